Context: an optimization exercise on an open-source flow, tuned for small area. The choices shown serve that exercise and are no tape-out recipe. At most, simulation tests tie the RTL to the original design; equivalence was not proved. Order is by start time. A run may have started before the one above it ended, and the first run may already hold edits. Not every run is shown, and edits may drop behaviour that the tests do not exercise. Only the layout flow was run in run 1; the RTL was not checked for function there.

## flow/config.mk

```make
export PLATFORM = sky130hd
export DESIGN_NAME = mansos_demod
export DESIGN_NICKNAME = mansos_demod
export VERILOG_FILES = /design/flow/design.v
export SDC_FILE = /design/flow/constraint.sdc
export NUM_CORES = 4
export LEC_CHECK = 0
export CAP_MARGIN = 20
export CORE_MARGIN = 2
export CORE_UTILIZATION = 40
export SLEW_MARGIN = 20
```

## flow/constraint.sdc

```tcl
create_clock -name core_clock -period 18.0 [get_ports {clk}]
set_input_delay 3.6000 -clock core_clock [delete_from_list [all_inputs] [get_ports {clk}]]
set_output_delay 3.6000 -clock core_clock [all_outputs]
set_load 0.01 [all_outputs]
```

## flow/design.v

```verilog
module mansos_demod (
    input  wire        clk,
    input  wire        rst,           
    input  wire        start,         
    output wire        raw_re,        
    output wire [7:0]  raw_addr,
    input  wire [7:0]  raw_rdata,
    output wire        busy,
    output reg         done,          
    output reg  [2:0]  result,
    output wire [1:0]  halt_state,
    output wire [3:0]  bit_len,
    output wire [6:0]  bit_count,
    output reg         over,          
    output reg  [3:0]  nbytes,
    output reg  [63:0] frame_out
);
    localparam integer RAW_CAP     = 192;
    localparam integer MAX_BITS    = 80;
    localparam integer FRAME_SIZE  = 8;
    localparam integer NOMINAL_L   = 8;
    localparam integer DELIM_LEN   = 4;
    localparam integer EDGE_MIN    = 3;
    localparam integer MIN_DIST    = 16;
    localparam integer L_MAX       = 10;
    localparam integer MAN_GROUP   = 6;
    localparam [1:0] S_PRE = 2'd0, S_DELIM = 2'd1, S_DATA = 2'd2;
    localparam [2:0] R_NONE = 3'd0, R_VALID = 3'd1, R_EXHAUSTED = 3'd2,
                     R_BAD_DELIM = 3'd3, R_LENGTH = 3'd5, R_CHECKSUM = 3'd6;
    localparam [1:0] P_IDLE = 2'd0, P_STEP = 2'd1, P_UNPACK = 2'd2, P_VALIDATE = 2'd3;
    reg [1:0]  phase;
    reg [31:0] win;
    reg [4:0]  wr, rd;
    reg [7:0]  raw_idx;
    reg [3:0]  L;
    reg [1:0]  state;
    reg        pol, locked;
    reg [3:0]  cnt;
    reg [4:0]  delim_start;
    reg [MAX_BITS-1:0] acc;
    reg [6:0]  bit_idx;
    assign busy       = (phase != P_IDLE);
    assign halt_state = state;
    assign bit_len    = L;
    assign bit_count  = bit_idx;
    wire [63:0] win2 = {win, win};
    wire [31:0] rot  = win2 >> rd;
    wire [4:0] avail = wr - rd;
    reg  [4:0] need;
    always @* begin
        case (state)
            S_PRE:   need = {1'b0, L};
            S_DELIM: need = {1'b0, L} + 5'd2 + L_MAX;
            default: need = {L, 1'b0} + 5'd2;      
        endcase
    end
    wire enough = (avail >= need);
    assign raw_re   = (phase == P_STEP) && !enough && (raw_idx < RAW_CAP);
    assign raw_addr = raw_idx;
    reg [3:0] ones;
    integer k;
    always @* begin
        ones = 4'd0;
        for (k = 0; k < L_MAX; k = k + 1)
            if (k < L) ones = ones + {3'd0, rot[k]};
    end
    wire [3:0] maj  = (L + 4'd1) >> 1;
    wire       vote = (ones >= maj);
    reg [2:0] grp_a, grp_b;
    always @* begin
        grp_a = 3'd0;
        grp_b = 3'd0;
        for (k = 0; k < MAN_GROUP; k = k + 1) begin
            grp_a = grp_a + {2'd0, rot[k]};
            grp_b = grp_b + {2'd0, rot[L + k]};
        end
    end
    wire man_v    = (grp_a > grp_b);
    wire man_over = ((grp_a == MAN_GROUP) && (grp_b == MAN_GROUP)) ||
                    ((grp_a == 3'd0) && (grp_b == 3'd0));
    wire epol = (state == S_DATA) ? man_v : pol;
    reg [2:0] score [0:4];
    reg [2:0] best_s;
    reg [2:0] best_j;
    integer j;
    always @* begin
        for (j = 0; j < 5; j = j + 1) begin
            score[j] = {2'd0, rot[L + j - 4] == epol}
                     + {2'd0, rot[L + j - 3] == epol}
                     + {2'd0, rot[L + j - 2] != epol}
                     + {2'd0, rot[L + j - 1] != epol};
        end
        best_s = score[0];
        best_j = 3'd0;
        for (j = 1; j < 5; j = j + 1) begin
            if (score[j] > best_s) begin
                best_s = score[j];
                best_j = j[2:0];
            end
        end
    end
    wire [4:0] rd_edge = rd + {1'b0, L} + {2'd0, best_j} - 5'd2;
    wire [4:0] dist5  = rd_edge - delim_start;
    wire [5:0] dist6   = (dist5 < MIN_DIST) ? {1'b0, dist5} + 6'd32 : {1'b0, dist5};
    wire [5:0] new_l  = dist6 / DELIM_LEN;
    wire       len_ok = (new_l >= 6'd1) && (new_l <= L_MAX);
    wire [4:0] rd_man = rd + {L, 1'b0} + {2'd0, best_j} - 5'd2;
    reg [7:0]  fbyte [0:FRAME_SIZE-1];
    reg [15:0] crc;
    integer b, i;
    always @* begin
        for (b = 0; b < FRAME_SIZE; b = b + 1)
            for (i = 0; i < 8; i = i + 1)
                fbyte[b][7-i] = acc[8*b + i];
        crc = 16'h0000;
        for (b = 0; b < FRAME_SIZE - 2; b = b + 1) begin
            crc = crc ^ {8'd0, fbyte[b]};
            for (i = 0; i < 8; i = i + 1)
                crc = crc[0] ? ((crc >> 1) ^ 16'h8408) : (crc >> 1);
        end
    end
    wire [3:0]  nb_calc   = bit_idx[6:3];
    wire [15:0] crc_field = {fbyte[FRAME_SIZE-1], fbyte[FRAME_SIZE-2]};
    always @(posedge clk) begin
        done   <= 1'b0;
        if (rst) begin
            phase       <= P_IDLE;
            result      <= R_NONE;
            nbytes      <= 4'd0;
            win         <= 32'd0;
            wr          <= 5'd0;
            rd          <= 5'd0;
            raw_idx     <= 8'd0;
            L           <= NOMINAL_L;
            state       <= S_PRE;
            pol         <= 1'b1;
            locked      <= 1'b0;
            cnt         <= 4'd0;
            delim_start <= 5'd0;
            acc         <= {MAX_BITS{1'b0}};
            bit_idx     <= 7'd0;
            over        <= 1'b0;
        end else begin
            case (phase)
            P_IDLE: begin
                if (start) begin
                    phase       <= P_STEP;
                    result      <= R_NONE;
                    nbytes      <= 4'd0;
                    win         <= 32'd0;
                    wr          <= 5'd0;
                    rd          <= 5'd0;
                    raw_idx     <= 8'd0;
                    L           <= NOMINAL_L;
                    state       <= S_PRE;
                    pol         <= 1'b1;
                    locked      <= 1'b0;
                    cnt         <= 4'd0;
                    delim_start <= 5'd0;
                    acc         <= {MAX_BITS{1'b0}};
                    bit_idx     <= 7'd0;
                    over        <= 1'b0;
                end
            end
            P_STEP: begin
                if (!enough) begin
                    if (raw_idx < RAW_CAP) begin
                        phase <= P_UNPACK;
                    end else begin
                        result <= R_EXHAUSTED;
                        phase  <= P_IDLE;
                        done   <= 1'b1;
                    end
                end else begin
                    case (state)
                    S_PRE: begin
                        if (vote) begin
                            state  <= S_DELIM;
                            pol    <= 1'b1;
                            locked <= 1'b0;
                            cnt    <= 4'd0;
                        end else begin
                            rd <= rd + {1'b0, L};
                        end
                    end
                    S_DELIM: begin
                        if (best_s >= EDGE_MIN) begin
                            rd  <= rd_edge;
                            pol <= ~pol;
                            if (!locked) begin
                                locked      <= 1'b1;
                                delim_start <= rd_edge;
                            end else begin
                                cnt <= cnt + 4'd1;
                                if (cnt + 4'd1 == DELIM_LEN) begin
                                    if (!len_ok) begin
                                        result <= R_BAD_DELIM;
                                        phase  <= P_IDLE;
                                        done   <= 1'b1;
                                    end else begin
                                        L        <= new_l[3:0];
                                        rd       <= rd_edge + new_l[4:0];
                                        state    <= S_DATA;
                                        bit_idx  <= 7'd0;
                                    end
                                end
                            end
                        end else if (!locked) begin
                            rd <= rd + 5'd1;
                        end else begin
                            result <= R_BAD_DELIM;
                            phase  <= P_IDLE;
                            done   <= 1'b1;
                        end
                    end
                    default: begin   
                        over <= man_over;
                        if (man_over) begin
                            phase <= P_VALIDATE;             
                        end else begin
                            rd           <= rd_man;
                            acc[bit_idx] <= man_v;
                            bit_idx      <= bit_idx + 7'd1;
                            if (bit_idx + 7'd1 >= MAX_BITS)
                                phase <= P_VALIDATE;
                        end
                    end
                    endcase
                end
            end
            P_UNPACK: begin
                win[wr +: 8] <= raw_rdata;
                wr           <= wr + 5'd8;
                raw_idx      <= raw_idx + 8'd1;
                phase        <= P_STEP;
            end
            P_VALIDATE: begin
                nbytes <= nb_calc;
                phase  <= P_IDLE;
                done   <= 1'b1;
                if (nb_calc != FRAME_SIZE) begin
                    result <= R_LENGTH;
                end else if (crc != crc_field) begin
                    result <= R_CHECKSUM;
                end else begin
                    result <= R_VALID;
                    for (b = 0; b < FRAME_SIZE; b = b + 1)
                        frame_out[8*b +: 8] <= fbyte[b];
                end
            end
            endcase
        end
    end
endmodule
```

## flow/run.sh

```bash
#!/bin/bash
# synth_recipe.tcl (not shown) runs the flow's synth.tcl, then flattens the netlist and writes it again
# the make line also repeats each setting of config.mk as NAME=value (left out here)
make -C /OpenROAD-flow-scripts/flow DESIGN_CONFIG=/design/flow/config.mk WORK_HOME=/design/flow/orfs CLKGATE_MAP_FILE= SYNTH_SCRIPT=/design/flow/synth_recipe.tcl finish
```

==> results by group, run 1 <==
STA
  – Clock skew: 0.0387 ns
  – Unrepaired setup endpoints after global routing: false
  – Max-slew violations: 0
  – FMAX: between 50 and 60 MHz
  – Worst-margin pin slew: approximately 1.2 ns
  – Final Worst Setup Slack: 1.26 ns
  – Setup TNS: 0 ns
  – Final Hold Viols: 0
  – Crit path time final: 16.74 ns
  – Finish-stage setup viols: 0
  – Rel. slew slack: 0.195
  – Fin crit share: 0.930

Global route
  – Largest net degree at the start of global routing: 71
  – Vias in the first global route: 15700
  – Initial antenna violation count: 0
  – First-pass GRT wire length: roughly 93000 µm
  – Global Route Usage Sum: 0.238
  – GRT overflow: 0

Setup path
  – Critical-path top delay cell: dfxtp_1
  – CP Capture Type: flip-flop
  – Crit path top cell by count: ha_1
  – CP Launch Type: flip-flop
  – Worst Path Required: ~18 ns
  – Crit Path Max Fanout: 27
  – Critical path type: flip-flop to flip-flop
  – Crit path largest cell delay: about 0.77 ns
  – R2R depth: around 70
  – Arrival time at the worst endpoint: approximately 17 ns

Clocking
  – Clock slew at reported path FFs: ~0.060 ns
  – CTS tree: built
  – TritonCTS Buffers: 24
  – CTS sink count: 210
  – Post-CTS Setup Bufs: 0
  – CTS H-Tree Depth: 1
  – Clk latency of the worst-skew pair: around 0.56 ns
  – Clock Tree Buf Depth: 3
  – Root buffer cell: clkbuf_16

Cells and area
  – Syn-to-layout area delta: 12.3%
  – Diode count: 0
  – Most common cell after layout, fill and taps aside: nand2_1
  – Most frequent cells in the layout: nand2_1, a21oi_1, nor2_1, dfxtp_1, o21ai_0
  – Number of fill cells: between 4000 and 5000
  – Post-layout util: 0.452
  – Share of cells above drive strength 1: 0.107
  – Final Net Count: 2335

Yosys
  – Simple-gate share of the synthesized area: 0.148
  – #FFs+latches synth: 210
  – Mapped Nets: between 2000 and 2500
  – Synth top area share: 0.153
  – Prevailing post-synth register cell: dfxtp_1
  – Unique masters post-synth: 80
  – Mux cell area share after synthesis: 0.157
  – Largest family of logic cells by synthesized area: compound AO/OA/AOI/OAI gates
  – EDFF count, synth: 64
  – Xor/xnor cell area share of the yosys netlist: 0.137
  – Synth area leaders: dfxtp_1, edfxtp_1, ha_1
  – Syn Area/Cell: 8.85 µm²
  – Post-Syn Instances: 2157
  – Post-synthesis compound-gate area fraction: 0.164
  – Ys async rst share: 0
  – Post-synthesis sequential area ratio: 0.254
  – Synth area leader: dfxtp_1
  – Synth Cell Area: between 15000 and 20000 µm²
  – Ys Warns: 3
  – Adder-cell share of the synthesized area: 0.0963

Drt
  – Vias post-DR: approximately 17000
  – Detail Route met3 WL: between 4000 and 5000 µm
  – Max layer used: met4
  – Vias per cell: between 5 and 6
  – Drt pass-1 iters: 7
  – Routed length on met2: around 27000 µm
  – Final ANT Viol Nets: 0
  – DR WL/cell: 21.6 µm
  – Initial detailed-routing violation count: 1626
  – Drt drc: 0
  – M1 wire length: approximately 29000 µm
  – Routed wire length: 60900 µm

Floorplan
  – Core area: roughly 47000 µm²
  – Row count: 80
  – Die area: between 40000 and 50000 µm²
  – Ports: about 110
  – Initial Utilization: 0.402
  – Die W: approximately 220 µm
  – Die Y-Extent: between 200 and 250 µm

Outcome
  – Status: timing/DRC/antenna clean

Job
  – Maxcap violations: 0

Worst hold path
  – Hold path depth: 2
  – Worst Hold Class: flip-flop to flip-flop

Placement
  – # port buffers: between 100 and 150
  – Placer Congestion: ~0.95
  – Detailed Place HPWL: approximately 46000 µm
  – Pre-CTS setup slack: approximately 0.78 ns
## kinds of logic (layout without fill, tap and decap cells)
kind of cell / count (synthesis) / after routing
buf+inv: 222 / 271
compound gates: 531 / 531
mux: 215 / 215
flops: 210 / 210
fa+ha+maj: 137 / 137
xor+xnor: 218 / 218
simple gates: 624 / 624
## registers in the layout, indices dropped and copies added (netlist names)
name and count:
bit_idx 7, over 1, nbytes 4, delim_start 5
result 3, win 32, acc 64, wr 2
frame_out 64, L 4, rd 5, done 1
cnt 4, state 2, raw_idx 8, pol 1
locked 1, phase 2
## path summary, 6_finish.rpt
kind / endpoint / slack [ns] / startpoint
worst max-delay path: rd[3] / 1.26 / rd[3]
worst min-delay path: delim_start[1] / 0.45 / delim_start[1]
worst min register to register: delim_start[1] / 0.45 / delim_start[1]
worst max register to register: rd[3] / 1.26 / rd[3]
## metrics by stage
stage | hold slack (ns) | instance area [µm²] | instances
finish | 0.453 | 21400 | 2821
global placement | 0.438 | 20700 | 2776
CTS | 0.454 | 21400 | 2820
global route | 0.470 | 21400 | 2821
detailed placement | 0.446 | 20700 | 2776
floorplan | 0.403 | 19100 | 2157
## per-layer routing
layer	global-route usage	up-vias
met5	0	-
met4	0.0474	0
met3	0.0319	69
met2	0.371	663
met1	0.353	8172
li1	-	7842
## cells in the mapped netlist, types with 30 or more instances
cell	n
mux2_2	69
ha_1	119
edfxtp_1	64
inv_1	85
clkbuf_1	100
xnor3_1	35
mux2i_1	86
xor2_1	51
dfxtp_1	146
nand2_1	246
nand3_1	61
nor2_1	160
xnor2_1	116
nor3_1	30
a21oi_1	223
o21ai_0	141
mux4_2	60
## cell type report
type                            count  area (µm²)  area share
Inverter                           89         334      0.0156
Multi-Input combinational cell   1725       13400       0.626
Timing Repair Buffer              138        1300      0.0606
Clock buffer                       34         658      0.0307
Sequential cell                   210        4850       0.226
Tap cell                          615         769      0.0359
Clock inverter                     10         103     0.00478
## worst max-delay path: cells and delay by family, from the launching register on
kind            cells  cell delay [ns]
xor+xnor            3             0.69
mux                 5             1.57
buf+inv             7             0.89
compound gates     22             4.81
fa+ha+maj          17             6.05
simple gates       14             1.78
flops               1             0.77
## timing repair
action | CTS | global route
hold buffers | 0 | 0
gates resized for setup | 0 | 5
endpoints found under the setup margin | 0 | 23
Power of run 1 is left out: the tool's default activity adds up to more than one toggle a clock period on the data nets, which glitch-free logic cannot reach.
==> run 2: changes to the inputs <==
==> flow/design.v (replaced) <==
module mansos_demod (
    input  wire        clk,
    input  wire        rst,           
    input  wire        start,         
    output wire        raw_re,        
    output wire [7:0]  raw_addr,
    input  wire [7:0]  raw_rdata,
    output wire        busy,
    output reg         done,          
    output wire [2:0]  result,
    output wire [1:0]  halt_state,
    output wire [3:0]  bit_len,
    output wire [6:0]  bit_count,
    output wire        over,          
    output wire [3:0]  nbytes,
    output wire [63:0] frame_out
);
    localparam [1:0] S_PRE = 2'd0, S_DELIM = 2'd1, S_DATA = 2'd2;
    localparam [2:0] R_VALID = 3'd1, R_EXHAUSTED = 3'd2, R_BAD_DELIM = 3'd3,
                     R_LENGTH = 3'd5, R_CHECKSUM = 3'd6;
    reg [10:0] F;         
    reg [9:0]  sr;        
    reg [3:0]  sc;        
    reg        ph;        
    reg [1:0]  st;        
    reg        dsub;      
    reg [3:0]  L;         
    reg [2:0]  A;         
    reg [6:0]  bi;        
    reg [47:0] acc;       
    reg [15:0] C;         
    reg        mm;        
    reg [2:0]  res;       
    wire running = (res == 3'd0);
    wire isdata  = st[1];
    assign busy       = running;
    assign result     = res;
    assign halt_state = st;
    assign bit_len    = isdata ? L : 4'd8;
    assign bit_count  = bi;
    wire   validated  = res[2] | ~res[1];
    assign nbytes     = validated ? bi[6:3] : 4'd0;
    assign over       = validated & ~(bi[6] & bi[4]);
    genvar gb, gi;
    generate
        for (gb = 0; gb < 6; gb = gb + 1) begin : g_fb
            for (gi = 0; gi < 8; gi = gi + 1) begin : g_fi
                assign frame_out[8*gb + 7 - gi] = acc[8*gb + gi];
            end
        end
    endgenerate
    assign frame_out[63:48] = C;
    assign raw_re   = running & ~(F[10] & F[9]);
    assign raw_addr = F[10:3];
    wire   smp      = raw_rdata[F[2:0]];
    wire [2:0] pc = {2'd0, sr[4]} + {2'd0, sr[5]} + {2'd0, sr[6]}
                  + {2'd0, sr[7]} + {2'd0, sr[8]} + {2'd0, sr[9]};
    wire [3:0] pc8  = {1'b0, pc} + {3'd0, sr[2]} + {3'd0, sr[3]};
    wire       vote = (pc8 >= 4'd4);
    wire       v    = (A > pc);
    wire       ovr  = ((A == 3'd6) && (pc == 3'd6)) || ((A == 3'd0) && (pc == 3'd0));
    wire locked = A[2];
    wire pol    = ~A[2] | A[0];
    wire e      = isdata ? v : pol;
    reg [2:0] score [0:4];
    reg [2:0] best_s;
    reg [2:0] best_j;
    integer j;
    always @* begin
        for (j = 0; j < 5; j = j + 1)
            score[j] = {2'd0, sr[j] == e} + {2'd0, sr[j+1] == e}
                     + {2'd0, sr[j+2] != e} + {2'd0, sr[j+3] != e};
        best_s = score[0];
        best_j = 3'd0;
        for (j = 1; j < 5; j = j + 1)
            if (score[j] > best_s) begin
                best_s = score[j];
                best_j = j[2:0];
            end
    end
    wire edge_ok = (best_s >= 3'd3);
    wire [4:0] jsum  = {1'b0, L} + {2'd0, best_j};
    wire [3:0] l_new = 4'd6 + {1'b0, jsum[4:2]};
    wire [3:0] l_cur = isdata ? L : l_new;
    wire [3:0] sc_adv = l_cur + {1'b0, best_j} - 4'd2;    
    wire [7:0] nbyte = {acc[41], acc[42], acc[43], acc[44], acc[45], acc[46], acc[47], v};
    reg  [15:0] crc8;
    integer i;
    always @* begin
        crc8 = C ^ {8'd0, nbyte};
        for (i = 0; i < 8; i = i + 1)
            crc8 = crc8[0] ? ((crc8 >> 1) ^ 16'h8408) : (crc8 >> 1);
    end
    wire start_ok = start & ~running;
    wire exh_pre   = (F > 11'd1536);
    wire exh_delim = (F > 11'd1530);
    wire exh_data  = ({1'b0, F} + {7'd0, L, 1'b0} > 12'd1540);
    reg       fin;
    reg [2:0] code;
    always @* begin
        fin  = 1'b0;
        code = R_EXHAUSTED;
        if (running && sc == 4'd0) begin
            case (st)
            S_PRE:   fin = exh_pre;
            S_DELIM: begin
                fin = exh_delim | (~edge_ok & locked);
                if (!exh_delim) code = R_BAD_DELIM;
            end
            default: begin
                if (!dsub) begin
                    fin = exh_data;
                end else if (ovr) begin
                    fin  = 1'b1;
                    code = (bi[6:3] != 4'd8) ? R_LENGTH : (mm ? R_CHECKSUM : R_VALID);
                end else begin
                    fin  = (bi == 7'd79);
                    code = R_LENGTH;
                end
            end
            endcase
        end
    end
    always @(posedge clk) begin
        done <= fin & ~rst;
        if (start_ok)
            res <= 3'd0;
        else if (fin)
            res <= code;
        if (rst)
            res[2] <= 1'b1;
    end
    always @(posedge clk) begin
        if (start_ok) begin
            F    <= 11'd0;
            sc   <= 4'd8;
            ph   <= 1'b0;
            st   <= S_PRE;
            dsub <= 1'b0;
            bi   <= 7'd0;
            C    <= 16'd0;
            mm   <= 1'b0;
        end else if (running) begin
            if (sc != 4'd0) begin
                ph <= ~ph;
                if (ph) begin
                    sr <= {smp, sr[9:1]};
                    F  <= F + 11'd1;
                    sc <= sc - 4'd1;
                end
            end else if (!fin || (isdata && dsub && !ovr)) begin
                case (st)
                S_PRE: begin
                    if (vote) begin
                        st <= S_DELIM;
                        A  <= 3'd0;
                        L  <= 4'd0;
                        sc <= 4'd6;
                    end else begin
                        sc <= 4'd8;
                    end
                end
                S_DELIM: begin
                    if (edge_ok) begin
                        if (!locked) begin
                            A  <= 3'b100;
                            sc <= 4'd6 + {1'b0, best_j};
                        end else if (A[1:0] != 2'd3) begin
                            A[1:0] <= A[1:0] + 2'd1;
                            L      <= jsum[3:0];
                            sc     <= 4'd6 + {1'b0, best_j};
                        end else begin
                            L    <= l_new;
                            st   <= S_DATA;
                            sc   <= sc_adv;
                        end
                    end else begin
                        sc <= 4'd1;
                    end
                end
                default: begin
                    if (!dsub) begin
                        A    <= pc;
                        sc   <= L;
                        dsub <= 1'b1;
                    end else begin
                        dsub <= 1'b0;
                        sc   <= sc_adv;
                        bi   <= bi + 7'd1;
                        if (!bi[6] && !(bi[5] && bi[4])) begin
                            acc <= {v, acc[47:1]};
                            if (bi[2:0] == 3'd7)
                                C <= crc8;
                        end else if (bi[6:4] == 3'b011) begin
                            mm <= mm | (v ^ C[7]);
                            C  <= {C[14:0], C[15]};
                        end
                    end
                end
                endcase
            end
        end
    end
endmodule
==> results by group, run 2 <==
Cells and area
  – Syn-to-layout area delta: 22.7% (was 12.3%)
  – Final Net Count: 829 (was 2335)
  – Diode count: 0 (unchanged)
  – Footprint of the multi-input gates: 3510 µm² (was 13400 µm²)
  – Post-layout util: 0.500 (was 0.452)
  – Largest regs: acc: 48 flops, C: 16 flops, F: 11 flops (was acc: 64 flops, frame_out: 64 flops, win: 32 flops)
  – Most frequent cells in the layout: clkdlybuf4s50_1, nor2_1, edfxtp_1, ha_1, nand2_1 (was nand2_1, a21oi_1, nor2_1, dfxtp_1, o21ai_0)
  – Register area: 2890 µm² (was 4850 µm²)
  – Number of fill cells: 1476 (was 4685)
  – Most common cell after layout, fill and taps aside: clkdlybuf4s50_1 (was nand2_1)
  – Share of cells above drive strength 1: 0.0574 (was 0.107)
  – Largest register FFs: 48
  – Reg with most FFs: acc

Yosys
  – Simple-gate share of the synthesized area: 0.159 (was 0.148)
  – Mapped Nets: 741 (was 2304)
  – Post-synthesis sequential area ratio: 0.429 (was 0.254)
  – Ys async rst share: 0 (unchanged)
  – Mux cell area share after synthesis: 0.0202 (was 0.157)
  – Ys Warns: 2 (was 3)
  – Count leader, synth: nor2_1 (was nand2_1)
  – Synth Cell Area: 6740 µm² (was 19100 µm²)
  – Post-synthesis compound-gate area fraction: 0.157 (was 0.164)
  – Syn Area/Cell: 9.99 µm² (was 8.85 µm²)
  – Adder-cell share of the synthesized area: 0.114 (was 0.0963)
  – Prevailing post-synth register cell: edfxtp_1 (was dfxtp_1)
  – Synth area leader: edfxtp_1 (was dfxtp_1)
  – #FFs+latches synth: 112 (was 210)
  – Synth area leaders: edfxtp_1, dfxtp_1, ha_1 (was dfxtp_1, edfxtp_1, ha_1)
  – Xor/xnor cell area share of the yosys netlist: 0.0697 (was 0.137)
  – Most instantiated cells after synthesis: nor2_1, edfxtp_1, ha_1 (was nand2_1, a21oi_1, nor2_1)
  – EDFF count, synth: 65 (was 64)
  – Post-Syn Instances: 674 (was 2157)
  – Largest family of logic cells by synthesized area: simple AND/OR/NAND/NOR gates (was compound AO/OA/AOI/OAI gates)
  – Synth top area share: 0.290 (was 0.153)
  – Unique masters post-synth: 78 (was 80)

STA
  – FMAX: 77.6 MHz (was 59.7 MHz)
  – Hold slack: 0.452 ns (was 0.453 ns)
  – Worst-margin pin slew: 0.891 ns (was 1.21 ns)
  – Fin crit share: 0.716 (was 0.930)
  – Crit path time final: 12.89 ns (was 16.74 ns)
  – Unrepaired setup endpoints after global routing: false (unchanged)
  – Finish-stage setup viols: 0 (unchanged)
  – Setup TNS: 0 ns (unchanged)
  – Max-slew violations: 0 (unchanged)
  – Clock skew: 0.00966 ns (was 0.0387 ns)
  – Final Hold Viols: 0 (unchanged)
  – Rel. slew slack: 0.406 (was 0.195)

Worst hold path
  – Worst Hold Class: flip-flop to flip-flop (unchanged)

Setup path
  – CP Capture Type: flip-flop (unchanged)
  – Critical-path top delay cell: fa_1 (was dfxtp_1)
  – Worst Path Required: 18.27 ns (was 18.38 ns)
  – Critical path's top delay family: adder cells (unchanged)
  – Critical path type: flip-flop to flip-flop (unchanged)
  – CP Launch Type: flip-flop (unchanged)
  – Arrival time at the worst endpoint: 13.16 ns (was 17.13 ns)
  – Crit path top cell by count: ha_1 (unchanged)
  – Crit path largest cell delay: 0.56 ns (was 0.77 ns)
  – Crit Path Max Fanout: 10 (was 27)
  – Buf/Inv on CP: 6 (was 7)

Drt
  – Vias post-DR: 5321 (was 16700)
  – Max layer used: met4 (unchanged)
  – Vias per cell: 5.39 (was 5.94)
  – Drt drc: 0 (unchanged)
  – Drt pass-1 iters: 5 (was 7)
  – Final ANT Viol Nets: 0 (unchanged)
  – Routed wire length: 15800 µm (was 60900 µm)
  – Routed length on met2: 7650 µm (was 27100 µm)
  – Detail Route met3 WL: 699 µm (was 4280 µm)
  – DR WL/cell: 16.1 µm (was 21.6 µm)
  – Initial detailed-routing violation count: 372 (was 1626)
  – M1 wire length: 7150 µm (was 28600 µm)

Global route
  – Initial antenna violation count: 0 (unchanged)
  – GRT overflow: 0 (unchanged)
  – Vias in the first global route: 5155 (was 15700)
  – Global Route Usage Sum: 0.177 (was 0.238)
  – Largest net degree at the start of global routing: 49 (was 71)
  – First-pass GRT wire length: 25700 µm (was 93500 µm)

Outcome
  – Status: timing/DRC/antenna clean (unchanged)

Clocking
  – Root buffer cell: clkbuf_16 (unchanged)
  – CTS sink count: 112 (was 210)
  – TritonCTS Buffers: 9 (was 24)
  – Clk latency of the worst-skew pair: 0.36 ns (was 0.56 ns)
  – CTS tree: built (unchanged)
  – Post-CTS Setup Bufs: 0 (unchanged)
  – Post-CTS Resized: 0 (unchanged)
  – Hold_buf cts: 0 (unchanged)
  – CTS H-Tree Depth: 3 (was 1)
  – Clock Tree Buf Depth: 2 (was 3)
  – Clock slew at reported path FFs: 0.08 ns (was 0.06 ns)

Placement
  – # port buffers: 106 (unchanged)
  – Placer Congestion: 0.871 (was 0.945)
  – Detailed Place HPWL: 11900 µm (was 45700 µm)

Floorplan
  – Die area: 17900 µm² (was 49500 µm²)
  – Row count: 47 (was 80)
  – Die Y-Extent: 134 µm (was 222 µm)
  – Initial Utilization: 0.408 (was 0.402)
  – Die W: 134 µm (was 222 µm)
  – Core area: 16500 µm² (was 47400 µm²)
  – Ports: 107 (unchanged)

Job
  – Maxcap violations: 0 (unchanged)
run 2: changes by cell type after synthesis, moves of 78 or more:
cell,change
a21oi_1,-191
clkbuf_1,-84
dfxtp_1,-99
mux2i_1,-78
nand2_1,-198
o21ai_0,-122
xnor2_1,-88
run 2: area by class of cell:
| class | instances | area share |
|---|---|---|
| clock buffer | 10 | 0.0303 |
| sequential | 112 | 0.350 |
| tap | 220 | 0.0333 |
| clock inverter | 6 | 0.0111 |
| timing repair buffer | 108 | 0.130 |
| multi-input combinational | 487 | 0.425 |
| inverter | 44 | 0.0200 |
run 2: worst reg2reg max path: cells and delay by family (launching register included):
kind                       cells  cell delay [ns]
DFF                            1             0.51
adders and majority gates     16             5.63
and+or+nand+nor                8             1.60
AOI/OAI and AO/OA             14             3.65
xor gates and xnor gates       4             0.83
buffers and inverters          6             0.51
muxes                          1             0.08
run 2: routing by layer:
layer,vias up,track usage
li1,2606,-
met1,2556,0.227
met2,133,0.295
met3,26,0.0389
met4,0,0.0626
met5,-,0
run 2: path summary, 6_finish.rpt:
check | startpoint | to | slack [ns] | cells after the start
setup reg to reg | sr[4] | sc[3] | 5.11 | 49
hold reg to reg | sr[8] | sr[7] | 0.45 | 0
setup / recovery | sr[4] | sc[3] | 5.11 | 49
hold / removal | sr[8] | sr[7] | 0.45 | 0
run 2: cell families (layout without fill, tap and decap cells):
kind of cell             after synthesis  count (layout)
buffers and inverters                 75             168
flip-flops                           112             112
AO/OA/AOI/OAI                        142             142
XOR/XNOR                              52              52
adder cells (fa/ha/maj)               58              58
multiplexers                          11              11
AND/OR/NAND/NOR                      224             224
run 2: stage by stage:
stage	cells	cell area (µm²)	setup WS [ns]
2_1_floorplan	674	6740	6.59
3_3_place_gp	971	7920	5.83
3_5_place_dp	971	7920	5.30
4_1_cts	987	8260	5.22
5_1_grt	987	8260	4.20
6_report	987	8260	5.11
Power of run 2 is not shown: the default activity estimate is doubtful for this run.
==> run 3: changes to the inputs <==
==> flow/design.v (replaced) <==
module mansos_demod (
    input  wire        clk,
    input  wire        rst,           
    input  wire        start,         
    output wire        raw_re,        
    output wire [7:0]  raw_addr,
    input  wire [7:0]  raw_rdata,
    output wire        busy,
    output reg         done,          
    output wire [2:0]  result,
    output wire [1:0]  halt_state,
    output wire [3:0]  bit_len,
    output wire [6:0]  bit_count,
    output wire        over,          
    output wire [3:0]  nbytes,
    output wire [63:0] frame_out
);
    localparam [1:0] S_PRE = 2'd0, S_DELIM = 2'd1, S_DATA = 2'd2;
    localparam [2:0] R_VALID = 3'd1, R_EXHAUSTED = 3'd2, R_BAD_DELIM = 3'd3,
                     R_LENGTH = 3'd5, R_CHECKSUM = 3'd6;
    reg [10:0] F;         
    reg [9:0]  sr;        
    reg [3:0]  sc;        
    reg        ph;        
    reg [2:0]  k;         
    reg [2:0]  bm;        
    reg [1:0]  st;        
    reg        dsub;      
    reg [3:0]  L;         
    reg [2:0]  A;         
    reg [6:0]  bi;        
    reg [47:0] acc;       
    reg [15:0] C;         
    reg        mm;        
    reg [2:0]  res;       
    wire running = (res == 3'd0);
    wire isdata  = st[1];
    assign busy       = running;
    assign result     = res;
    assign halt_state = st;
    assign bit_len    = isdata ? L : 4'd8;
    assign bit_count  = bi;
    wire   validated  = res[2] | ~res[1];
    assign nbytes     = validated ? bi[6:3] : 4'd0;
    assign over       = validated & ~(bi[6] & bi[4]);
    genvar gb, gi;
    generate
        for (gb = 0; gb < 6; gb = gb + 1) begin : g_fb
            for (gi = 0; gi < 8; gi = gi + 1) begin : g_fi
                assign frame_out[8*gb + 7 - gi] = acc[8*gb + gi];
            end
        end
    endgenerate
    assign frame_out[63:48] = C;
    assign raw_re   = running & ~(F[10] & F[9]);
    assign raw_addr = F[10:3];
    wire   smp      = raw_rdata[F[2:0]];
    wire [2:0] pc = {2'd0, sr[4]} + {2'd0, sr[5]} + {2'd0, sr[6]}
                  + {2'd0, sr[7]} + {2'd0, sr[8]} + {2'd0, sr[9]};
    wire [3:0] pc8  = {1'b0, pc} + {3'd0, sr[2]} + {3'd0, sr[3]};
    wire       vote = (pc8 >= 4'd4);
    wire       v    = (A > pc);
    wire       ovr  = ((A == 3'd6) && (&sr[9:4])) || ((A == 3'd0) && !(|sr[9:4]));
    wire scanning = (k != 3'd0);
    wire eval     = running & ~ph & ~scanning & (sc == 4'd0);    
    wire seval    = running & ~ph & scanning;                    
    wire sdone    = seval & (k == 3'd1);                         
    wire locked = A[2];
    wire pol    = ~A[2] | A[0];
    wire e      = isdata ? (scanning ? A[0] : v) : pol;
    wire [2:0] m = {2'd0, sr[0] ^ e} + {2'd0, sr[1] ^ e}
                 + {2'd0, ~(sr[2] ^ e)} + {2'd0, ~(sr[3] ^ e)};
    wire       better = eval | (m < bm);              
    wire [3:0] rem    = isdata ? (L - 4'd2) : 4'd6;    
    wire [2:0] bm_n   = better ? m : bm;               
    wire [3:0] sc_n   = better ? rem : sc;
    wire       edge_ok = (bm_n <= 3'd1);
    wire [4:0] jsum  = {1'b0, L} + {1'b0, sc_n} - 5'd2;
    wire [3:0] l_new = 4'd6 + {1'b0, jsum[4:2]};
    wire [3:0] sc_fin = sc_n + {1'b0, jsum[4:2]} - 4'd2;    
    wire [7:0] nbyte = {acc[41], acc[42], acc[43], acc[44], acc[45], acc[46], acc[47], v};
    reg  [15:0] crc8;
    integer i;
    always @* begin
        crc8 = C ^ {8'd0, nbyte};
        for (i = 0; i < 8; i = i + 1)
            crc8 = crc8[0] ? ((crc8 >> 1) ^ 16'h8408) : (crc8 >> 1);
    end
    wire ctap = C[{bi[3], ~bi[2:0]}];
    wire start_ok = start & ~running;
    wire exh_pre   = (F > 11'd1536);                  
    wire exh_delim = (F > 11'd1534);                  
    wire [5:0] fl  = {2'd0, F[3:0]} + {1'b0, L, 1'b0};  
    wire exh_data  = (F[10:4] > 7'd95) | ((F[10:4] == 7'd95) & (fl > 6'd20));
    wire store = eval & isdata & dsub & ~ovr;         
    reg       fin;
    reg [2:0] code;
    always @* begin
        fin  = 1'b0;
        code = R_EXHAUSTED;
        if (eval) begin
            case (st)
            S_PRE:   fin = exh_pre;
            S_DELIM: fin = 1'b0;
            default: begin
                if (!dsub) begin
                    fin = exh_data;
                end else if (ovr) begin
                    fin  = 1'b1;
                    code = (bi[6:3] != 4'd8) ? R_LENGTH : (mm ? R_CHECKSUM : R_VALID);
                end else begin
                    fin  = (bi == 7'd79);
                    code = R_LENGTH;
                end
            end
            endcase
        end else if (sdone && !isdata) begin
            fin = exh_delim | (~edge_ok & locked);
            if (!exh_delim) code = R_BAD_DELIM;
        end
    end
    always @(posedge clk) begin
        done <= fin & ~rst;
        if (start_ok)
            res <= 3'd0;
        else if (fin)
            res <= code;
        if (rst)
            res[2] <= 1'b1;
    end
    always @(posedge clk) begin
        if (start_ok) begin
            bi <= 7'd0;
            C  <= 16'd0;
            mm <= 1'b0;
        end else if (store) begin
            bi <= bi + 7'd1;
            if (!bi[6] && !(bi[5] && bi[4])) begin
                acc <= {v, acc[47:1]};
                if (bi[2:0] == 3'd7)
                    C <= crc8;
            end else if (bi[6:4] == 3'b011) begin
                mm <= mm | (v ^ ctap);
            end
        end
    end
    always @(posedge clk) begin
        if (start_ok) begin
            F    <= 11'd0;
            sc   <= 4'd8;
            ph   <= 1'b0;
            k    <= 3'd0;
            st   <= S_PRE;
            dsub <= 1'b0;
        end else if (running) begin
            if (ph) begin
                ph <= 1'b0;
                sr <= {smp, sr[9:1]};
                F  <= F + 11'd1;
                if (sc != 4'd0)
                    sc <= sc - 4'd1;
            end else if (scanning && !fin) begin
                k  <= k - 3'd1;
                bm <= bm_n;
                sc <= sc_n;
                if (k != 3'd1) begin
                    ph <= 1'b1;
                end else if (isdata) begin
                    dsub <= 1'b0;
                end else if (edge_ok) begin
                    if (!locked) begin
                        A <= 3'b100;
                        L <= 4'd0;
                    end else if (A[1:0] != 2'd3) begin
                        A[1:0] <= A[1:0] + 2'd1;
                        L      <= jsum[3:0];
                    end else begin
                        L  <= l_new;
                        st <= S_DATA;
                        sc <= sc_fin;
                    end
                end else begin
                    k  <= 3'd1;
                    bm <= 3'd2;
                    ph <= 1'b1;
                end
            end else if (sc != 4'd0) begin
                ph <= 1'b1;
            end else if (!fin) begin
                case (st)
                S_PRE: begin
                    if (vote) begin
                        st <= S_DELIM;
                        A  <= 3'd0;
                        sc <= 4'd6;
                    end else begin
                        sc <= 4'd8;
                    end
                end
                S_DELIM: begin
                    bm <= bm_n;
                    sc <= sc_n;
                    k  <= 3'd4;
                    ph <= 1'b1;
                end
                default: begin
                    if (!dsub) begin
                        A    <= pc;
                        sc   <= L;
                        dsub <= 1'b1;
                    end else begin
                        A[0] <= v;
                        bm   <= bm_n;
                        sc   <= sc_n;
                        k    <= 3'd4;
                        ph   <= 1'b1;
                    end
                end
                endcase
            end else if (store) begin
            end
        end
    end
endmodule
==> results by group, run 3 <==
Worst hold path
  – Hold path depth: 0 (unchanged)
  – Worst Hold Class: flip-flop to flip-flop (unchanged)
  – Min-Delay Startpoint: acc[1] (was sr[8])

STA
  – Worst-margin pin slew: 0.789 ns (was 0.891 ns)
  – Clock skew: 0.00771 ns (was 0.00966 ns)
  – Finish-stage setup viols: 0 (unchanged)
  – FMAX: 111 MHz (was 77.6 MHz)
  – Crit path time final: 8.99 ns (was 12.89 ns)
  – Unrepaired setup endpoints after global routing: false (unchanged)
  – Rel. slew slack: 0.469 (was 0.406)
  – Final Hold Viols: 0 (unchanged)
  – Max-slew violations: 0 (unchanged)
  – Fin crit share: 0.499 (was 0.716)
  – Setup TNS: 0 ns (unchanged)

Setup path
  – CP Launch Type: flip-flop (unchanged)
  – Crit path largest cell delay: 0.56 ns (about the same)
  – Critical path type: flip-flop to flip-flop (unchanged)
  – R2R depth: 34 (was 49)
  – Setup crit start: sr[4] (unchanged)
  – Arrival time at the worst endpoint: 9.28 ns (was 13.16 ns)
  – Crit path top cell by count: ha_1 (unchanged)
  – Critical Path Sink: sc[3] (unchanged)
  – Buf/Inv on CP: 4 (was 6)
  – Critical path's top delay family: adder cells (unchanged)
  – Critical-path top delay cell: fa_1 (unchanged)
  – Crit. path cell count: 34 (was 49)
  – R2R Path End: sc[3] (unchanged)
  – Worst R2R Setup Slack: 9.01 ns (was 5.11 ns)
  – Worst Path Required: 18.29 ns (was 18.27 ns)
  – FF-to-FF Start: sr[4] (unchanged)
  – Crit Path Max Fanout: 7 (was 10)
  – CP Capture Type: flip-flop (unchanged)

Outcome
  – Status: timing/DRC/antenna clean (unchanged)

Yosys
  – Count leader, synth: edfxtp_1 (was nor2_1)
  – Most instantiated cells after synthesis: edfxtp_1, nand2_1, nor2_1 (was nor2_1, edfxtp_1, ha_1)
  – Synth Cell Area: 6430 µm² (was 6740 µm²)
  – #FFs+latches synth: 118 (was 112)
  – Synth top area share: 0.317 (was 0.290)
  – Prevailing post-synth register cell: edfxtp_1 (unchanged)
  – Ys async rst share: 0 (unchanged)
  – Ys Warns: 1 (was 2)
  – Post-synthesis sequential area ratio: 0.473 (was 0.429)
  – Synth area leaders: edfxtp_1, dfxtp_1, ha_1 (unchanged)
  – Unique masters post-synth: 67 (was 78)
  – Syn Area/Cell: 10.3 µm² (was 9.99 µm²)
  – Mapped Nets: 678 (was 741)
  – Synth area leader: edfxtp_1 (unchanged)
  – Post-Syn Instances: 627 (was 674)
  – EDFF count, synth: 68 (was 65)

Placement
  – # port buffers: 106 (unchanged)
  – Placer Congestion: 0.959 (was 0.871)
  – Detailed Place HPWL: 12000 µm (was 11900 µm)
  – Cell Count Post-Placement: 923 (was 971)

Clocking
  – Root buffer cell: clkbuf_16 (unchanged)
  – Post-CTS Setup Bufs: 0 (unchanged)
  – Clock slew at reported path FFs: 0.06 ns (was 0.08 ns)
  – CTS tree: built (unchanged)
  – Clk latency of the worst-skew pair: 0.41 ns (was 0.36 ns)
  – CTS H-Tree Depth: 4 (was 3)
  – Clock Tree Buf Depth: 2 (unchanged)
  – CTS sink count: 118 (was 112)
  – Hold_buf cts: 0 (unchanged)
  – TritonCTS Buffers: 17 (was 9)
  – Post-CTS Resized: 0 (unchanged)

Global route
  – Initial antenna violation count: 0 (unchanged)
  – Global Route Usage Sum: 0.196 (was 0.177)
  – GRT overflow: 0 (unchanged)
  – Largest net degree at the start of global routing: 51 (was 49)
  – Vias in the first global route: 4965 (was 5155)
  – First-pass GRT wire length: 25700 µm (about the same)

Drt
  – Final ANT Viol Nets: 0 (unchanged)
  – Drt pass-1 iters: 6 (was 5)
  – Routed wire length: 16200 µm (was 15800 µm)
  – Vias per cell: 5.30 (was 5.39)
  – Vias post-DR: 5065 (was 5321)
  – DR WL/cell: 17.0 µm (was 16.1 µm)
  – Drt drc: 0 (unchanged)
  – Initial detailed-routing violation count: 324 (was 372)

Cells and area
  – Largest register FFs: 48 (unchanged)
  – Reg with most FFs: acc (unchanged)
  – Most common cell after layout, fill and taps aside: clkdlybuf4s50_1 (unchanged)
  – Share of cells above drive strength 1: 0.0812 (was 0.0574)
  – Diode count: 0 (unchanged)
  – Final cell count without fillers: 955 (was 987)
  – Syn-to-layout area delta: 27.8% (was 22.7%)
  – Final Net Count: 777 (was 829)
  – Largest regs: acc: 48 flops, C: 16 flops, F: 11 flops (unchanged)
  – Most frequent cells in the layout: clkdlybuf4s50_1, edfxtp_1, nand2_1, nor2_1, dfxtp_1 (was clkdlybuf4s50_1, nor2_1, edfxtp_1, ha_1, nand2_1)

Floorplan
  – Die W: 131 µm (was 134 µm)
  – Die area: 17100 µm² (was 17900 µm²)
  – Core area: 15800 µm² (was 16500 µm²)
  – Row count: 46 (was 47)
  – Die Y-Extent: 131 µm (was 134 µm)
  – Initial Utilization: 0.406 (was 0.408)
  – Ports: 107 (unchanged)

Job
  – Maxcap violations: 0 (unchanged)
==> run 3: cell count changes after synthesis, moves of 7 or more <==
| cell | before | now |
|---|---|---|
| a211oi_1 | 14 | 6 |
| nand2_1 | 48 | 62 |
| nor2_1 | 83 | 52 |
| a21oi_1 | 32 | 41 |
| nand3_1 | 12 | 19 |
| ha_1 | 50 | 34 |
==> run 3: per-stage QoR <==
stage	worst slack [ns]	hold slack [ns]	util	cell area [µm²]
detailed placement	9.11	0.431	0.483	7640
global placement	9.45	0.435	0.483	7640
finish	9.01	0.447	0.519	8220
global route	8.49	0.461	0.519	8220
floorplan	9.91	0.432	-	6430
CTS	9.09	0.445	0.519	8220
==> run 3: worst min-delay path by stage <==
stage                          to  slack (ns)
after floorplan              k[1]        0.43
after global placement    acc[28]        0.44
after detailed placement   acc[0]        0.43
after CTS                  acc[0]        0.45
after global routing      acc[24]        0.46
final                      acc[0]        0.45
==> run 3: per-layer routing <==
metal	vias up	track usage	part of all wire
li1	2433	-	-
met1	2425	0.244	0.45
met2	169	0.324	0.47
met3	38	0.0468	0.053
met4	0	0.0882	0.025
met5	-	0	0
==> run 3: cells by family after synthesis <==
group / after synthesis / synth area share
simple gates: 218 / 0.170
xor+xnor: 49 / 0.0667
flops: 118 / 0.473
compound gates: 117 / 0.120
fa+ha+maj: 42 / 0.0879
mux: 12 / 0.0327
buf+inv: 71 / 0.0500
==> run 3: cell type report <==
cell class                 instances  area (µm²)
fill                            1434        7610
inverter                          39         146
tap                              216         270
clock inverter                    14         151
sequential                       118        3040
timing repair buffer             112        1110
multi-input combinational        438        3080
clock buffer                      18         429
Power of run 3 is not shown: the default activity estimate is doubtful for this run.
==> run 4: changes to the inputs <==
--- a/flow/config.mk
+++ b/flow/config.mk
@@ -9,3 +9,4 @@
 export CORE_MARGIN = 2
 export CORE_UTILIZATION = 40
+export CTS_BUF_LIST = sky130_fd_sc_hd__clkbuf_8
 export SLEW_MARGIN = 20
==> results by group, run 4 <==
Outcome
  – Status: timing/DRC/antenna clean (unchanged)

Yosys
  – Prevailing post-synth register cell: edfxtp_1 (unchanged)
  – Unique masters post-synth: 67 (unchanged)
  – Synth Cell Area: 6430 µm² (unchanged)
  – Most instantiated cells after synthesis: edfxtp_1, nand2_1, nor2_1 (unchanged)
  – Syn Area/Cell: 10.3 µm² (unchanged)
  – Synth top area share: 0.317 (unchanged)
  – Post-synthesis sequential area ratio: 0.473 (unchanged)
  – Count leader, synth: edfxtp_1 (unchanged)
  – EDFF count, synth: 68 (unchanged)
  – Mapped Nets: 678 (unchanged)
  – #FFs+latches synth: 118 (unchanged)
  – Ys Warns: 1 (unchanged)
  – Synth area leader: edfxtp_1 (unchanged)
  – Post-Syn Instances: 627 (unchanged)
  – Ys async rst share: 0 (unchanged)
  – Synth area leaders: edfxtp_1, dfxtp_1, ha_1 (unchanged)

Clocking
  – CTS tree: built (unchanged)
  – TritonCTS Buffers: 17 (unchanged)
  – CTS H-Tree Depth: 4 (unchanged)
  – Clk latency of the worst-skew pair: 0.44 ns (was 0.41 ns)
  – Clock slew at reported path FFs: 0.07 ns (was 0.06 ns)
  – Hold_buf cts: 0 (unchanged)
  – Post-CTS Setup Bufs: 0 (unchanged)
  – CTS sink count: 118 (unchanged)
  – Root buffer cell: clkbuf_8 (was clkbuf_16)
  – Post-CTS Resized: 0 (unchanged)
  – Clock Tree Buf Depth: 2 (unchanged)

Cells and area
  – Most common cell after layout, fill and taps aside: clkdlybuf4s50_1 (unchanged)
  – Most frequent cells in the layout: clkdlybuf4s50_1, edfxtp_1, nand2_1, nor2_1, dfxtp_1 (unchanged)
  – Final Net Count: 777 (unchanged)
  – Syn-to-layout area delta: 24.8% (was 27.8%)
  – Largest register FFs: 48 (unchanged)
  – Largest regs: acc: 48 flops, C: 16 flops, F: 11 flops (unchanged)
  – Reg with most FFs: acc (unchanged)
  – Diode count: 0 (unchanged)
  – Share of cells above drive strength 1: 0.0812 (unchanged)

Drt
  – Initial detailed-routing violation count: 265 (was 324)
  – Drt drc: 0 (unchanged)
  – Vias per cell: 5.30 (about the same)
  – Vias post-DR: 5060 (was 5065)
  – DR WL/cell: 17.0 µm (about the same)
  – Final ANT Viol Nets: 0 (unchanged)
  – Routed wire length: 16300 µm (was 16200 µm)
  – Drt pass-1 iters: 5 (was 6)

Placement
  – Detailed Place HPWL: 12000 µm (unchanged)
  – Placer Congestion: 0.959 (unchanged)
  – # port buffers: 106 (unchanged)

Setup path
  – Crit path largest cell delay: 0.56 ns (about the same)
  – Crit Path Max Fanout: 7 (unchanged)
  – CP Capture Type: flip-flop (unchanged)
  – Crit path top cell by count: ha_1 (unchanged)
  – CP Launch Type: flip-flop (unchanged)
  – Arrival time at the worst endpoint: 9.35 ns (was 9.28 ns)
  – Critical-path top delay cell: fa_1 (unchanged)
  – Worst Path Required: 18.32 ns (was 18.29 ns)
  – Critical path type: flip-flop to flip-flop (unchanged)

Job
  – Maxcap violations: 0 (unchanged)

Floorplan
  – Row count: 46 (unchanged)
  – Die W: 131 µm (unchanged)
  – Initial Utilization: 0.406 (unchanged)
  – Ports: 107 (unchanged)
  – Die area: 17100 µm² (unchanged)
  – Die Y-Extent: 131 µm (unchanged)
  – Core area: 15800 µm² (unchanged)

STA
  – Final Hold Viols: 0 (unchanged)
  – Clock skew: 0.00960 ns (was 0.00771 ns)
  – Rel. slew slack: 0.463 (was 0.469)
  – Setup TNS: 0 ns (unchanged)
  – Finish-stage setup viols: 0 (unchanged)
  – Worst-margin pin slew: 0.798 ns (was 0.789 ns)
  – Fin crit share: 0.502 (was 0.499)
  – Crit path time final: 9.04 ns (was 8.99 ns)
  – Unrepaired setup endpoints after global routing: false (unchanged)
  – FMAX: 111 MHz (about the same)
  – Max-slew violations: 0 (unchanged)

Global route
  – Largest net degree at the start of global routing: 51 (unchanged)
  – First-pass GRT wire length: 25600 µm (was 25700 µm)
  – Initial antenna violation count: 0 (unchanged)
  – GRT overflow: 0 (unchanged)
  – Vias in the first global route: 4965 (unchanged)
  – Global Route Usage Sum: 0.196 (unchanged)

Worst hold path
  – Worst Hold Class: flip-flop to flip-flop (unchanged)
[run 4: cell types whose count changed in the layout (fill, tap and decap cells not counted)]
cell and delta:
inv_1 +1, clkbuf_8 +17, clkbuf_1 -1, clkbuf_16 -17
[run 4: path summary, 6_finish.rpt]
path | end | cells after the start | slack (ns) | startpoint
max | sc[3] | 34 | 8.96 | sr[4]
min reg2reg | acc[0] | 0 | 0.45 | acc[1]
min | acc[0] | 0 | 0.45 | acc[1]
max reg2reg | sc[3] | 34 | 8.96 | sr[4]
[run 4: area by class of cell]
type | instances | area [µm²]
multi-input combinational | 438 | 3080
inverter | 39 | 146
timing repair buffer | 112 | 1110
sequential | 118 | 3040
clock buffer | 17 | 234
fill | 1459 | 7800
clock inverter | 15 | 155
tap | 216 | 270
[run 4: critical path, delay by kind of cell, from the launching register on]
family | cells | cell delay (ns)
compound gates | 7 | 1.57
simple gates | 5 | 1.04
xor+xnor | 4 | 0.82
fa+ha+maj | 14 | 4.77
buf+inv | 4 | 0.23
flops | 1 | 0.47
[run 4: cells by family after synthesis]
| family | count (synthesis) | share of synthesized area |
|---|---|---|
| simple gates | 218 | 0.170 |
| flops | 118 | 0.473 |
| compound gates | 117 | 0.120 |
| buf+inv | 71 | 0.0500 |
| xor+xnor | 49 | 0.0667 |
| fa+ha+maj | 42 | 0.0879 |
| mux | 12 | 0.0327 |
[run 4: per-stage QoR]
step | setup slack [ns] | cell area [µm²] | hold slack (ns) | std cells | utilization
2_1_floorplan | 9.91 | 6430 | 0.432 | 627 | -
3_3_place_gp | 9.45 | 7640 | 0.435 | 923 | 0.483
3_5_place_dp | 9.11 | 7640 | 0.431 | 923 | 0.483
4_1_cts | 9.08 | 8030 | 0.450 | 955 | 0.507
5_1_grt | 8.49 | 8030 | 0.460 | 955 | 0.507
6_report | 8.96 | 8030 | 0.449 | 955 | 0.507
[run 4: per-layer routing]
layer	GRT usage	up-vias	wire length, µm	part of all wire
li1	-	2431	-	-
met1	0.244	2417	7430	0.46
met2	0.324	175	7630	0.47
met3	0.0505	37	804	0.049
met4	0.0814	0	403	0.025
met5	0	-	0	0
Power of run 4 is not shown: the default activity estimate is doubtful for this run.
==> run 5: changes to the inputs <==
==> flow/flow/run.sh (new file) <==
#!/bin/bash
# The standard layout (standard.sh: standard synthesis, floorplan, place,
# CTS, route, finish), with one change: the port buffers that global
# placement inserts on every input and output use sky130_fd_sc_hd__buf_1
# instead of the cell buffer_ports picks by default.
set -euo pipefail
export BUFFER_PORTS_ARGS="-buffer_cell sky130_fd_sc_hd__buf_1"
bash standard.sh > standard.log 2>&1
==> flow/standard.sh (new file) <==
#!/bin/bash
# synth_recipe.tcl (not shown) runs the flow's synth.tcl, then flattens the netlist and writes it again
# the make line also repeats each setting of config.mk as NAME=value (left out here)
make -C /OpenROAD-flow-scripts/flow DESIGN_CONFIG=/design/flow/config.mk WORK_HOME=/design/flow/orfs CLKGATE_MAP_FILE= SYNTH_SCRIPT=/design/flow/synth_recipe.tcl "${@:-finish}"
--- a/flow/config.mk
+++ b/flow/config.mk
@@ -9,4 +9,3 @@
 export CORE_MARGIN = 2
 export CORE_UTILIZATION = 40
-export CTS_BUF_LIST = sky130_fd_sc_hd__clkbuf_8
 export SLEW_MARGIN = 20
removed: flow/run.sh
==> results by group, run 5 <==
Global route
  – Vias in the first global route: 4952 (was 4965)
  – Global Route Usage Sum: 0.190 (was 0.196)
  – Largest net degree at the start of global routing: 51 (unchanged)
  – First-pass GRT wire length: 25200 µm (was 25600 µm)
  – GRT overflow: 0 (unchanged)
  – Initial antenna violation count: 0 (unchanged)

Cells and area
  – Reg with most FFs: acc (unchanged)
  – Final instance area: 7520 µm² (was 8030 µm²)
  – Final Net Count: 777 (unchanged)
  – Syn-to-layout area delta: 16.9% (was 24.8%)
  – Most common cell after layout, fill and taps aside: buf_1 (was clkdlybuf4s50_1)
  – Largest register FFs: 48 (unchanged)
  – Most frequent cells in the layout: buf_1, edfxtp_1, nand2_1, nor2_1, dfxtp_1 (was clkdlybuf4s50_1, edfxtp_1, nand2_1, nor2_1, dfxtp_1)
  – Largest regs: acc: 48 flops, C: 16 flops, F: 11 flops (unchanged)
  – Diode count: 0 (unchanged)
  – Footprint of the multi-input gates: 3080 µm² (unchanged)
  – Number of fill cells: 1515 (was 1459)
  – Share of cells above drive strength 1: 0.0798 (was 0.0812)
  – Register area: 3040 µm² (unchanged)

Drt
  – Routed wire length: 15500 µm (was 16300 µm)
  – Initial detailed-routing violation count: 394 (was 265)
  – Drt drc: 0 (unchanged)
  – Drt pass-1 iters: 5 (unchanged)
  – DR WL/cell: 16.3 µm (was 17.0 µm)
  – Vias post-DR: 5085 (was 5060)
  – Vias per cell: 5.32 (was 5.30)
  – Final ANT Viol Nets: 0 (unchanged)

Floorplan
  – Die area: 17100 µm² (unchanged)
  – Core area: 15800 µm² (unchanged)
  – Ports: 107 (unchanged)
  – Initial Utilization: 0.406 (unchanged)
  – Die W: 131 µm (unchanged)
  – Row count: 46 (unchanged)
  – Die Y-Extent: 131 µm (unchanged)

Clocking
  – Root buffer cell: clkbuf_16 (was clkbuf_8)
  – Post-CTS Setup Bufs: 0 (unchanged)
  – Post-CTS Resized: 0 (unchanged)
  – Hold_buf cts: 0 (unchanged)
  – CTS sink count: 118 (unchanged)
  – TritonCTS Buffers: 17 (unchanged)
  – CTS tree: built (unchanged)
  – Clock slew at reported path FFs: 0.06 ns (was 0.07 ns)
  – Clock Tree Buf Depth: 2 (unchanged)
  – Clk latency of the worst-skew pair: 0.42 ns (was 0.44 ns)
  – CTS H-Tree Depth: 4 (unchanged)

Yosys
  – Syn Area/Cell: 10.3 µm² (unchanged)
  – Ys Warns: 1 (unchanged)
  – EDFF count, synth: 68 (unchanged)
  – #FFs+latches synth: 118 (unchanged)
  – Count leader, synth: edfxtp_1 (unchanged)
  – Ys async rst share: 0 (unchanged)
  – Post-Syn Instances: 627 (unchanged)
  – Synth top area share: 0.317 (unchanged)
  – Mapped Nets: 678 (unchanged)
  – Post-synthesis sequential area ratio: 0.473 (unchanged)
  – Synth area leader: edfxtp_1 (unchanged)
  – Prevailing post-synth register cell: edfxtp_1 (unchanged)
  – Most instantiated cells after synthesis: edfxtp_1, nand2_1, nor2_1 (unchanged)
  – Synth Cell Area: 6430 µm² (unchanged)
  – Synth area leaders: edfxtp_1, dfxtp_1, ha_1 (unchanged)
  – Unique masters post-synth: 67 (unchanged)

Setup path
  – CP Launch Type: flip-flop (unchanged)
  – Crit path top cell by count: ha_1 (unchanged)
  – R2R depth: 35 (was 34)
  – Critical-path top delay cell: fa_1 (unchanged)
  – Worst R2R Setup Slack: 9.12 ns (was 8.96 ns)
  – FF-to-FF Start: sr[4] (unchanged)
  – Critical path type: flip-flop to flip-flop (unchanged)
  – R2R Path End: sc[3] (unchanged)
  – CP Capture Type: flip-flop (unchanged)
  – Crit Path Max Fanout: 5 (was 7)
  – Arrival time at the worst endpoint: 9.18 ns (was 9.35 ns)
  – Buf/Inv on CP: 5 (was 4)
  – Critical path's top delay family: adder cells (unchanged)
  – Worst Path Required: 18.30 ns (was 18.32 ns)
  – Crit path largest cell delay: 0.56 ns (about the same)

STA
  – Clock skew: 0.0105 ns (was 0.00960 ns)
  – Finish-stage setup viols: 0 (unchanged)
  – Unrepaired setup endpoints after global routing: false (unchanged)
  – Fin crit share: 0.493 (was 0.502)
  – Crit path time final: 8.88 ns (was 9.04 ns)
  – Max-slew violations: 0 (unchanged)
  – FMAX: 113 MHz (was 111 MHz)
  – Final Hold Viols: 0 (unchanged)
  – Worst-margin pin slew: 0.909 ns (was 0.798 ns)
  – Rel. slew slack: 0.389 (was 0.463)
  – Setup TNS: 0 ns (unchanged)

Placement
  – Detailed Place HPWL: 11500 µm (was 12000 µm)
  – Placed Instance Area: 6980 µm² (was 7640 µm²)
  – Placer Congestion: 0.950 (was 0.959)
  – # port buffers: 106 (unchanged)

Outcome
  – Status: timing/DRC/antenna clean (unchanged)

Worst hold path
  – Hold path depth: 0 (unchanged)
  – Worst Hold Class: flip-flop to flip-flop (unchanged)
  – Min-Delay Startpoint: acc[28] (was acc[1])
  – Hold EP: acc[27] (was acc[0])

Job
  – Maxcap violations: 0 (unchanged)
run 5: cell counts after synthesis:
Identical to the previous run, type by type.
run 5: routing by layer:
metal / GRT usage / part of all wire / vias up
li1: - / - / 2430
met1: 0.236 / 0.44 / 2423
met2: 0.316 / 0.46 / 199
met3: 0.0485 / 0.067 / 33
met4: 0.0832 / 0.025 / 0
met5: 0 / 0 / -
run 5: worst max-delay path by stage:
stage                     cells past startpoint  startpoint  slack [ns]    end
final                                        35       sr[4]        9.12  sc[3]
after global routing                         35       sr[4]        8.53  sc[3]
after global placement                       35       sr[4]        9.47  sc[3]
after floorplan                              35       sr[4]        9.91  sc[3]
after detailed placement                     35       sr[4]        9.15  sc[3]
after CTS                                    35       sr[4]        9.12  sc[3]
run 5: area by class of cell:
class	count	share of cell area
multi-input cells	438	0.409
clock inverters	13	0.0143
clock buffers	19	0.0576
well taps	216	0.0359
flip-flops and latches	118	0.405
inverters	39	0.0195
repair buffers	112	0.0589
run 5: cells by family (layout without fill, tap and decap cells):
kind of cell,after synthesis,count (layout),share of synthesized area
xor gates and xnor gates,49,49,0.0667
DFF,118,118,0.473
and+or+nand+nor,218,218,0.170
adders and majority gates,42,42,0.0879
muxes,12,12,0.0327
buffers and inverters,71,183,0.0500
AOI/OAI and AO/OA,117,117,0.120
run 5: per-stage QoR:
step / worst slack (ns) / utilization / cells / hold slack [ns]
5_1_grt: 8.53 / 0.475 / 955 / 0.452
4_1_cts: 9.12 / 0.475 / 955 / 0.448
6_report: 9.12 / 0.475 / 955 / 0.448
2_1_floorplan: 9.91 / - / 627 / 0.432
3_3_place_gp: 9.47 / 0.441 / 923 / 0.437
3_5_place_dp: 9.15 / 0.441 / 923 / 0.429
run 5: worst register-to-register path, delay by kind of cell (launching register included):
family	cells	cell delay, ns
XOR/XNOR	4	0.79
AND/OR/NAND/NOR	4	0.77
buffers and inverters	5	0.28
AO/OA/AOI/OAI	8	1.68
adder cells (fa/ha/maj)	14	4.81
flip-flops	1	0.45
Power of run 5 is not shown: the default activity estimate is doubtful for this run.
==> run 6: changes to the inputs <==
==> flow/run.sh (new file) <==
#!/bin/bash
# synth_recipe.tcl (not shown) runs the flow's synth.tcl, then flattens the netlist and writes it again
# the make line also repeats each setting of config.mk as NAME=value (left out here)
make -C /OpenROAD-flow-scripts/flow DESIGN_CONFIG=/design/flow/config.mk WORK_HOME=/design/flow/orfs CLKGATE_MAP_FILE= SYNTH_SCRIPT=/design/flow/synth_recipe.tcl finish
--- a/flow/config.mk
+++ b/flow/config.mk
@@ -8,4 +8,7 @@
 export CAP_MARGIN = 20
 export CORE_MARGIN = 2
-export CORE_UTILIZATION = 40
+export CORE_UTILIZATION = 60
+export CTS_BUF_LIST = sky130_fd_sc_hd__clkbuf_8
+export CTS_CLUSTER_DIAMETER = 150
+export CTS_CLUSTER_SIZE = 30
 export SLEW_MARGIN = 20
removed: flow/flow/run.sh
removed: flow/standard.sh
==> results by group, run 6 <==
Cells and area
  – Largest register FFs: 48 (unchanged)
  – Most common cell after layout, fill and taps aside: clkdlybuf4s50_1 (was buf_1)
  – Register area: 3040 µm² (unchanged)
  – Largest regs: acc: 48 flops, C: 16 flops, F: 11 flops (unchanged)
  – Syn-to-layout area delta: 23.5% (was 16.9%)
  – Share of cells above drive strength 1: 0.0787 (was 0.0798)
  – Most frequent cells in the layout: clkdlybuf4s50_1, edfxtp_1, nand2_1, nor2_1, dfxtp_1 (was buf_1, edfxtp_1, nand2_1, nor2_1, dfxtp_1)
  – Number of fill cells: 741 (was 1515)
  – Diode count: 0 (unchanged)
  – Footprint of the multi-input gates: 3080 µm² (unchanged)
  – Final Net Count: 775 (was 777)
  – Final cell count without fillers: 873 (was 955)
  – Reg with most FFs: acc (unchanged)

STA
  – Rel. slew slack: 0.390 (was 0.389)
  – Unrepaired setup endpoints after global routing: false (unchanged)
  – Max-slew violations: 0 (unchanged)
  – Hold slack: 0.451 ns (was 0.448 ns)
  – FMAX: 110 MHz (was 113 MHz)
  – Final Hold Viols: 0 (unchanged)
  – Setup TNS: 0 ns (unchanged)
  – Clock skew: 0.0108 ns (was 0.0105 ns)
  – Finish-stage setup viols: 0 (unchanged)
  – Fin crit share: 0.504 (was 0.493)
  – Crit path time final: 9.07 ns (was 8.88 ns)
  – Worst-margin pin slew: 0.907 ns (was 0.909 ns)

Setup path
  – Critical path type: flip-flop to flip-flop (unchanged)
  – Critical path's top delay family: adder cells (unchanged)
  – CP Capture Type: flip-flop (unchanged)
  – Buf/Inv on CP: 4 (was 5)
  – Crit Path Max Fanout: 7 (was 5)
  – Crit path top cell by count: ha_1 (unchanged)
  – Worst Path Required: 18.33 ns (was 18.30 ns)
  – Crit path largest cell delay: 0.56 ns (about the same)
  – Critical-path top delay cell: fa_1 (unchanged)
  – Arrival time at the worst endpoint: 9.40 ns (was 9.18 ns)
  – CP Launch Type: flip-flop (unchanged)

Global route
  – GRT overflow: 0 (unchanged)
  – Vias in the first global route: 4996 (was 4952)
  – Global Route Usage Sum: 0.286 (was 0.190)
  – Largest net degree at the start of global routing: 51 (unchanged)
  – Initial antenna violation count: 0 (unchanged)
  – First-pass GRT wire length: 25300 µm (was 25200 µm)

Outcome
  – Status: timing/DRC/antenna clean (unchanged)

Yosys
  – Syn Area/Cell: 10.3 µm² (unchanged)
  – EDFF count, synth: 68 (unchanged)
  – Synth top area share: 0.317 (unchanged)
  – #FFs+latches synth: 118 (unchanged)
  – Synth area leader: edfxtp_1 (unchanged)
  – Mapped Nets: 678 (unchanged)
  – Prevailing post-synth register cell: edfxtp_1 (unchanged)
  – Unique masters post-synth: 67 (unchanged)
  – Synth area leaders: edfxtp_1, dfxtp_1, ha_1 (unchanged)
  – Count leader, synth: edfxtp_1 (unchanged)
  – Ys Warns: 1 (unchanged)
  – Ys async rst share: 0 (unchanged)
  – Post-synthesis sequential area ratio: 0.473 (unchanged)
  – Post-Syn Instances: 627 (unchanged)
  – Synth Cell Area: 6430 µm² (unchanged)
  – Most instantiated cells after synthesis: edfxtp_1, nand2_1, nor2_1 (unchanged)

Clocking
  – CTS H-Tree Depth: 4 (unchanged)
  – Post-CTS Setup Bufs: 0 (unchanged)
  – CTS sink count: 118 (unchanged)
  – Clock Tree Buf Depth: 2 (unchanged)
  – TritonCTS Buffers: 17 (unchanged)
  – Clock slew at reported path FFs: 0.07 ns (was 0.06 ns)
  – CTS tree: built (unchanged)
  – Post-CTS Resized: 0 (unchanged)
  – Root buffer cell: clkbuf_8 (was clkbuf_16)
  – Hold_buf cts: 0 (unchanged)
  – Clk latency of the worst-skew pair: 0.45 ns (was 0.42 ns)

Drt
  – Initial detailed-routing violation count: 356 (was 394)
  – Final ANT Viol Nets: 0 (unchanged)
  – Vias post-DR: 5220 (was 5085)
  – Vias per cell: 5.98 (was 5.32)
  – Routed wire length: 15700 µm (was 15500 µm)
  – Drt pass-1 iters: 6 (was 5)
  – Drt drc: 0 (unchanged)
  – DR WL/cell: 18.0 µm (was 16.3 µm)

Floorplan
  – Die area: 11600 µm² (was 17100 µm²)
  – Row count: 37 (was 46)
  – Die W: 108 µm (was 131 µm)
  – Core area: 10400 µm² (was 15800 µm²)
  – Die Y-Extent: 108 µm (was 131 µm)
  – Ports: 107 (unchanged)
  – Initial Utilization: 0.620 (was 0.406)

Worst hold path
  – Worst Hold Class: flip-flop to flip-flop (unchanged)

Placement
  – # port buffers: 106 (unchanged)
  – Cell Count Post-Placement: 841 (was 923)
  – Detailed Place HPWL: 11500 µm (about the same)
  – Placer Congestion: 0.942 (was 0.950)

Job
  – Maxcap violations: 0 (unchanged)
[run 6: cell counts after synthesis]
Identical to the previous run, type by type.
[run 6: worst register-to-register path: cells and delay by family (launching register included)]
family | cells | cell delay, ns
fa+ha+maj | 14 | 4.78
compound gates | 7 | 1.65
simple gates | 5 | 1.03
xor+xnor | 4 | 0.83
flops | 1 | 0.46
buf+inv | 4 | 0.22
[run 6: stage by stage]
| stage | instance area, µm² | util | setup WS, ns |
|---|---|---|---|
| 6_report | 7950 | 0.766 | 8.93 |
| 4_1_cts | 7950 | 0.766 | 8.96 |
| 5_1_grt | 7950 | 0.766 | 8.33 |
| 3_3_place_gp | 7530 | 0.726 | 9.48 |
| 3_5_place_dp | 7530 | 0.726 | 8.99 |
| 2_1_floorplan | 6430 | - | 9.91 |
[run 6: cell type report]
cell class | count | area share
timing repair buffer | 110 | 0.137
inverter | 39 | 0.0184
tap | 136 | 0.0214
multi-input combinational | 438 | 0.387
clock buffer | 17 | 0.0294
sequential | 118 | 0.383
clock inverter | 15 | 0.0236
[run 6: worst paths after layout]
kind	startpoint	endpoint	slack (ns)	cells past startpoint
min reg2reg	acc[38]	acc[37]	0.45	0
min	acc[38]	acc[37]	0.45	0
max	sr[4]	sc[3]	8.93	34
max reg2reg	sr[4]	sc[3]	8.93	34
[run 6: cells by family (layout without fill, tap and decap cells)]
group                    count (synthesis)  in the layout  synth area share
AND/OR/NAND/NOR                        218            218             0.170
AO/OA/AOI/OAI                          117            117             0.120
adder cells (fa/ha/maj)                 42             42            0.0879
flip-flops                             118            118             0.473
buffers and inverters                   71            181            0.0500
multiplexers                            12             12            0.0327
XOR/XNOR                                49             49            0.0667
[run 6: layer usage]
layer / GRT usage / vias up / share of wire
met3: 0.0684 / 38 / 0.079
met4: 0.122 / 0 / 0.024
met1: 0.376 / 2490 / 0.42
li1: - / 2426 / -
met5: 0 / - / 0
met2: 0.452 / 266 / 0.48
Power of run 6 is not shown: the default activity estimate is doubtful for this run.
==> run 7: changes to the inputs <==
--- a/flow/design.v
+++ b/flow/design.v
@@ -7,5 +7,5 @@
     input  wire [7:0]  raw_rdata,
     output wire        busy,
-    output reg         done,          
+    output wire        done,          
     output wire [2:0]  result,
     output wire [1:0]  halt_state,
@@ -16,5 +16,5 @@
     output wire [63:0] frame_out
 );
-    localparam [1:0] S_PRE = 2'd0, S_DELIM = 2'd1, S_DATA = 2'd2;
+    localparam [1:0] S_PRE = 2'd0, S_DELIM = 2'd1, S_D0 = 2'd2, S_D1 = 2'd3;
     localparam [2:0] R_VALID = 3'd1, R_EXHAUSTED = 3'd2, R_BAD_DELIM = 3'd3,
                      R_LENGTH = 3'd5, R_CHECKSUM = 3'd6;
@@ -26,5 +26,4 @@
     reg [2:0]  bm;        
     reg [1:0]  st;        
-    reg        dsub;      
     reg [3:0]  L;         
     reg [2:0]  A;         
@@ -36,7 +35,9 @@
     wire running = (res == 3'd0);
     wire isdata  = st[1];
+    wire dsub    = st[0];
     assign busy       = running;
     assign result     = res;
-    assign halt_state = st;
+    assign halt_state = {st[1], st[0] & ~st[1]};
+    assign done       = ~running & ph;
     assign bit_len    = isdata ? L : 4'd8;
     assign bit_count  = bi;
@@ -103,5 +104,5 @@
             S_PRE:   fin = exh_pre;
             S_DELIM: fin = 1'b0;
-            default: begin
+            default: begin   
                 if (!dsub) begin
                     fin = exh_data;
@@ -121,5 +122,4 @@
     end
     always @(posedge clk) begin
-        done <= fin & ~rst;
         if (start_ok)
             res <= 3'd0;
@@ -152,7 +152,8 @@
             k    <= 3'd0;
             st   <= S_PRE;
-            dsub <= 1'b0;
         end else if (running) begin
-            if (ph) begin
+            if (fin) begin
+                ph <= 1'b1;              
+            end else if (ph) begin
                 ph <= 1'b0;
                 sr <= {smp, sr[9:1]};
@@ -160,5 +161,5 @@
                 if (sc != 4'd0)
                     sc <= sc - 4'd1;
-            end else if (scanning && !fin) begin
+            end else if (scanning) begin
                 k  <= k - 3'd1;
                 bm <= bm_n;
@@ -167,5 +168,5 @@
                     ph <= 1'b1;
                 end else if (isdata) begin
-                    dsub <= 1'b0;
+                    st <= S_D0;
                 end else if (edge_ok) begin
                     if (!locked) begin
@@ -177,5 +178,5 @@
                     end else begin
                         L  <= l_new;
-                        st <= S_DATA;
+                        st <= S_D0;
                         sc <= sc_fin;
                     end
@@ -187,5 +188,5 @@
             end else if (sc != 4'd0) begin
                 ph <= 1'b1;
-            end else if (!fin) begin
+            end else begin
                 case (st)
                 S_PRE: begin
@@ -208,5 +209,5 @@
                         A    <= pc;
                         sc   <= L;
-                        dsub <= 1'b1;
+                        st   <= S_D1;
                     end else begin
                         A[0] <= v;
@@ -218,7 +219,10 @@
                 end
                 endcase
-            end else if (store) begin
-            end
-        end
+            end
+        end else begin
+            ph <= 1'b0;
+        end
+        if (rst)
+            ph <= 1'b0;
     end
 endmodule
==> flow/flow/run.sh (new file) <==
#!/bin/bash
# The standard layout (standard.sh: standard synthesis, floorplan, place,
# CTS, route, finish) with two changes:
#  - the port buffers that global placement puts on every input and output
#    use sky130_fd_sc_hd__buf_1 instead of the cell buffer_ports picks;
#  - clock tree synthesis uses clkbuf_8 buffers and inserts no dummy loads.
set -euo pipefail
export BUFFER_PORTS_ARGS="-buffer_cell sky130_fd_sc_hd__buf_1"
export CTS_ARGS="-sink_clustering_enable -repair_clock_nets -dont_use_dummy_load -buf_list sky130_fd_sc_hd__clkbuf_8"
bash standard.sh > standard.log 2>&1
==> flow/standard.sh (new file) <==
#!/bin/bash
# synth_recipe.tcl (not shown) runs the flow's synth.tcl, then flattens the netlist and writes it again
# the make line also repeats each setting of config.mk as NAME=value (left out here)
make -C /OpenROAD-flow-scripts/flow DESIGN_CONFIG=/design/flow/config.mk WORK_HOME=/design/flow/orfs CLKGATE_MAP_FILE= SYNTH_SCRIPT=/design/flow/synth_recipe.tcl "${@:-finish}"
--- a/flow/config.mk
+++ b/flow/config.mk
@@ -8,7 +8,4 @@
 export CAP_MARGIN = 20
 export CORE_MARGIN = 2
-export CORE_UTILIZATION = 60
-export CTS_BUF_LIST = sky130_fd_sc_hd__clkbuf_8
-export CTS_CLUSTER_DIAMETER = 150
-export CTS_CLUSTER_SIZE = 30
+export CORE_UTILIZATION = 40
 export SLEW_MARGIN = 20
removed: flow/run.sh
==> results by group, run 7 <==
Drt
  – Drt drc: 0 (unchanged)
  – Vias per cell: 5.32 (was 5.98)
  – Final ANT Viol Nets: 0 (unchanged)
  – Vias post-DR: 4864 (was 5220)
  – Initial detailed-routing violation count: 267 (was 356)
  – Drt pass-1 iters: 4 (was 6)
  – Routed wire length: 14800 µm (was 15700 µm)
  – DR WL/cell: 16.2 µm (was 18.0 µm)

Yosys
  – Count leader, synth: edfxtp_1 (unchanged)
  – Synth area leaders: edfxtp_1, dfxtp_1, ha_1 (unchanged)
  – Synth top area share: 0.316 (was 0.317)
  – #FFs+latches synth: 116 (was 118)
  – Unique masters post-synth: 80 (was 67)
  – Ys Warns: 1 (unchanged)
  – Syn Area/Cell: 10.7 µm² (was 10.3 µm²)
  – EDFF count, synth: 68 (unchanged)
  – Most instantiated cells after synthesis: edfxtp_1, nor2_1, nand2_1 (was edfxtp_1, nand2_1, nor2_1)
  – Prevailing post-synth register cell: edfxtp_1 (unchanged)
  – Mapped Nets: 655 (was 678)
  – Synth Cell Area: 6450 µm² (was 6430 µm²)
  – Post-Syn Instances: 605 (was 627)
  – Ys async rst share: 0 (unchanged)
  – Synth area leader: edfxtp_1 (unchanged)
  – Post-synthesis sequential area ratio: 0.465 (was 0.473)

Setup path
  – Worst Path Required: 18.31 ns (was 18.33 ns)
  – Crit Path Max Fanout: 9 (was 7)
  – Critical-path top delay cell: or4_2 (was fa_1)
  – Buf/Inv on CP: 5 (was 4)
  – Critical path type: flip-flop to flip-flop (unchanged)
  – Crit path top cell by count: ha_1 (unchanged)
  – CP Launch Type: flip-flop (unchanged)
  – Critical path's top delay family: adder cells (unchanged)
  – Arrival time at the worst endpoint: 9.83 ns (was 9.40 ns)
  – CP Capture Type: flip-flop (unchanged)
  – Crit path largest cell delay: 0.69 ns (was 0.56 ns)

Clocking
  – Post-CTS Resized: 0 (unchanged)
  – Root buffer cell: clkbuf_8 (unchanged)
  – Hold_buf cts: 0 (unchanged)
  – TritonCTS Buffers: 17 (unchanged)
  – CTS tree: built (unchanged)
  – Post-CTS Setup Bufs: 0 (unchanged)
  – Clock slew at reported path FFs: 0.06 ns (was 0.07 ns)
  – Clk latency of the worst-skew pair: 0.44 ns (was 0.45 ns)
  – CTS H-Tree Depth: 4 (unchanged)
  – CTS sink count: 116 (was 118)
  – Clock Tree Buf Depth: 2 (unchanged)

Global route
  – Vias in the first global route: 4559 (was 4996)
  – GRT overflow: 0 (unchanged)
  – Largest net degree at the start of global routing: 51 (unchanged)
  – Global Route Usage Sum: 0.177 (was 0.286)
  – First-pass GRT wire length: 23300 µm (was 25300 µm)
  – Initial antenna violation count: 0 (unchanged)

STA
  – Setup TNS: 0 ns (unchanged)
  – Worst-margin pin slew: 1.04 ns (was 0.907 ns)
  – Rel. slew slack: 0.304 (was 0.390)
  – Crit path time final: 9.52 ns (was 9.07 ns)
  – FMAX: 105 MHz (was 110 MHz)
  – Finish-stage setup viols: 0 (unchanged)
  – Unrepaired setup endpoints after global routing: false (unchanged)
  – Fin crit share: 0.529 (was 0.504)
  – Clock skew: 0.0229 ns (was 0.0108 ns)
  – Final Hold Viols: 0 (unchanged)
  – Max-slew violations: 0 (unchanged)

Job
  – Maxcap violations: 0 (unchanged)

Cells and area
  – Reg with most FFs: acc (unchanged)
  – Most frequent cells in the layout: buf_1, edfxtp_1, nor2_1, nand2_1, dfxtp_1 (was clkdlybuf4s50_1, edfxtp_1, nand2_1, nor2_1, dfxtp_1)
  – Largest register FFs: 48 (unchanged)
  – Syn-to-layout area delta: 11.3% (was 23.5%)
  – Largest regs: acc: 48 flops, C: 16 flops, F: 11 flops (unchanged)
  – Diode count: 0 (unchanged)
  – Final Net Count: 750 (was 775)
  – Footprint of the multi-input gates: 3110 µm² (was 3080 µm²)
  – Register area: 3000 µm² (was 3040 µm²)
  – Most common cell after layout, fill and taps aside: buf_1 (was clkdlybuf4s50_1)
  – Number of fill cells: 1498 (was 741)
  – Share of cells above drive strength 1: 0.0831 (was 0.0787)

Outcome
  – Status: timing/DRC/antenna clean (unchanged)

Worst hold path
  – Worst Hold Class: flip-flop to flip-flop (unchanged)

Placement
  – Detailed Place HPWL: 10900 µm (was 11500 µm)
  – Placer Congestion: 0.905 (was 0.942)
  – # port buffers: 106 (unchanged)

Floorplan
  – Row count: 46 (was 37)
  – Die Y-Extent: 131 µm (was 108 µm)
  – Ports: 107 (unchanged)
  – Core area: 15800 µm² (was 10400 µm²)
  – Initial Utilization: 0.408 (was 0.620)
  – Die W: 131 µm (was 108 µm)
  – Die area: 17200 µm² (was 11600 µm²)
[run 7: changes by cell type in the layout (fill, tap and decap cells not counted), moves of 6 or more]
cell | before | now
a211oi_1 | 6 | 13
a21oi_1 | 41 | 33
buf_1 | 0 | 106
clkdlybuf4s50_1 | 106 | 0
nand2_1 | 62 | 54
nand3_1 | 19 | 9
nor2_1 | 52 | 60
nor2b_1 | 10 | 4
o211ai_1 | 8 | 2
o21ai_0 | 21 | 12
[run 7: metal layers]
layer	global-route usage	vias to the layer above	wire length, µm
li1	-	2341	-
met1	0.236	2351	6850
met2	0.276	151	6830
met3	0.0513	21	892
met4	0.0594	0	204
met5	0	-	0
[run 7: worst paths after layout]
path	from	end	slack (ns)	depth (start not counted)
max	sr[7]	sc[3]	8.48	33
min	acc[27]	acc[26]	0.45	0
max reg2reg	sr[7]	sc[3]	8.48	33
min reg2reg	acc[27]	acc[26]	0.45	0
[run 7: final cells by class]
| type | count | area share |
|---|---|---|
| Tap cell | 216 | 0.0376 |
| Sequential cell | 116 | 0.418 |
| Inverter | 41 | 0.0214 |
| Multi-Input combinational cell | 417 | 0.434 |
| Clock buffer | 17 | 0.0326 |
| Timing Repair Buffer | 107 | 0.0565 |
[run 7: metrics by stage]
stage | worst slack, ns | hold WS (ns) | cell area [µm²] | instances | utilization
finish | 8.48 | 0.447 | 7180 | 914 | 0.454
global route | 8.03 | 0.455 | 7180 | 914 | 0.454
CTS | 8.50 | 0.447 | 7180 | 914 | 0.454
detailed placement | 8.54 | 0.433 | 6940 | 897 | 0.439
global placement | 8.84 | 0.432 | 6940 | 897 | 0.439
floorplan | 9.14 | 0.460 | 6450 | 605 | -
[run 7: cell families after synthesis]
group / Yosys count / share of synthesized area
xor+xnor: 50 / 0.0712
flops: 116 / 0.465
compound gates: 107 / 0.121
buf+inv: 72 / 0.0525
mux: 17 / 0.0405
simple gates: 202 / 0.164
fa+ha+maj: 41 / 0.0857
Power of run 7 is not shown: the default activity estimate is doubtful for this run.
==> run 8: changes to the inputs <==
--- a/flow/design.v
+++ b/flow/design.v
@@ -92,7 +92,7 @@
     wire exh_pre   = (F > 11'd1536);                  
     wire exh_delim = (F > 11'd1534);                  
-    wire [5:0] fl  = {2'd0, F[3:0]} + {1'b0, L, 1'b0};  
-    wire exh_data  = (F[10:4] > 7'd95) | ((F[10:4] == 7'd95) & (fl > 6'd20));
-    wire store = eval & isdata & dsub & ~ovr;         
+    wire [4:0] fl  = {1'b0, F[3:0]} + {1'b0, L};      
+    wire exh_data  = (F[10:4] > 7'd95) | ((F[10:4] == 7'd95) & (fl > 5'd20));
+    wire store = eval & isdata & dsub & ~ovr & ~exh_data;    
     reg       fin;
     reg [2:0] code;
@@ -106,5 +106,7 @@
             default: begin   
                 if (!dsub) begin
-                    fin = exh_data;
+                    fin = 1'b0;
+                end else if (exh_data) begin
+                    fin = 1'b1;
                 end else if (ovr) begin
                     fin  = 1'b1;
==> results by group, run 8 <==
Outcome
  – Status: timing/DRC/antenna clean (unchanged)

Setup path
  – Crit path top cell by count: ha_1 (unchanged)
  – Crit Path Max Fanout: 9 (unchanged)
  – Crit path largest cell delay: 0.57 ns (was 0.69 ns)
  – Critical-path top delay cell: fa_1 (was or4_2)
  – Worst Path Required: 18.28 ns (was 18.31 ns)
  – Buf/Inv on CP: 4 (was 5)
  – CP Capture Type: flip-flop (unchanged)
  – Arrival time at the worst endpoint: 9.26 ns (was 9.83 ns)
  – Critical path's top delay family: adder cells (unchanged)
  – Critical path type: flip-flop to flip-flop (unchanged)
  – CP Launch Type: flip-flop (unchanged)

STA
  – Rel. slew slack: 0.408 (was 0.304)
  – Final Hold Viols: 0 (unchanged)
  – Final Worst Setup Slack: 9.02 ns (was 8.48 ns)
  – Max-slew violations: 0 (unchanged)
  – Finish-stage setup viols: 0 (unchanged)
  – FMAX: 111 MHz (was 105 MHz)
  – Setup TNS: 0 ns (unchanged)
  – Clock skew: 0.0197 ns (was 0.0229 ns)
  – Fin crit share: 0.499 (was 0.529)
  – Crit path time final: 8.98 ns (was 9.52 ns)
  – Worst-margin pin slew: 0.881 ns (was 1.04 ns)
  – Hold slack: 0.444 ns (was 0.447 ns)
  – Unrepaired setup endpoints after global routing: false (unchanged)

Yosys
  – Mapped Nets: 663 (was 655)
  – Post-synthesis sequential area ratio: 0.476 (was 0.465)
  – Unique masters post-synth: 70 (was 80)
  – Synth Cell Area: 6310 µm² (was 6450 µm²)
  – Synth top area share: 0.323 (was 0.316)
  – Prevailing post-synth register cell: edfxtp_1 (unchanged)
  – Most instantiated cells after synthesis: edfxtp_1, nand2_1, nor2_1 (was edfxtp_1, nor2_1, nand2_1)
  – #FFs+latches synth: 116 (unchanged)
  – Count leader, synth: edfxtp_1 (unchanged)
  – EDFF count, synth: 68 (unchanged)
  – Syn Area/Cell: 10.3 µm² (was 10.7 µm²)
  – Synth area leaders: edfxtp_1, dfxtp_1, ha_1 (unchanged)
  – Post-Syn Instances: 612 (was 605)
  – Synth area leader: edfxtp_1 (unchanged)
  – Ys Warns: 1 (unchanged)
  – Ys async rst share: 0 (unchanged)

Clocking
  – Post-CTS Resized: 0 (unchanged)
  – Clock Tree Buf Depth: 2 (unchanged)
  – Root buffer cell: clkbuf_8 (unchanged)
  – Post-CTS Setup Bufs: 0 (unchanged)
  – CTS H-Tree Depth: 4 (unchanged)
  – TritonCTS Buffers: 17 (unchanged)
  – Hold_buf cts: 0 (unchanged)
  – Clk latency of the worst-skew pair: 0.43 ns (was 0.44 ns)
  – Clock slew at reported path FFs: 0.07 ns (was 0.06 ns)
  – CTS sink count: 116 (unchanged)
  – CTS tree: built (unchanged)

Drt
  – DR WL/cell: 16.4 µm (was 16.2 µm)
  – Final ANT Viol Nets: 0 (unchanged)
  – Vias per cell: 5.25 (was 5.32)
  – Drt drc: 0 (unchanged)
  – Drt pass-1 iters: 5 (was 4)
  – Routed wire length: 15100 µm (was 14800 µm)
  – Initial detailed-routing violation count: 328 (was 267)
  – Vias post-DR: 4813 (was 4864)

Placement
  – Pre-CTS setup slack: 9.06 ns (was 8.54 ns)
  – # port buffers: 106 (unchanged)
  – Placer Congestion: 0.853 (was 0.905)
  – Detailed Place HPWL: 11000 µm (was 10900 µm)
  – Placed Instance Area: 6860 µm² (was 6940 µm²)

Floorplan
  – Initial Utilization: 0.412 (was 0.408)
  – Ports: 107 (unchanged)
  – Die W: 130 µm (was 131 µm)
  – Die area: 16800 µm² (was 17200 µm²)
  – Die Y-Extent: 130 µm (was 131 µm)
  – Row count: 45 (was 46)
  – Core area: 15300 µm² (was 15800 µm²)

Cells and area
  – Most common cell after layout, fill and taps aside: buf_1 (unchanged)
  – Largest regs: acc: 48 flops, C: 16 flops, F: 11 flops (unchanged)
  – Largest register FFs: 48 (unchanged)
  – Final Net Count: 759 (was 750)
  – Footprint of the multi-input gates: 3030 µm² (was 3110 µm²)
  – Diode count: 0 (unchanged)
  – Most frequent cells in the layout: buf_1, edfxtp_1, nand2_1, nor2_1, dfxtp_1 (was buf_1, edfxtp_1, nor2_1, nand2_1, dfxtp_1)
  – Syn-to-layout area delta: 12.4% (was 11.3%)
  – Share of cells above drive strength 1: 0.0652 (was 0.0831)
  – Final instance area: 7100 µm² (was 7180 µm²)
  – Register area: 3000 µm² (unchanged)
  – Reg with most FFs: acc (unchanged)
  – Number of fill cells: 1516 (was 1498)

Global route
  – First-pass GRT wire length: 24000 µm (was 23300 µm)
  – Largest net degree at the start of global routing: 49 (was 51)
  – Vias in the first global route: 4656 (was 4559)
  – Global Route Usage Sum: 0.183 (was 0.177)
  – Initial antenna violation count: 0 (unchanged)
  – GRT overflow: 0 (unchanged)

Job
  – Maxcap violations: 0 (unchanged)

Worst hold path
  – Worst Hold Class: flip-flop to flip-flop (unchanged)
run 8: path summary, 6_finish.rpt:
kind	startpoint	to	slack, ns	cells past startpoint
worst max-delay path	sr[4]	sc[3]	9.02	34
worst min-delay path	acc[39]	acc[38]	0.44	0
worst max register to register	sr[4]	sc[3]	9.02	34
worst min register to register	acc[39]	acc[38]	0.44	0
run 8: through the flow:
step | utilization | instances
floorplan | - | 612
global placement | 0.448 | 900
detailed placement | 0.448 | 900
CTS | 0.463 | 917
global route | 0.464 | 917
finish | 0.464 | 917
run 8: cells by family (layout without fill, tap and decap cells):
kind of cell	after synthesis	in the layout	synth area share
AO/OA/AOI/OAI	115	115	0.124
buffers and inverters	69	163	0.0466
flip-flops	116	116	0.476
multiplexers	18	18	0.0373
XOR/XNOR	50	50	0.0693
AND/OR/NAND/NOR	204	204	0.161
adder cells (fa/ha/maj)	40	40	0.0864
run 8: layout make-up:
| type | count | area share |
|---|---|---|
| Multi-Input combinational cell | 427 | 0.427 |
| Tap cell | 211 | 0.0372 |
| Inverter | 35 | 0.0185 |
| Timing Repair Buffer | 111 | 0.0613 |
| Sequential cell | 116 | 0.423 |
| Clock buffer | 17 | 0.0330 |
run 8: metal layers:
layer / GRT usage / up-vias / share of wire
met1: 0.254 / 2305 / 0.47
li1: - / 2352 / -
met3: 0.0413 / 19 / 0.046
met2: 0.285 / 137 / 0.47
met5: 0 / - / 0
met4: 0.0633 / 0 / 0.014
Power of run 8 is not shown: the default activity estimate is doubtful for this run.
==> run 9: changes to the inputs <==
==> flow/flow/run.sh (replaced) <==
#!/bin/bash
# The standard layout (standard.sh: standard synthesis, floorplan, place,
# CTS, route, finish) with two changes:
#  - the port buffers that global placement puts on every input and output
#    use sky130_fd_sc_hd__buf_1 instead of the cell buffer_ports picks;
#  - clock tree synthesis uses clkbuf_4 buffers and inserts no dummy loads.
set -euo pipefail
export BUFFER_PORTS_ARGS="-buffer_cell sky130_fd_sc_hd__buf_1"
export CTS_ARGS="-sink_clustering_enable -repair_clock_nets -dont_use_dummy_load -buf_list sky130_fd_sc_hd__clkbuf_4"
bash standard.sh > standard.log 2>&1
==> results by group, run 9 <==
STA
  – FMAX: 111 MHz (about the same)
  – Clock skew: 0.0273 ns (was 0.0197 ns)
  – Unrepaired setup endpoints after global routing: false (unchanged)
  – Max-slew violations: 0 (unchanged)
  – Rel. slew slack: 0.395 (was 0.408)
  – Crit path time final: 8.98 ns (about the same)
  – Finish-stage setup viols: 0 (unchanged)
  – Fin crit share: 0.499 (about the same)
  – Final Hold Viols: 0 (unchanged)
  – Worst-margin pin slew: 0.901 ns (was 0.881 ns)
  – Setup TNS: 0 ns (unchanged)
  – Final Worst Setup Slack: 9.02 ns (about the same)

Clocking
  – CTS H-Tree Depth: 4 (unchanged)
  – Post-CTS Resized: 0 (unchanged)
  – Post-CTS Setup Bufs: 0 (unchanged)
  – Clock slew at reported path FFs: 0.10 ns (was 0.07 ns)
  – TritonCTS Buffers: 17 (unchanged)
  – Clock Tree Buf Depth: 2 (unchanged)
  – Hold_buf cts: 0 (unchanged)
  – Clk latency of the worst-skew pair: 0.53 ns (was 0.43 ns)
  – CTS tree: built (unchanged)
  – CTS sink count: 116 (unchanged)
  – Root buffer cell: clkbuf_4 (was clkbuf_8)

Job
  – Maxcap violations: 0 (unchanged)

Cells and area
  – Share of cells above drive strength 1: 0.0652 (unchanged)
  – Number of fill cells: 1533 (was 1516)
  – Most common cell after layout, fill and taps aside: buf_1 (unchanged)
  – Syn-to-layout area delta: 10.8% (was 12.4%)
  – Largest regs: acc: 48 flops, C: 16 flops, F: 11 flops (unchanged)
  – Most frequent cells in the layout: buf_1, edfxtp_1, nand2_1, nor2_1, dfxtp_1 (unchanged)
  – Largest register FFs: 48 (unchanged)
  – Final Net Count: 759 (unchanged)
  – Reg with most FFs: acc (unchanged)

Yosys
  – Unique masters post-synth: 70 (unchanged)
  – Count leader, synth: edfxtp_1 (unchanged)
  – Ys Warns: 1 (unchanged)
  – Synth area leader: edfxtp_1 (unchanged)
  – Ys async rst share: 0 (unchanged)
  – #FFs+latches synth: 116 (unchanged)
  – Most instantiated cells after synthesis: edfxtp_1, nand2_1, nor2_1 (unchanged)
  – Syn Area/Cell: 10.3 µm² (unchanged)
  – Synth area leaders: edfxtp_1, dfxtp_1, ha_1 (unchanged)
  – Post-synthesis sequential area ratio: 0.476 (unchanged)
  – Synth top area share: 0.323 (unchanged)
  – EDFF count, synth: 68 (unchanged)
  – Mapped Nets: 663 (unchanged)
  – Post-Syn Instances: 612 (unchanged)
  – Synth Cell Area: 6310 µm² (unchanged)
  – Prevailing post-synth register cell: edfxtp_1 (unchanged)

Floorplan
  – Die area: 16800 µm² (unchanged)
  – Ports: 107 (unchanged)
  – Die W: 130 µm (unchanged)
  – Core area: 15300 µm² (unchanged)
  – Die Y-Extent: 130 µm (unchanged)
  – Initial Utilization: 0.412 (unchanged)
  – Row count: 45 (unchanged)

Placement
  – # port buffers: 106 (unchanged)
  – Detailed Place HPWL: 11000 µm (unchanged)
  – Pre-CTS setup slack: 9.06 ns (unchanged)
  – Placer Congestion: 0.853 (unchanged)

Setup path
  – Crit path largest cell delay: 0.57 ns (about the same)
  – Critical-path top delay cell: fa_1 (unchanged)
  – CP Launch Type: flip-flop (unchanged)
  – Worst Path Required: 18.37 ns (was 18.28 ns)
  – Arrival time at the worst endpoint: 9.36 ns (was 9.26 ns)
  – Crit Path Max Fanout: 9 (unchanged)
  – Critical path type: flip-flop to flip-flop (unchanged)
  – CP Capture Type: flip-flop (unchanged)
  – Crit path top cell by count: ha_1 (unchanged)

Worst hold path
  – Worst Hold Class: flip-flop to flip-flop (unchanged)

Drt
  – Max layer used: met4 (unchanged)
  – Final ANT Viol Nets: 0 (unchanged)
  – Vias per cell: 5.27 (was 5.25)
  – Initial detailed-routing violation count: 317 (was 328)
  – Detail Route met3 WL: 720 µm (was 687 µm)
  – Drt drc: 0 (unchanged)
  – Drt pass-1 iters: 6 (was 5)
  – Routed wire length: 15000 µm (was 15100 µm)
  – Routed length on met2: 7080 µm (was 7060 µm)
  – M1 wire length: 6930 µm (was 7100 µm)
  – DR WL/cell: 16.3 µm (was 16.4 µm)
  – Vias post-DR: 4842 (was 4813)

Global route
  – GRT overflow: 0 (unchanged)
  – Vias in the first global route: 4665 (was 4656)
  – Global Route Usage Sum: 0.182 (was 0.183)
  – Initial antenna violation count: 1 (was 0)
  – Largest net degree at the start of global routing: 49 (unchanged)
  – First-pass GRT wire length: 23800 µm (was 24000 µm)

Outcome
  – Status: timing/DRC/antenna clean (unchanged)
run 9: cell counts after synthesis:
No cell type changed its count.
run 9: metal layers:
metal / global-route usage / vias to the layer above
li1: - / 2366
met1: 0.253 / 2323
met2: 0.282 / 133
met3: 0.0392 / 20
met4: 0.0645 / 0
met5: 0 / -
run 9: layout make-up:
class | count | area [µm²] | area share
antenna | 2 | 5.00 | 0.000715
tap | 211 | 264 | 0.0377
clock buffer | 17 | 128 | 0.0182
multi-input combinational | 427 | 3030 | 0.433
sequential | 116 | 3000 | 0.429
timing repair buffer | 111 | 435 | 0.0622
inverter | 35 | 131 | 0.0188
run 9: metrics by stage:
step                utilization  hold WS [ns]  area [µm²]  std cells
floorplan                     -         0.450        6310        612
global placement          0.448         0.430        6860        900
detailed placement        0.448         0.432        6860        900
CTS                       0.456         0.446        6980        917
global route              0.457         0.459        7000        919
finish                    0.457         0.446        7000        919
run 9: worst max-delay path, delay by kind of cell (launching register included):
family          cells  cell delay, ns
compound gates      8            1.97
flops               1            0.47
fa+ha+maj          12            4.04
buf+inv             4            0.21
xor+xnor            4            0.93
simple gates        6            1.24
run 9: cells by family after synthesis:
family,after synthesis,synth area share
AOI/OAI and AO/OA,115,0.124
xor gates and xnor gates,50,0.0693
adders and majority gates,40,0.0864
buffers and inverters,69,0.0466
DFF,116,0.476
muxes,18,0.0373
and+or+nand+nor,204,0.161
run 9: final timing paths:
check	startpoint	end	slack, ns	cells past startpoint
hold / removal	acc[24]	acc[23]	0.45	0
setup / recovery	sr[4]	sc[3]	9.02	34
setup reg to reg	sr[4]	sc[3]	9.02	34
hold reg to reg	acc[24]	acc[23]	0.45	0
Power of run 9 is not shown: the default activity estimate is doubtful for this run.
==> run 10: changes to the inputs <==
--- a/flow/design.v
+++ b/flow/design.v
@@ -77,7 +77,7 @@
     wire [3:0] sc_n   = better ? rem : sc;
     wire       edge_ok = (bm_n <= 3'd1);
-    wire [4:0] jsum  = {1'b0, L} + {1'b0, sc_n} - 5'd2;
-    wire [3:0] l_new = 4'd6 + {1'b0, jsum[4:2]};
-    wire [3:0] sc_fin = sc_n + {1'b0, jsum[4:2]} - 4'd2;    
+    wire       lfin  = ~A[2] & A[1];                        
+    wire       lcnt  = ~isdata & ~scanning & ((A[2] & (A[1] | A[0]) & (sc > 4'd2)) | lfin);
+    wire [2:0] lq    = A[0] ? {1'b0, L[3:2]} : 3'd4;        
     wire [7:0] nbyte = {acc[41], acc[42], acc[43], acc[44], acc[45], acc[46], acc[47], v};
     reg  [15:0] crc8;
@@ -163,4 +163,9 @@
                 if (sc != 4'd0)
                     sc <= sc - 4'd1;
+                if (lcnt) begin
+                    L <= L + 4'd1;
+                    if (L == 4'd15)
+                        A[0] <= 1'b0;
+                end
             end else if (scanning) begin
                 k  <= k - 3'd1;
@@ -177,9 +182,7 @@
                     end else if (A[1:0] != 2'd3) begin
                         A[1:0] <= A[1:0] + 2'd1;
-                        L      <= jsum[3:0];
-                    end else begin
-                        L  <= l_new;
-                        st <= S_D0;
-                        sc <= sc_fin;
+                    end else begin
+                        A  <= 3'b011;
+                        sc <= sc_n - 4'd2;
                     end
                 end else begin
@@ -202,8 +205,14 @@
                 end
                 S_DELIM: begin
-                    bm <= bm_n;
-                    sc <= sc_n;
-                    k  <= 3'd4;
-                    ph <= 1'b1;
+                    if (lfin) begin
+                        L  <= 4'd6 + {1'b0, lq};
+                        sc <= {1'b0, lq};
+                        st <= S_D0;
+                    end else begin
+                        bm <= bm_n;
+                        sc <= sc_n;
+                        k  <= 3'd4;
+                        ph <= 1'b1;
+                    end
                 end
                 default: begin
==> results by group, run 10 <==
Cells and area
  – Most frequent cells in the layout: buf_1, edfxtp_1, nor2_1, dfxtp_1, nand2_1 (was buf_1, edfxtp_1, nand2_1, nor2_1, dfxtp_1)
  – Largest register FFs: 48 (unchanged)
  – Final instance area: 6890 µm² (was 7000 µm²)
  – Final Net Count: 729 (was 759)
  – Final cell count without fillers: 896 (was 919)
  – Number of fill cells: 1454 (was 1533)
  – Share of cells above drive strength 1: 0.0906 (was 0.0652)
  – Most common cell after layout, fill and taps aside: buf_1 (unchanged)
  – Largest regs: acc: 48 flops, C: 16 flops, F: 11 flops (unchanged)
  – Reg with most FFs: acc (unchanged)
  – Syn-to-layout area delta: 9.74% (was 10.8%)

STA
  – Final Hold Viols: 0 (unchanged)
  – Clock skew: 0.0311 ns (was 0.0273 ns)
  – Worst-margin pin slew: 1.04 ns (was 0.901 ns)
  – Finish-stage setup viols: 0 (unchanged)
  – Fin crit share: 0.395 (was 0.499)
  – Crit path time final: 7.11 ns (was 8.98 ns)
  – Max-slew violations: 0 (unchanged)
  – Unrepaired setup endpoints after global routing: false (unchanged)
  – FMAX: 141 MHz (was 111 MHz)
  – Setup TNS: 0 ns (unchanged)
  – Rel. slew slack: 0.306 (was 0.395)

Setup path
  – FF-to-FF Start: sr[5] (was sr[4])
  – R2R Path End: L[0] (was sc[3])
  – Arrival time at the worst endpoint: 7.23 ns (was 9.36 ns)
  – CP Capture Type: flip-flop (unchanged)
  – R2R depth: 23 (was 34)
  – Critical path type: flip-flop to flip-flop (unchanged)
  – CP Launch Type: flip-flop (unchanged)
  – Crit Path Max Fanout: 14 (was 9)
  – Worst Path Required: 18.12 ns (was 18.37 ns)
  – Worst R2R Setup Slack: 10.89 ns (was 9.02 ns)

Floorplan
  – Die area: 16700 µm² (was 16800 µm²)
  – Ports: 107 (unchanged)
  – Row count: 45 (unchanged)
  – Core area: 15300 µm² (about the same)
  – Die Y-Extent: 129 µm (was 130 µm)
  – Initial Utilization: 0.412 (about the same)
  – Die W: 129 µm (was 130 µm)

Yosys
  – Most instantiated cells after synthesis: edfxtp_1, nor2_1, dfxtp_1 (was edfxtp_1, nand2_1, nor2_1)
  – Prevailing post-synth register cell: edfxtp_1 (unchanged)
  – Synth Cell Area: 6280 µm² (was 6310 µm²)
  – Unique masters post-synth: 69 (was 70)
  – Synth area leader: edfxtp_1 (unchanged)
  – Mux cell area share after synthesis: 0.0542 (was 0.0372)
  – Synth area leaders: edfxtp_1, dfxtp_1, ha_1 (unchanged)
  – Xor/xnor cell area share of the yosys netlist: 0.0586 (was 0.0693)
  – Ys Warns: 1 (unchanged)
  – Ys async rst share: 0 (unchanged)
  – Synth top area share: 0.325 (was 0.323)
  – Simple-gate share of the synthesized area: 0.173 (was 0.161)
  – Post-synthesis compound-gate area fraction: 0.113 (was 0.124)
  – Post-synthesis sequential area ratio: 0.478 (was 0.476)
  – Largest family of logic cells by synthesized area: simple AND/OR/NAND/NOR gates (unchanged)
  – Adder-cell share of the synthesized area: 0.0701 (was 0.0864)
  – Mapped Nets: 637 (was 663)
  – Post-Syn Instances: 594 (was 612)
  – Syn Area/Cell: 10.6 µm² (was 10.3 µm²)
  – EDFF count, synth: 68 (unchanged)
  – Count leader, synth: edfxtp_1 (unchanged)
  – #FFs+latches synth: 116 (unchanged)

Drt
  – Final ANT Viol Nets: 0 (unchanged)
  – Vias per cell: 5.35 (was 5.27)
  – Drt drc: 0 (unchanged)
  – Drt pass-1 iters: 5 (was 6)
  – Vias post-DR: 4794 (was 4842)
  – Initial detailed-routing violation count: 418 (was 317)
  – Routed wire length: 14400 µm (was 15000 µm)
  – DR WL/cell: 16.1 µm (was 16.3 µm)

Global route
  – Largest net degree at the start of global routing: 48 (was 49)
  – Global Route Usage Sum: 0.174 (was 0.182)
  – First-pass GRT wire length: 22400 µm (was 23800 µm)
  – GRT overflow: 0 (unchanged)
  – Vias in the first global route: 4463 (was 4665)
  – Initial antenna violation count: 1 (unchanged)

Clocking
  – Hold_buf cts: 0 (unchanged)
  – CTS tree: built (unchanged)
  – CTS sink count: 116 (unchanged)
  – Post-CTS Resized: 0 (unchanged)
  – Post-CTS Setup Bufs: 0 (unchanged)
  – Clock slew at reported path FFs: 0.10 ns (about the same)
  – Clk latency of the worst-skew pair: 0.51 ns (was 0.53 ns)
  – TritonCTS Buffers: 17 (unchanged)
  – Clock Tree Buf Depth: 2 (unchanged)
  – CTS H-Tree Depth: 4 (unchanged)
  – Root buffer cell: clkbuf_4 (unchanged)

Worst hold path
  – Hold path depth: 0 (unchanged)
  – Hold EP: acc[6] (was acc[23])
  – Min-Delay Startpoint: acc[7] (was acc[24])
  – Worst Hold Class: flip-flop to flip-flop (unchanged)

Placement
  – Cell Count Post-Placement: 878 (was 900)
  – Placer Congestion: 0.916 (was 0.853)
  – Detailed Place HPWL: 10500 µm (was 11000 µm)
  – # port buffers: 106 (unchanged)
  – Placed Instance Area: 6760 µm² (was 6860 µm²)

Outcome
  – Status: timing/DRC/antenna clean (unchanged)

Job
  – Maxcap violations: 0 (unchanged)
[run 10: final cells by class]
cell class	instances	area [µm²]	share of cell area
Antenna cell	1	2.50	0.000363
Multi-Input combinational cell	413	2960	0.429
Tap cell	211	264	0.0383
Clock buffer	17	128	0.0185
Inverter	28	110	0.0160
Timing Repair Buffer	110	428	0.0621
Sequential cell	116	3000	0.436
[run 10: layer usage]
layer  vias up  global-route usage  share of wire
li1       2293                   -              -
met1      2281               0.224           0.46
met2       179               0.267           0.45
met3        41              0.0545          0.065
met4         0              0.0799          0.029
met5         -                   0              0
[run 10: per-stage QoR]
| step | setup slack [ns] | utilization | hold slack [ns] |
|---|---|---|---|
| floorplan | 11.81 | - | 0.435 |
| global placement | 11.17 | 0.443 | 0.437 |
| detailed placement | 10.90 | 0.443 | 0.432 |
| CTS | 10.87 | 0.451 | 0.449 |
| global route | 10.43 | 0.452 | 0.462 |
| finish | 10.89 | 0.452 | 0.445 |
[run 10: worst max path at each step]
stage                end   from  slack [ns]
finish              L[0]  sr[5]       10.89
global route        L[0]  sr[5]       10.43
CTS                 L[0]  sr[5]       10.87
detailed placement  L[2]  sr[5]       10.90
global placement    L[1]  sr[5]       11.17
floorplan           L[0]  sr[5]       11.81
[run 10: cells by family (layout without fill, tap and decap cells)]
family,Yosys count,after routing
DFF,116,116
buffers and inverters,65,155
AOI/OAI and AO/OA,105,105
muxes,25,25
other,0,1
xor gates and xnor gates,42,42
adders and majority gates,33,33
and+or+nand+nor,208,208
[run 10: critical path, stage by stage, from the launching register on]
cell and delay [ns]:
edfxtp_1 0.41, inv_1 0.13, fa_1 0.45, fa_1 0.49
inv_1 0.04, ha_1 0.18, fa_1 0.55, inv_1 0.08
maj3_1 0.33, a22o_1 0.27, a211oi_1 0.25, a31oi_1 0.13
xnor2_1 0.19, ha_1 0.30, ha_1 0.20, ha_1 0.31
ha_1 0.28, nand2_1 0.04, o21ai_1 0.26, nand2_1 0.39
mux2_2 0.40, o22a_1 0.18, nand2_2 0.14, nor4_1 0.72
Power of run 10 is not shown: the default activity estimate is doubtful for this run.

-- separate check: timing with driven ports --
The flow's constraints put no driver on any port. The routed layouts listed below were extracted and timed again, unchanged, in two steps. Step 1: set_driving_cell puts a clkbuf_16 on clk and a buf_2 on each other input, an assumption about the parent block. Step 2 also shifts input and output timing later by t, the mid clock arrival at the registers, as if the neighbouring blocks saw the same clock. a / b / c = ideal ports / drivers / drivers and shift; a / b = the first two.
| run | t, ns | setup WS [ns] | hold slack, ns | slew at the worst register clock pin (ns) |
|---|---|---|---|---|
| run 1 | 0.593 | 1.258 / 1.258 / 1.258 | 0.453 / 0.453 / 0.453 | 0.07 / 0.07 |
| run 2 | 0.396 | 5.113 / 5.113 / 5.113 | 0.452 / 0.452 / 0.452 | 0.08 / 0.08 |
| run 3 | 0.455 | 9.012 / 9.012 / 9.012 | 0.447 / 0.447 / 0.447 | 0.06 / 0.06 |
| run 4 | 0.475 | 8.964 / 8.964 / 8.964 | 0.449 / 0.449 / 0.449 | 0.08 / 0.08 |
| run 5 | 0.460 | 9.119 / 9.119 / 9.119 | 0.448 / 0.448 / 0.448 | 0.06 / 0.06 |
| run 6 | 0.474 | 8.928 / 8.928 / 8.928 | 0.451 / 0.451 / 0.451 | 0.08 / 0.08 |
| run 7 | 0.463 | 8.479 / 8.479 / 8.479 | 0.447 / 0.447 / 0.447 | 0.07 / 0.07 |
| run 8 | 0.462 | 9.021 / 9.021 / 9.021 | 0.444 / 0.444 / 0.444 | 0.07 / 0.07 |
| run 9 | 0.554 | 9.016 / 9.016 / 9.016 | 0.446 / 0.446 / 0.446 | 0.10 / 0.10 |
| run 10 | 0.530 | 10.894 / 10.894 / 10.894 | 0.445 / 0.445 / 0.445 | 0.10 / 0.10 |
After both steps setup and hold are still met in every run listed.
